This is an optimization exercise on Yosys and OpenROAD, whose aim is small area, not a production implementation. Only simulation tests tie the RTL to the original design; equivalence was not proved. The runs stand in the order in which they began. Some may have run side by side, so a run need not build on the results above it, and the first need not be the original design. The series may have gaps, and a smaller design here may also do less where the tests do not look. Power and IR drop assume default switching activity.

`design/flow/config.mk`:
```
export PLATFORM = sky130hd
export DESIGN_NAME = seelevel
export DESIGN_NICKNAME = seelevel
export VERILOG_FILES = /design/flow/design.v
export SDC_FILE = /design/flow/constraint.sdc
export NUM_CORES = 4
export LEC_CHECK = 0
export CAP_MARGIN = 20
export CORE_MARGIN = 2
export CORE_UTILIZATION = 40
export SLEW_MARGIN = 20
```
`design/flow/design.v`:
```
module seelevel_eval (
    input  wire [3:0]        op,            
    input  wire [7:0]        cur_s,         
    input  wire [96*16-1:0]  dur,           
    input  wire [6:0]        dur_count,
    input  wire [12*8-1:0]   frame,         
    input  wire [3:0]        frame_count,
    input  wire [10*8-1:0]   seg,           
    input  wire [3:0]        seg_count,
    input  wire [7:0]        cal_valid,
    input  wire [8*16-1:0]   cal_ref,       
    output reg               dec_ok,        
    output reg  [12*8-1:0]   dec_bytes,     
    output reg  [2:0]        fail_code,     
    output reg  [10*8-1:0]   seg_out,       
    output reg  [3:0]        seg_n,         
    output reg               lvl_fault,     
    output reg  [31:0]       lvl_num,
    output reg  [31:0]       lvl_den
);
    localparam [3:0] OP_READ     = 4'h1;
    localparam [3:0] OP_CAPTURE  = 4'h3;
    localparam [3:0] OP_DECODE   = 4'h4;
    localparam [3:0] OP_VALIDATE = 4'h5;
    localparam [3:0] OP_LEVEL    = 4'h6;
    localparam [2:0] RES_NO_RESPONSE = 3'd2;
    localparam [2:0] RES_PREAMBLE    = 3'd3;
    localparam [2:0] RES_CHECKSUM    = 3'd4;
    integer i, j;
    always @* begin
        dec_ok = (dur_count == 7'd96);
        for (j = 0; j < 12; j = j + 1)
            for (i = 0; i < 8; i = i + 1)
                dec_bytes[8*j + 7 - i] = (dur[16*(8*j + i) +: 16] > 16'd26);
    end
    reg [12*8-1:0] vb;         
    reg            v_len_ok;
    reg [3:0]      bs;         
    reg            scanning;
    reg [11:0]     cs_sum;
    reg [7:0]      cs;
    reg [7:0]      b1;
    always @* begin
        if (op == OP_VALIDATE) begin
            vb       = frame;
            v_len_ok = (frame_count == 4'd12);
        end else begin
            vb       = dec_bytes;
            v_len_ok = dec_ok;
        end
        bs       = 4'd1;
        scanning = 1'b1;
        for (i = 11; i >= 2; i = i - 1) begin
            if (scanning && vb[8*i +: 8] != 8'hFF) begin
                bs       = i[3:0];
                scanning = 1'b0;
            end
        end
        cs_sum = 12'd0;
        for (i = 2; i < 12; i = i + 1)
            if (i <= bs)
                cs_sum = cs_sum + {4'd0, vb[8*i +: 8]};
        cs = cs_sum[7:0] - 8'd2;
        b1 = vb[15:8];
        if (!v_len_ok)
            fail_code = RES_NO_RESPONSE;
        else if (vb[7:4] != 4'h9)
            fail_code = RES_PREAMBLE;
        else if (cs != b1)
            fail_code = RES_CHECKSUM;
        else
            fail_code = 3'd0;
        seg_n   = bs - 4'd1;
        seg_out = 80'd0;
        for (i = 0; i < 10; i = i + 1)
            if (i < seg_n)
                seg_out[8*i +: 8] = vb[8*(i+2) +: 8];
        if (seg_n >= 4'd2 && seg_out[15:8] == 8'd0)
            seg_out[7:0] = 8'd0;
    end
    reg [10*8-1:0] ls_seg;     
    reg [3:0]      n;
    reg            found;
    reg [3:0]      ls;         
    reg [7:0]      seg_ls;
    reg [11:0]     sum_all;    
    reg [11:0]     sum_above;  
    reg [3:0]      k;
    reg            cal_present;
    reg [15:0]     ref_val;
    reg [31:0]     num, den;
    always @* begin
        if (op == OP_LEVEL) begin
            ls_seg = seg;
            n      = seg_count;
        end else begin
            ls_seg = seg_out;
            n      = seg_n;
        end
        found   = 1'b0;
        ls      = 4'd0;
        sum_all = 12'd0;
        for (i = 0; i < 10; i = i + 1) begin
            if (i < n) begin
                sum_all = sum_all + {4'd0, ls_seg[8*i +: 8]};
                if (!found && ls_seg[8*i +: 8] != 8'd0) begin
                    found = 1'b1;
                    ls    = i[3:0];
                end
            end
        end
        seg_ls = ls_seg[8*ls +: 8];
        sum_above = 12'd0;
        for (i = 0; i < 10; i = i + 1)
            if (i > ls && i < n)
                sum_above = sum_above + {4'd0, ls_seg[8*i +: 8]};
        k = n - 4'd1 - ls;
        cal_present = (cur_s < 8'd8) && cal_valid[cur_s[2:0]];
        ref_val     = cal_ref[16*cur_s[2:0] +: 16];
        lvl_fault = 1'b0;
        num       = 32'd0;
        den       = 32'd1;
        if (!found) begin
            num = 32'd0;
            den = 32'd1;
        end else if (cal_present) begin
            if (ref_val == 16'd0)
                lvl_fault = 1'b1;
            else begin
                num = 32'd100 * sum_all;
                den = {16'd0, ref_val};
            end
        end else if (k == 4'd0) begin
            num = 32'd100 * seg_ls;
            den = 32'd255 * n;
        end else if (sum_above == 12'd0) begin
            lvl_fault = 1'b1;
        end else begin
            num = 32'd100 * k * (seg_ls + sum_above);
            den = sum_above * n;
            if (num > 32'd100 * den) begin
                num = 32'd100;
                den = 32'd1;
            end
        end
        lvl_num = num;
        lvl_den = den;
    end
endmodule
module seelevel (
    input  wire        clk,
    input  wire        rst,
    input  wire        rx,
    output wire        tx,
    output wire        irq,
    input  wire        bus_en,
    input  wire        bus_we,
    input  wire [11:0] bus_addr,
    input  wire [31:0] bus_wdata,
    output reg  [31:0] bus_rdata
);
    localparam [3:0] OP_NOP      = 4'h0;
    localparam [3:0] OP_READ     = 4'h1;
    localparam [3:0] OP_SELECT   = 4'h2;
    localparam [3:0] OP_CAPTURE  = 4'h3;
    localparam [3:0] OP_DECODE   = 4'h4;
    localparam [3:0] OP_VALIDATE = 4'h5;
    localparam [3:0] OP_LEVEL    = 4'h6;
    localparam [3:0] OP_CLRCNT   = 4'h7;
    localparam [2:0] PH_IDLE     = 3'd0;
    localparam [2:0] PH_SEL_OFF  = 3'd1;
    localparam [2:0] PH_SEL_ON   = 3'd2;
    localparam [2:0] PH_CAP_HIGH = 3'd3;
    localparam [2:0] PH_CAP_LOW  = 3'd4;
    localparam [2:0] PH_EVAL     = 3'd5;
    localparam [2:0] RES_NONE        = 3'd0;
    localparam [2:0] RES_OK          = 3'd1;
    localparam [2:0] RES_NO_RESPONSE = 3'd2;
    localparam [2:0] RES_PREAMBLE    = 3'd3;
    localparam [2:0] RES_CHECKSUM    = 3'd4;
    localparam [2:0] RES_LEVEL_FAULT = 3'd5;
    localparam [15:0] TIMEOUT_RST   = 16'd10000;
    localparam [15:0] SEL_OFF_RST   = 16'd0;
    localparam [15:0] SEL_ON_RST    = 16'd0;
    localparam [9:0] W_CTRL        = 10'h000;
    localparam [9:0] W_CMD         = 10'h001;
    localparam [9:0] W_STATUS      = 10'h002;
    localparam [9:0] W_TIMEOUT     = 10'h003;
    localparam [9:0] W_SEL_OFF     = 10'h004;
    localparam [9:0] W_SEL_ON      = 10'h005;
    localparam [9:0] W_LEVEL_NUM   = 10'h006;
    localparam [9:0] W_LEVEL_DEN   = 10'h007;
    localparam [9:0] W_CNT_NORESP  = 10'h008;
    localparam [9:0] W_CNT_PRE     = 10'h009;
    localparam [9:0] W_CNT_CS      = 10'h00A;
    localparam [9:0] W_DUR_COUNT   = 10'h00B;
    localparam [9:0] W_FRAME_COUNT = 10'h00C;
    localparam [9:0] W_SEG_COUNT   = 10'h00D;
    localparam [9:0] W_US_NOW      = 10'h00E;
    localparam [9:0] W_CAL0        = 10'h010;    
    localparam [9:0] W_FRAME0      = 10'h020;    
    localparam [9:0] W_SEG0        = 10'h030;    
    localparam [9:0] W_DUR0        = 10'h040;    
    reg         ctrl_to_en, ctrl_ie, ctrl_tx;
    reg         st_done, st_ign;
    reg  [2:0]  st_result;
    reg  [2:0]  phase;
    reg         sync1, sync2;
    reg  [31:0] us;
    reg  [15:0] timeout_us, sel_off_us, sel_on_us;
    reg  [31:0] level_num, level_den;
    reg  [31:0] cnt_noresp, cnt_pre, cnt_cs;
    reg  [6:0]  dur_count;
    reg  [3:0]  frame_count, seg_count;
    reg  [7:0]      cal_valid;
    reg  [8*16-1:0] cal_ref;
    reg  [12*8-1:0] frame_q;
    reg  [10*8-1:0] seg_q;
    reg  [96*16-1:0] dur_q;
    reg  [31:0] t_start, t_fall;
    reg  [8:0]  sel_remain;
    reg  [3:0]  cur_op;
    reg  [7:0]  cur_s;
    wire        busy = (phase != PH_IDLE);
    wire        rx_s = sync2;
    assign tx  = ctrl_tx;
    assign irq = st_done & ctrl_ie;
    wire [9:0] w      = bus_addr[11:2];
    wire       wr     = bus_en & bus_we;
    wire is_cal   = (w >= W_CAL0)   && (w < W_CAL0 + 10'd8);
    wire is_frame = (w >= W_FRAME0) && (w < W_FRAME0 + 10'd12);
    wire is_seg   = (w >= W_SEG0)   && (w < W_SEG0 + 10'd10);
    wire is_dur   = (w >= W_DUR0)   && (w < W_DUR0 + 10'd96);
    wire [2:0] cal_idx   = w[2:0];
    wire [3:0] frame_idx = w - W_FRAME0;
    wire [3:0] seg_idx   = w - W_SEG0;
    wire [6:0] dur_idx   = w - W_DUR0;
    wire is_rw_idle = (w == W_CTRL) || (w == W_TIMEOUT) || (w == W_SEL_OFF) ||
                      (w == W_SEL_ON) || (w == W_DUR_COUNT) ||
                      (w == W_FRAME_COUNT) || (w == W_SEG_COUNT) ||
                      is_cal || is_frame || is_seg || is_dur;
    wire hw     = wr && !busy;
    wire       cmd_wr  = wr && (w == W_CMD);
    wire [3:0] cmd_op  = bus_wdata[3:0];
    wire [7:0] cmd_s   = bus_wdata[15:8];
    wire       cmd_reserved = cmd_wr && cmd_op[3];
    wire       cmd_busy_ign = cmd_wr && !cmd_op[3] && (cmd_op != OP_NOP) && busy;
    wire       cmd_clrcnt   = cmd_wr && (cmd_op == OP_CLRCNT) && !busy;
    wire       cmd_start    = cmd_wr && !busy && (cmd_op != OP_NOP) &&
                              (cmd_op != OP_CLRCNT) && !cmd_op[3];
    wire       set_ign = cmd_reserved || cmd_busy_ign || (wr && busy && is_rw_idle);
    wire [31:0] status_word = {14'd0, ctrl_tx, rx_s, 5'd0, phase, 1'b0,
                               st_result, 1'b0, st_ign, st_done, busy};
    always @* begin
        bus_rdata = 32'd0;
        case (w)
            W_CTRL:        bus_rdata = {29'd0, ctrl_tx, ctrl_ie, ctrl_to_en};
            W_STATUS:      bus_rdata = status_word;
            W_TIMEOUT:     bus_rdata = {16'd0, timeout_us};
            W_SEL_OFF:     bus_rdata = {16'd0, sel_off_us};
            W_SEL_ON:      bus_rdata = {16'd0, sel_on_us};
            W_LEVEL_NUM:   bus_rdata = level_num;
            W_LEVEL_DEN:   bus_rdata = level_den;
            W_CNT_NORESP:  bus_rdata = cnt_noresp;
            W_CNT_PRE:     bus_rdata = cnt_pre;
            W_CNT_CS:      bus_rdata = cnt_cs;
            W_DUR_COUNT:   bus_rdata = {25'd0, dur_count};
            W_FRAME_COUNT: bus_rdata = {28'd0, frame_count};
            W_SEG_COUNT:   bus_rdata = {28'd0, seg_count};
            W_US_NOW:      bus_rdata = us;
            default: begin
                if (is_cal)
                    bus_rdata = {cal_valid[cal_idx], 15'd0, cal_ref[16*cal_idx +: 16]};
                else if (is_frame)
                    bus_rdata = {24'd0, frame_q[8*frame_idx +: 8]};
                else if (is_seg)
                    bus_rdata = {24'd0, seg_q[8*seg_idx +: 8]};
                else if (is_dur)
                    bus_rdata = {16'd0, dur_q[16*dur_idx +: 16]};
            end
        endcase
    end
    wire            ev_dec_ok;
    wire [12*8-1:0] ev_dec_bytes;
    wire [2:0]      ev_fail;
    wire [10*8-1:0] ev_seg;
    wire [3:0]      ev_seg_n;
    wire            ev_lvl_fault;
    wire [31:0]     ev_num, ev_den;
    seelevel_eval u_eval (
        .op          (cur_op),
        .cur_s       (cur_s),
        .dur         (dur_q),
        .dur_count   (dur_count),
        .frame       (frame_q),
        .frame_count (frame_count),
        .seg         (seg_q),
        .seg_count   (seg_count),
        .cal_valid   (cal_valid),
        .cal_ref     (cal_ref),
        .dec_ok      (ev_dec_ok),
        .dec_bytes   (ev_dec_bytes),
        .fail_code   (ev_fail),
        .seg_out     (ev_seg),
        .seg_n       (ev_seg_n),
        .lvl_fault   (ev_lvl_fault),
        .lvl_num     (ev_num),
        .lvl_den     (ev_den)
    );
    wire [31:0] el_start = us - t_start;      
    wire [31:0] el_fall  = us - t_fall;       
    wire [15:0] dur_meas = (el_fall > 32'd65535) ? 16'hFFFF : el_fall[15:0];
    wire frame_op = (cur_op == OP_READ) || (cur_op == OP_CAPTURE) ||
                    (cur_op == OP_DECODE);
    integer i;
    always @(posedge clk) begin
        if (rst) begin
            ctrl_to_en  <= 1'b1;
            ctrl_ie     <= 1'b0;
            ctrl_tx     <= 1'b0;
            st_done     <= 1'b0;
            st_ign      <= 1'b0;
            st_result   <= RES_NONE;
            phase       <= PH_IDLE;
            sync1       <= 1'b1;
            sync2       <= 1'b1;
            us          <= 32'd0;
            timeout_us  <= TIMEOUT_RST;
            sel_off_us  <= SEL_OFF_RST;
            sel_on_us   <= SEL_ON_RST;
            level_num   <= 32'hFFFFFFFF;
            level_den   <= 32'd1;
            cnt_noresp  <= 32'd0;
            cnt_pre     <= 32'd0;
            cnt_cs      <= 32'd0;
            dur_count   <= 7'd0;
            frame_count <= 4'd0;
            seg_count   <= 4'd0;
            cal_valid   <= 8'd0;
            cal_ref     <= {8*16{1'b0}};
            frame_q     <= {12*8{1'b0}};
            seg_q       <= {10*8{1'b0}};
            dur_q       <= {96*16{1'b0}};
            t_start     <= 32'd0;
            t_fall      <= 32'd0;
            sel_remain  <= 9'd0;
            cur_op      <= 4'd0;
            cur_s       <= 8'd0;
        end else begin
            sync1 <= rx;
            sync2 <= sync1;
            us    <= us + 32'd1;
            if (wr && w == W_STATUS) begin
                if (bus_wdata[1]) st_done <= 1'b0;
                if (bus_wdata[2]) st_ign  <= 1'b0;
            end
            if (set_ign)
                st_ign <= 1'b1;
            if (hw) begin
                case (w)
                    W_CTRL: begin
                        ctrl_to_en <= bus_wdata[0];
                        ctrl_ie    <= bus_wdata[1];
                        ctrl_tx    <= bus_wdata[2];
                    end
                    W_TIMEOUT:     timeout_us  <= bus_wdata[15:0];
                    W_SEL_OFF:     sel_off_us  <= bus_wdata[15:0];
                    W_SEL_ON:      sel_on_us   <= bus_wdata[15:0];
                    W_DUR_COUNT:   dur_count   <= bus_wdata[6:0];
                    W_FRAME_COUNT: frame_count <= bus_wdata[3:0];
                    W_SEG_COUNT:   seg_count   <= (bus_wdata[3:0] > 4'd10) ? 4'd10 : bus_wdata[3:0];
                    default: begin
                        if (is_cal) begin
                            cal_valid[cal_idx]        <= bus_wdata[31];
                            cal_ref[16*cal_idx +: 16] <= bus_wdata[15:0];
                        end
                        if (is_frame)
                            frame_q[8*frame_idx +: 8] <= bus_wdata[7:0];
                        if (is_seg)
                            seg_q[8*seg_idx +: 8] <= bus_wdata[7:0];
                        if (is_dur)
                            dur_q[16*dur_idx +: 16] <= bus_wdata[15:0];
                    end
                endcase
            end
            if (cmd_clrcnt) begin
                cnt_noresp <= 32'd0;
                cnt_pre    <= 32'd0;
                cnt_cs     <= 32'd0;
            end
            if (cmd_start) begin
                st_done <= 1'b0;
                cur_op  <= cmd_op;
                cur_s   <= cmd_s;
                case (cmd_op)
                    OP_READ, OP_SELECT: begin
                        sel_remain <= {1'b0, cmd_s} + 9'd1;
                        ctrl_tx    <= 1'b0;
                        t_start    <= us;
                        phase      <= PH_SEL_OFF;
                    end
                    OP_CAPTURE: begin
                        dur_count <= 7'd0;
                        t_start   <= us;
                        phase     <= PH_CAP_HIGH;
                    end
                    default:
                        phase <= PH_EVAL;
                endcase
            end
            case (phase)
                PH_SEL_OFF: begin
                    if (el_start >= {16'd0, sel_off_us}) begin
                        ctrl_tx <= 1'b1;
                        t_start <= us;
                        phase   <= PH_SEL_ON;
                    end
                end
                PH_SEL_ON: begin
                    if (el_start >= {16'd0, sel_on_us}) begin
                        if (sel_remain > 9'd1) begin
                            sel_remain <= sel_remain - 9'd1;
                            ctrl_tx    <= 1'b0;
                            t_start    <= us;
                            phase      <= PH_SEL_OFF;
                        end else begin
                            sel_remain <= 9'd0;
                            if (cur_op == OP_READ) begin
                                dur_count <= 7'd0;
                                t_start   <= us;
                                phase     <= PH_CAP_HIGH;
                            end else begin
                                st_result <= RES_NONE;
                                st_done   <= 1'b1;
                                phase     <= PH_IDLE;
                            end
                        end
                    end
                end
                PH_CAP_HIGH: begin
                    if (!rx_s) begin
                        t_fall <= us;
                        phase  <= PH_CAP_LOW;
                    end else if (ctrl_to_en && el_start >= {16'd0, timeout_us}) begin
                        phase <= PH_EVAL;
                    end
                end
                PH_CAP_LOW: begin
                    if (rx_s) begin
                        dur_q[16*dur_count +: 16] <= dur_meas;
                        dur_count <= dur_count + 7'd1;
                        if (dur_count == 7'd95) begin
                            phase <= PH_EVAL;
                        end else begin
                            t_start <= us;
                            phase   <= PH_CAP_HIGH;
                        end
                    end else if (ctrl_to_en && el_fall >= {16'd0, timeout_us}) begin
                        phase <= PH_EVAL;
                    end
                end
                PH_EVAL: begin
                    if (frame_op) begin
                        if (ev_dec_ok) begin
                            frame_q     <= ev_dec_bytes;
                            frame_count <= 4'd12;
                        end else begin
                            frame_count <= 4'd0;
                        end
                    end
                    if (cur_op != OP_LEVEL && ev_fail != 3'd0) begin
                        seg_count <= 4'd0;
                        st_result <= ev_fail;
                        level_num <= 32'hFFFFFFFF;
                        level_den <= 32'd1;
                        case (ev_fail)
                            RES_NO_RESPONSE:
                                if (cnt_noresp != 32'hFFFFFFFF) cnt_noresp <= cnt_noresp + 32'd1;
                            RES_PREAMBLE:
                                if (cnt_pre != 32'hFFFFFFFF) cnt_pre <= cnt_pre + 32'd1;
                            default:
                                if (cnt_cs != 32'hFFFFFFFF) cnt_cs <= cnt_cs + 32'd1;
                        endcase
                    end else begin
                        if (cur_op != OP_LEVEL) begin
                            for (i = 0; i < 10; i = i + 1)
                                if (i < ev_seg_n)
                                    seg_q[8*i +: 8] <= ev_seg[8*i +: 8];
                            seg_count <= ev_seg_n;
                        end
                        if (ev_lvl_fault) begin
                            st_result <= RES_LEVEL_FAULT;
                            level_num <= 32'hFFFFFFFF;
                            level_den <= 32'd1;
                        end else begin
                            st_result <= RES_OK;
                            level_num <= ev_num;
                            level_den <= ev_den;
                        end
                    end
                    st_done <= 1'b1;
                    phase   <= PH_IDLE;
                end
                default: ;
            endcase
        end
    end
endmodule
```
`design/flow/run.sh`:
```
#!/bin/bash
# synth_recipe.tcl (not shown) runs the flow's synth.tcl, then flattens the netlist and writes it again
# the make line also repeats each setting of config.mk as NAME=value (left out here)
make -C /OpenROAD-flow-scripts/flow DESIGN_CONFIG=/design/flow/config.mk WORK_HOME=/design/flow/orfs CLKGATE_MAP_FILE= SYNTH_SCRIPT=/design/flow/synth_recipe.tcl finish
```
`design/flow/constraint.sdc`:
```
create_clock -name core_clock -period 50.0 [get_ports {clk}]
set_input_delay 10.0000 -clock core_clock [delete_from_list [all_inputs] [get_ports {clk}]]
set_output_delay 10.0000 -clock core_clock [all_outputs]
set_load 0.01 [all_outputs]
```
==> impl_metrics.ini, run 1 <==
[cts]
path_clk_slew_ns = 0.06
cts_tree = built
cts_buffers = 262
cts_buffer_depth = 4
postCtsHoldBufs = 0
cts_setup_buffers = 0
h-tree-depth = 5
cts_sinks = 2178
insertion_delay_ns = 0.98
cts-resized-gates = 0
root_buffer = clkbuf_16

[setup_path]
path_class = reg2reg
r2r_slack_ns = 22.72
cp-endpoint = level_num[19]
path_max_fanout = 74
critPathMaxStageDelay_ns = 0.72
crit_slowest_cell = xor2_1
cp.required_ns = 50.86
crit_start = cur_op[0]
rr_worst_depth = 92
critPathCaptureType = flop
r2r_start = cur_op[0]
timing.critical_path.mode_cell = a21oi_1
r2r-end = level_num[19]
cp-start-kind = flop
critPathArrivalTime_ns = 28.14

[cells_and_area]
final_cell_area_mm2 = 0.162
drive_gt1_frac = 0.205
num-fill-cells = 35800
fin_nets = 16600
stdcell_count = 20900
areaGrowthSynthToFinish_pct = 9.49

[synth]
syn_nets = 17300
async_flop_share = 0
yosys_warnings = 2
synth_fa_ha_area_frac = 0.0718
syn_area_mm2 = 0.148
yosys.area_share.simple = 0.144
synth.area.mux_share = 0.234
synth_xor_area_frac = 0.0211
synth_edf_count = 0
syn_area_per_cell_um2 = 8.95
ys_seq_elements = 2178
synthFlopType = dfxtp_1
synthCells = 16500
synth_cell_type_count = 105
ys_seq_area_frac = 0.295
synth_compound_area_frac = 0.182
synth_comb_area_leader = multiplexers

[run]
max_cap_viol_count = 0

[floorplanning]
initial_core_util = 0.401
die_x_um = 612
coreArea_mm2 = 0.369
row_count = 223
die-height_um = 612
num_io_pins = 83
die_area_mm2 = 0.375

[grt]
grt_pass1_wl_um = 854000
use_met1 = 0.401
top_usage_layer = met2
grt_max_degree = 165
antenna_found_initial = 37
met2_usage = 0.450
first_global_vias = 121000
overflow = 0
track_usage = 0.303
gr-usage-met3 = 0.0679

[route]
drcViolationCount = 0
ant_nets = 0
viasPerCell = 6.31
first_iter_violations = 16600
drt_pass1_iterations = 7
dr_total_vias = 132000
avgRoutedWirePerCell_um = 28.1
wl_um = 588000

[placed_design]
place_hpwl_um = 407000
placed_cell_area_mm2 = 0.153
port_buffers = 65
post-place-cells = 20500
gp_congestion = 1.01

[timing]
timing.final.crit_share = 0.546
hold_viol = 0
tightestPinTransition_ns = 1.36
final.min_clock_period_ns = 27.28
slew_violations = 0
tns_ns = 0
rsz0062_at_grt = false
max_freq_ghz = 0.0367
max-slew-margin-rel = 0.0929
clock_skew_ns = 0.0676
setup_violations = 0

[power]
ir_drop_uv = 50.0
power_leakage_nw = 61.2
finalPower_mw = 4.36
power.density_mw_per_mm2 = 26.9

[min_path]
holdCritPathClass = reg2reg

[run_status]
outcome = finished clean
-- layer usage --
layer	vias up	share of wire
met2	6948	0.42
met4	30	0.067
met3	1409	0.10
met1	64200	0.41
met5	-	0.0011
li1	59500	-
-- metrics by stage --
stage | hold WS [ns] | utilization | setup WS [ns]
4_1_cts | 0.420 | 0.439 | 23.10
5_1_grt | 0.428 | 0.439 | 20.94
2_1_floorplan | 0.389 | - | 25.30
3_5_place_dp | 0.398 | 0.415 | 23.19
6_report | 0.415 | 0.439 | 22.72
3_3_place_gp | 0.398 | 0.415 | 23.31
-- power breakdown --
| group | internal, mW | leakage, nW | switching (mW) | total, mW |
|---|---|---|---|---|
| combinational | 0.149 | 39.4 | 0.488 | 0.637 |
| clock | 1.15 | 4.30 | 0.833 | 1.98 |
| sequential | 1.74 | 17.5 | 0.00500 | 1.74 |
| total | 3.04 | 61.2 | 1.33 | 4.36 |
-- cell type report --
type | count | area (um2) | area share
diodes | 20 | 50.0 | 0.000309
clock buffers | 380 | 7760 | 0.0479
clock inverters | 76 | 966 | 0.00597
inverters | 586 | 2210 | 0.0136
multi-input cells | 12300 | 97300 | 0.601
flip-flops and latches | 2178 | 43600 | 0.269
well taps | 4950 | 6190 | 0.0383
repair buffers | 460 | 3860 | 0.0238
-- layout by cell type, fill, tap and decap left out, types with 49 or more instances in the layout --
master	netlist	layout
mux2_2	1600	1600
dfxtp_1	2178	2177
mux4_2	587	587
nor2b_1	107	107
a22oi_1	210	210
xnor2_1	233	231
mux2i_1	327	327
a211oi_1	1768	1768
nor2_1	2427	2324
buf_4	2	380
and2_1	94	94
nand2_1	1003	1001
o21bai_1	108	108
clkbuf_1	1291	49
nor3_1	276	235
o22ai_1	92	85
nand2b_1	75	75
o21ai_0	334	329
o211ai_1	59	59
ha_1	598	598
xor2_1	118	118
nand3_1	224	224
nand4_1	69	69
a21o_1	150	150
and3_1	97	97
a21oi_1	614	614
clkbuf_16	0	268
nor4_1	284	278
inv_1	580	578
fa_1	156	156
nor2_2	0	93
clkbuf_8	0	63
or3_1	58	58
o31ai_1	49	49
-- registers in the layout (all words and copies together) (netlist names), 80 cells and up --
name	count
cal_ref	128
dur_q	1536
frame_q	96
seg_q	80
-- kinds of logic (layout without fill, tap and decap cells) --
family / Yosys count / count (layout)
AND/OR/NAND/NOR: 4841 / 4841
buffers and inverters: 2050 / 1502
adder cells (fa/ha/maj): 755 / 755
AO/OA/AOI/OAI: 3832 / 3832
other: 0 / 20
multiplexers: 2515 / 2515
XOR/XNOR: 354 / 354
flip-flops: 2178 / 2178
-- synthesized netlist by cell type (327+ instances only) --
master	instances	area, um2
clkbuf_1	1291	4850
mux2i_1	327	3270
inv_1	580	2180
nor2_1	2427	9110
o21ai_0	334	1670
nand2_1	1003	3760
a211oi_1	1768	13300
mux4_2	587	13200
ha_1	598	7480
a21oi_1	614	3070
dfxtp_1	2178	43600
mux2_2	1600	18000
-- critical path, delay by kind of cell, from the launching register on --
kind | cells | cell delay [ns]
AOI/OAI and AO/OA | 37 | 9.22
xor gates and xnor gates | 4 | 1.70
adders and majority gates | 18 | 7.90
buffers and inverters | 10 | 1.87
DFF | 1 | 0.52
muxes | 2 | 0.63
and+or+nand+nor | 21 | 5.13
-- how the worst min path moves through the flow --
stage                        to  slack (ns)  depth (start not counted)  start
after floorplan           sync2        0.39                          1  sync1
after global placement    sync2        0.40                          1  sync1
after global routing      sync2        0.43                          1  sync1
final                     sync2        0.41                          1  sync1
after detailed placement  sync2        0.40                          1  sync1
after CTS                 sync2        0.42                          1  sync1
==> run 2, diff against run 1 <==
==> design/flow/design.v (replaced) <==
module seelevel_eval (
    input  wire              is_val,        
    input  wire              is_lvl,        
    input  wire              s_big,         
    input  wire [2:0]        s_lo,          
    input  wire [95:0]       dbit,          
    input  wire [6:0]        dur_count,
    input  wire [12*8-1:0]   frame,         
    input  wire [3:0]        frame_count,
    input  wire [10*8-1:0]   seg,           
    input  wire [3:0]        seg_count,
    input  wire [7:0]        cal_valid,
    input  wire [8*16-1:0]   cal_ref,       
    output wire              dec_ok,        
    output wire [12*8-1:0]   dec_bytes,     
    output wire [2:0]        fail_code,     
    output wire [10*8-1:0]   seg_out,       
    output wire [9:0]        seg_wr,        
    output wire [3:0]        seg_n,         
    output wire              lvl_fault,     
    output wire [14:0]       lvl_m,         
    output wire [15:0]       lvl_den
);
    integer i, j;
    genvar gj, gi;
    generate
        for (gj = 0; gj < 12; gj = gj + 1) begin : g_byte
            for (gi = 0; gi < 8; gi = gi + 1) begin : g_bit
                assign dec_bytes[8*gj + 7 - gi] = dbit[8*gj + gi];
            end
        end
    endgenerate
    assign dec_ok = (dur_count == 7'd96);
    wire [12*8-1:0] vb = is_val ? frame : dec_bytes;
    wire v_len_ok = is_val ? (frame_count == 4'd12) : dec_ok;
    wire [9:0] nff;
    generate
        for (gj = 0; gj < 10; gj = gj + 1) begin : g_nff
            assign nff[gj] = ~&vb[8*(gj+2) +: 8];
        end
    endgenerate
    reg  [9:0] keep;
    reg  [3:0] sn;
    always @* begin
        keep[9] = nff[9];
        for (i = 8; i >= 0; i = i - 1)
            keep[i] = keep[i+1] | nff[i];
        sn = 4'd0;
        for (i = 0; i < 10; i = i + 1)
            if (nff[i]) sn = i[3:0] + 4'd1;
    end
    assign seg_n  = sn;
    assign seg_wr = keep;
    wire quirk = keep[1] & (vb[31:24] == 8'd0);
    assign seg_out = {vb[95:24], quirk ? 8'd0 : vb[23:16]};
    wire [3:0] n = is_lvl ? seg_count : sn;
    reg  [9:0] msk;
    reg  [7:0] sm [0:9];
    reg  [11:0] s_all;
    always @* begin
        s_all = 12'd0;
        for (i = 0; i < 10; i = i + 1) begin
            msk[i] = is_lvl ? (i < seg_count) : keep[i];
            sm[i]  = (is_lvl ? seg[8*i +: 8] : seg_out[8*i +: 8]) & {8{msk[i]}};
            s_all  = s_all + {4'd0, sm[i]};
        end
    end
    wire [7:0] cs = s_all[7:0] + (quirk ? vb[23:16] : 8'd0) - 8'd2;
    assign fail_code = !v_len_ok               ? 3'd2 :
                       (vb[7:4] != 4'h9)       ? 3'd3 :
                       (cs != vb[15:8])        ? 3'd4 : 3'd0;
    reg [9:0] nz, first;
    reg [3:0] ls;
    reg [7:0] seg_ls;
    reg       seen;
    always @* begin
        seen   = 1'b0;
        ls     = 4'd0;
        seg_ls = 8'd0;
        for (i = 0; i < 10; i = i + 1) begin
            nz[i]    = |sm[i];
            first[i] = nz[i] & ~seen;
            seen     = seen | nz[i];
            if (first[i]) ls = i[3:0];
            seg_ls   = seg_ls | (sm[i] & {8{first[i]}});
        end
    end
    wire found = seen;
    wire [11:0] s_above = s_all - {4'd0, seg_ls};
    wire [3:0]  k       = n - 4'd1 - ls;
    wire        k0      = (k == 4'd0);
    wire        cal_present = !s_big && cal_valid[s_lo];
    wire [15:0] ref_val     = cal_ref[16*s_lo +: 16];
    wire [3:0]  kk   = (cal_present | k0) ? 4'd1 : k;
    wire [14:0] prod = kk * s_all;
    wire [11:0] ymul = k0 ? 12'd255 : s_above;
    wire [15:0] dmul = ymul * n;
    wire clamp = !cal_present && !k0 && ({1'b0, prod} > dmul);
    assign lvl_fault = found && (cal_present ? (ref_val == 16'd0)
                                             : (!k0 && s_above == 12'd0));
    assign lvl_m     = !found ? 15'd0 : clamp ? 15'd1 : prod;
    assign lvl_den   = (!found || clamp) ? 16'd1 : cal_present ? ref_val : dmul;
endmodule
module seelevel (
    input  wire        clk,
    input  wire        rst,
    input  wire        rx,
    output wire        tx,
    output wire        irq,
    input  wire        bus_en,
    input  wire        bus_we,
    input  wire [11:0] bus_addr,
    input  wire [31:0] bus_wdata,
    output wire [31:0] bus_rdata
);
    localparam [2:0] PH_IDLE     = 3'd0;
    localparam [2:0] PH_SEL_OFF  = 3'd1;
    localparam [2:0] PH_SEL_ON   = 3'd2;
    localparam [2:0] PH_CAP_HIGH = 3'd3;
    localparam [2:0] PH_CAP_LOW  = 3'd4;
    localparam [2:0] PH_EVAL     = 3'd5;
    localparam [1:0] C_DEC = 2'd0;    
    localparam [1:0] C_VAL = 2'd1;    
    localparam [1:0] C_LVL = 2'd2;    
    localparam [1:0] C_SEL = 2'd3;    
    genvar g;
    integer i;
    reg         ctrl_to_en, ctrl_ie, ctrl_tx;
    reg         st_done, st_ign;
    reg  [2:0]  st_result;
    reg  [2:0]  phase;
    reg         sync1, sync2;
    reg  [31:0] us;
    reg  [31:0] el;                  
    reg  [15:0] timeout_us, sel_off_us, sel_on_us;
    reg         lv_neg;              
    reg  [14:0] lv_m;                
    reg  [15:0] lv_den;
    reg  [31:0] cnt_noresp, cnt_pre, cnt_cs;
    reg  [6:0]  dur_count;
    reg  [3:0]  frame_count, seg_count;
    reg  [7:0]  cal_valid;
    reg  [8*16-1:0]  cal_ref;
    reg  [12*8-1:0]  frame_q;
    reg  [10*8-1:0]  seg_q;
    reg  [96*16-1:0] dur_q;
    reg  [7:0]  sel_rem;             
    reg  [1:0]  cop;                 
    reg         s_big;               
    reg  [2:0]  s_lo;                
    wire busy = (phase != PH_IDLE);
    wire rx_s = sync2;
    assign tx  = ctrl_tx;
    assign irq = st_done & ctrl_ie;
    wire [9:0] w  = bus_addr[11:2];
    wire       wr = bus_en & bus_we;
    wire lo_page  = (w[9:4] == 6'h00);
    wire is_cal   = (w[9:3] == 7'h02);
    wire is_frame = (w[9:4] == 6'h02) && (w[3:0] < 4'd12);
    wire is_seg   = (w[9:4] == 6'h03) && (w[3:0] < 4'd10);
    wire is_dur   = (w[9:6] == 4'b0001) || (w[9:5] == 5'b00100);
    wire [6:0] dur_idx = {w[7], w[5:0]};
    wire [15:0] wsel;                
    generate
        for (g = 0; g < 16; g = g + 1) begin : g_wsel
            assign wsel[g] = lo_page && (w[3:0] == g);
        end
    endgenerate
    wire is_rw_idle = wsel[0] | wsel[3] | wsel[4] | wsel[5] | wsel[11] |
                      wsel[12] | wsel[13] | is_cal | is_frame | is_seg | is_dur;
    wire hw = wr & ~busy;
    wire       cmd_wr  = wr & wsel[1];
    wire [3:0] cmd_op  = bus_wdata[3:0];
    wire       op_run  = ~cmd_op[3] & (cmd_op[2:0] != 3'd0) & (cmd_op[2:0] != 3'd7);
    wire       cmd_clrcnt = cmd_wr & ~busy & (cmd_op == 4'd7);
    wire       cmd_start  = cmd_wr & ~busy & op_run;
    wire       set_ign    = (cmd_wr & cmd_op[3]) | (cmd_wr & busy & op_run) |
                            (cmd_wr & busy & (cmd_op == 4'd7)) |
                            (wr & busy & is_rw_idle);
    wire [15:0] wd16 = bus_wdata[15:0] & {16{~rst}};
    wire        use_int = busy & ~rst;
    wire [15:0] lim = (phase == PH_SEL_OFF) ? sel_off_us :
                      (phase == PH_SEL_ON)  ? sel_on_us  : timeout_us;
    wire        ge  = (el[15:0] >= lim);
    wire [15:0] dur_meas = (|el[31:16]) ? 16'hFFFF : el[15:0];
    wire in_soff = (phase == PH_SEL_OFF);
    wire in_son  = (phase == PH_SEL_ON);
    wire in_ch   = (phase == PH_CAP_HIGH);
    wire in_cl   = (phase == PH_CAP_LOW);
    wire in_eval = (phase == PH_EVAL);
    wire sel_more = (sel_rem != 8'd0);
    wire cap_store = in_cl & rx_s;
    wire [95:0] dbit;
    generate
        for (g = 0; g < 96; g = g + 1) begin : g_dbit
            assign dbit[g] = (dur_q[16*g +: 16] > 16'd26);
        end
    endgenerate
    wire            ev_dec_ok;
    wire [12*8-1:0] ev_dec_bytes;
    wire [2:0]      ev_fail;
    wire [10*8-1:0] ev_seg;
    wire [9:0]      ev_seg_wr;
    wire [3:0]      ev_seg_n;
    wire            ev_lvl_fault;
    wire [14:0]     ev_m;
    wire [15:0]     ev_den;
    seelevel_eval u_eval (
        .is_val      (cop == C_VAL),
        .is_lvl      (cop == C_LVL),
        .s_big       (s_big),
        .s_lo        (s_lo),
        .dbit        (dbit),
        .dur_count   (dur_count),
        .frame       (frame_q),
        .frame_count (frame_count),
        .seg         (seg_q),
        .seg_count   (seg_count),
        .cal_valid   (cal_valid),
        .cal_ref     (cal_ref),
        .dec_ok      (ev_dec_ok),
        .dec_bytes   (ev_dec_bytes),
        .fail_code   (ev_fail),
        .seg_out     (ev_seg),
        .seg_wr      (ev_seg_wr),
        .seg_n       (ev_seg_n),
        .lvl_fault   (ev_lvl_fault),
        .lvl_m       (ev_m),
        .lvl_den     (ev_den)
    );
    wire is_lvl    = (cop == C_LVL);
    wire frame_op  = (cop == C_DEC);
    wire ev_failed = in_eval & ~is_lvl & (ev_fail != 3'd0);
    wire ev_passed = in_eval & (is_lvl | (ev_fail == 3'd0));
    wire seg_commit = ev_passed & ~is_lvl;
    wire frame_commit = in_eval & frame_op & ev_dec_ok;
    wire [6:0]  dur_widx = busy ? dur_count : dur_idx;
    wire        dur_we   = busy ? cap_store : (hw & is_dur);
    wire [15:0] dur_wd   = use_int ? dur_meas : wd16;
    generate
        for (g = 0; g < 96; g = g + 1) begin : g_dur
            always @(posedge clk)
                if (rst | (dur_we & (dur_widx == g)))
                    dur_q[16*g +: 16] <= dur_wd;
        end
    endgenerate
    generate
        for (g = 0; g < 12; g = g + 1) begin : g_frame
            always @(posedge clk)
                if (rst | frame_commit | (hw & is_frame & (w[3:0] == g)))
                    frame_q[8*g +: 8] <= use_int ? ev_dec_bytes[8*g +: 8] : wd16[7:0];
        end
    endgenerate
    generate
        for (g = 0; g < 10; g = g + 1) begin : g_seg
            always @(posedge clk)
                if (rst | (seg_commit & ev_seg_wr[g]) | (hw & is_seg & (w[3:0] == g)))
                    seg_q[8*g +: 8] <= use_int ? ev_seg[8*g +: 8] : wd16[7:0];
        end
    endgenerate
    generate
        for (g = 0; g < 8; g = g + 1) begin : g_cal
            always @(posedge clk)
                if (rst | (hw & is_cal & (w[2:0] == g))) begin
                    cal_valid[g]          <= bus_wdata[31] & ~rst;
                    cal_ref[16*g +: 16]   <= wd16;
                end
        end
    endgenerate
    wire [31:0] cnt_src = (ev_fail == 3'd2) ? cnt_noresp :
                          (ev_fail == 3'd3) ? cnt_pre : cnt_cs;
    wire        cnt_sat = &cnt_src;
    wire        cnt_clr = rst | cmd_clrcnt;
    wire [31:0] cnt_wd  = (cnt_src + 32'd1) & {32{~cnt_clr}};
    wire        cnt_inc = ev_failed & ~cnt_sat;
    always @(posedge clk) begin
        if (cnt_clr | (cnt_inc & (ev_fail == 3'd2))) cnt_noresp <= cnt_wd;
        if (cnt_clr | (cnt_inc & (ev_fail == 3'd3))) cnt_pre    <= cnt_wd;
        if (cnt_clr | (cnt_inc & (ev_fail == 3'd4))) cnt_cs     <= cnt_wd;
    end
    always @(posedge clk) begin
        if (rst | ev_failed | ev_passed)
            lv_neg <= rst | ev_failed | ev_lvl_fault;
        if (~rst & ev_passed & ~ev_lvl_fault) begin
            lv_m   <= ev_m;
            lv_den <= ev_den;
        end
    end
    always @(posedge clk) begin
        if (~busy) begin
            s_big <= |bus_wdata[15:11];
            s_lo  <= bus_wdata[10:8];
            cop   <= (cmd_op[2:0] == 3'd5) ? C_VAL :
                     (cmd_op[2:0] == 3'd6) ? C_LVL :
                     (cmd_op[2:0] == 3'd2) ? C_SEL : C_DEC;
        end
        if (~busy | (in_son & ge))
            sel_rem <= busy ? sel_rem - 8'd1 : bus_wdata[15:8];
    end
    wire el_load = ~busy | in_eval |
                   ((in_soff | in_son) & ge) |
                   (in_ch & ~rx_s) | (in_cl & rx_s) |
                   ((in_ch | in_cl) & ctrl_to_en & ge);
    always @(posedge clk)
        el <= el_load ? 32'd1 : el + 32'd1;
    always @(posedge clk) begin
        if (rst) begin
            ctrl_to_en  <= 1'b1;
            ctrl_ie     <= 1'b0;
            ctrl_tx     <= 1'b0;
            st_done     <= 1'b0;
            st_ign      <= 1'b0;
            st_result   <= 3'd0;
            phase       <= PH_IDLE;
            sync1       <= 1'b1;
            sync2       <= 1'b1;
            us          <= 32'd0;
            timeout_us  <= 16'd10000;
            sel_off_us  <= 16'd0;
            sel_on_us   <= 16'd0;
            dur_count   <= 7'd0;
            frame_count <= 4'd0;
            seg_count   <= 4'd0;
        end else begin
            sync1 <= rx;
            sync2 <= sync1;
            us    <= us + 32'd1;
            if (wr && wsel[2]) begin
                if (bus_wdata[1]) st_done <= 1'b0;
                if (bus_wdata[2]) st_ign  <= 1'b0;
            end
            if (set_ign)
                st_ign <= 1'b1;
            if (hw) begin
                if (wsel[0]) begin
                    ctrl_to_en <= bus_wdata[0];
                    ctrl_ie    <= bus_wdata[1];
                    ctrl_tx    <= bus_wdata[2];
                end
                if (wsel[3])  timeout_us  <= bus_wdata[15:0];
                if (wsel[4])  sel_off_us  <= bus_wdata[15:0];
                if (wsel[5])  sel_on_us   <= bus_wdata[15:0];
                if (wsel[11]) dur_count   <= bus_wdata[6:0];
                if (wsel[12]) frame_count <= bus_wdata[3:0];
                if (wsel[13]) seg_count   <= (bus_wdata[3:0] > 4'd10) ? 4'd10 : bus_wdata[3:0];
            end
            if (cmd_start) begin
                st_done <= 1'b0;
                case (cmd_op[2:0])
                    3'd1, 3'd2: begin
                        ctrl_tx <= 1'b0;
                        phase   <= PH_SEL_OFF;
                    end
                    3'd3: begin
                        dur_count <= 7'd0;
                        phase     <= PH_CAP_HIGH;
                    end
                    default:
                        phase <= PH_EVAL;
                endcase
            end
            case (phase)
                PH_SEL_OFF: begin
                    if (ge) begin
                        ctrl_tx <= 1'b1;
                        phase   <= PH_SEL_ON;
                    end
                end
                PH_SEL_ON: begin
                    if (ge) begin
                        if (sel_more) begin
                            ctrl_tx <= 1'b0;
                            phase   <= PH_SEL_OFF;
                        end else if (cop == C_DEC) begin
                            dur_count <= 7'd0;
                            phase     <= PH_CAP_HIGH;
                        end else begin
                            st_result <= 3'd0;
                            st_done   <= 1'b1;
                            phase     <= PH_IDLE;
                        end
                    end
                end
                PH_CAP_HIGH: begin
                    if (!rx_s)
                        phase <= PH_CAP_LOW;
                    else if (ctrl_to_en && ge)
                        phase <= PH_EVAL;
                end
                PH_CAP_LOW: begin
                    if (rx_s) begin
                        dur_count <= dur_count + 7'd1;
                        phase     <= (dur_count == 7'd95) ? PH_EVAL : PH_CAP_HIGH;
                    end else if (ctrl_to_en && ge) begin
                        phase <= PH_EVAL;
                    end
                end
                PH_EVAL: begin
                    if (frame_op)
                        frame_count <= ev_dec_ok ? 4'd12 : 4'd0;
                    if (ev_failed) begin
                        seg_count <= 4'd0;
                        st_result <= ev_fail;
                    end else begin
                        if (!is_lvl)
                            seg_count <= ev_seg_n;
                        st_result <= ev_lvl_fault ? 3'd5 : 3'd1;
                    end
                    st_done <= 1'b1;
                    phase   <= PH_IDLE;
                end
                default: ;
            endcase
        end
    end
    wire [31:0] num_rd = lv_neg ? 32'hFFFFFFFF : (32'd100 * lv_m);
    wire [31:0] den_rd = {16'd0, lv_den[15:1] & {15{~lv_neg}}, lv_den[0] | lv_neg};
    wire [31:0] status_word = {14'd0, ctrl_tx, rx_s, 5'd0, phase, 1'b0,
                               st_result, 1'b0, st_ign, st_done, busy};
    reg [31:0] rd_lo;
    reg [15:0] rd_dur;
    reg [7:0]  rd_byte;
    reg [16:0] rd_cal;
    always @* begin
        rd_lo = ({32{wsel[0]}}  & {29'd0, ctrl_tx, ctrl_ie, ctrl_to_en}) |
                ({32{wsel[2]}}  & status_word) |
                ({32{wsel[3]}}  & {16'd0, timeout_us}) |
                ({32{wsel[4]}}  & {16'd0, sel_off_us}) |
                ({32{wsel[5]}}  & {16'd0, sel_on_us}) |
                ({32{wsel[6]}}  & num_rd) |
                ({32{wsel[7]}}  & den_rd) |
                ({32{wsel[8]}}  & cnt_noresp) |
                ({32{wsel[9]}}  & cnt_pre) |
                ({32{wsel[10]}} & cnt_cs) |
                ({32{wsel[11]}} & {25'd0, dur_count}) |
                ({32{wsel[12]}} & {28'd0, frame_count}) |
                ({32{wsel[13]}} & {28'd0, seg_count}) |
                ({32{wsel[14]}} & us);
        rd_cal = 17'd0;
        for (i = 0; i < 8; i = i + 1)
            rd_cal = rd_cal | ({17{is_cal && w[2:0] == i}} &
                               {cal_valid[i], cal_ref[16*i +: 16]});
        rd_byte = 8'd0;
        for (i = 0; i < 12; i = i + 1)
            rd_byte = rd_byte | ({8{is_frame && w[3:0] == i}} & frame_q[8*i +: 8]);
        for (i = 0; i < 10; i = i + 1)
            rd_byte = rd_byte | ({8{is_seg && w[3:0] == i}} & seg_q[8*i +: 8]);
        rd_dur = 16'd0;
        for (i = 0; i < 96; i = i + 1)
            rd_dur = rd_dur | ({16{is_dur && dur_idx == i}} & dur_q[16*i +: 16]);
    end
    assign bus_rdata = rd_lo |
                       {rd_cal[16], 15'd0, rd_cal[15:0]} |
                       {24'd0, rd_byte} |
                       {16'd0, rd_dur};
endmodule
==> run 2 against run 1 <==
  * Clock skew increased by 0.029 ns
  * Global-route usage increased by 21 points
  * Final cell count decreased by 43%
  * Utilization increased by 2.6 points
  * Routed wire length increased by 12%
  * Design area decreased by 29%
  * First-iteration DRC count increased by 6.2%
  * Worst hold slack improved by 0.0034 ns
==> impl_metrics.ini, run 2 <==
[timing]
max-slew-margin-rel = 0.0498
layout_setup_ws_ns = 22.55
final.min_clock_period_ns = 27.45
tightestPinTransition_ns = 1.41
max_freq_ghz = 0.0364
hold_viol = 0
timing.final.crit_share = 0.549
slew_violations = 0
tns_ns = 0
rsz0062_at_grt = false
setup_violations = 0
clock_skew_ns = 0.0968

[floorplanning]
row_count = 182
initial_core_util = 0.403
coreArea_mm2 = 0.246
die-height_um = 502
num_io_pins = 83
die_area_mm2 = 0.252
die_x_um = 502

[synth]
ys_seq_area_frac = 0.631
synthCells = 7931
ys_top_cells_by_area = edfxtp_1 60%, a22oi_1 3.6%, nand2_1 3.2%
synthTopCellsByCount = 1990 x edfxtp_1, 842 x nand2_1, 532 x nor2_1
syn_nets = 8259
synth_edf_count = 1990
synth_most_common_cell = edfxtp_1
synthFlopType = edfxtp_1
yosys_warnings = 3
ys_seq_elements = 2130
syn_area_per_cell_um2 = 12.5
syn_area_mm2 = 0.0991
async_flop_share = 0
synth_top_area_frac = 0.603
synth_area_leader_cell = edfxtp_1
synth_cell_type_count = 93

[cells_and_area]
layout_common_cells = 1990 x edfxtp_1, 799 x nand2_1, 510 x nor2_1, 474 x a22oi_1, 399 x o21ai_0
largest_reg_flops = 1536
top_register = dur_q
reg_top3 = dur_q x1536, cal_ref x128, frame_q x96
fin_nets = 8601
areaGrowthSynthToFinish_pct = 15.7
drive_gt1_frac = 0.126
final_common_cell = edfxtp_1

[cts]
cts_buffers = 229
root_buffer = clkbuf_16
cts-resized-gates = 0
insertion_delay_ns = 0.99
h-tree-depth = 4
cts_sinks = 2130
postCtsHoldBufs = 0
cts_tree = built
path_clk_slew_ns = 0.06
cts_setup_buffers = 0
cts_buffer_depth = 3

[placed_design]
gp_congestion = 1.16
port_buffers = 65
preCtsSetupSlack_ns = 23.16
place_hpwl_um = 498000

[grt]
overflow = 0
grt_pass1_wl_um = 828000
first_global_vias = 77800
antenna_found_initial = 90
grt_max_degree = 97
track_usage = 0.513

[route]
dr_total_vias = 86800
ant_nets = 0
drcViolationCount = 0
viasPerCell = 7.33
avgRoutedWirePerCell_um = 55.4
first_iter_violations = 17600
drt_pass1_iterations = 10
wl_um = 656000

[setup_path]
path_class = in2out
critPathCaptureType = output port
cp-start-kind = primary input
critPathArrivalTime_ns = 17.45
path_max_fanout = 33
cp.required_ns = 40.00

[run_status]
outcome = finished clean

[min_path]
holdCritPathClass = reg2reg

[run]
max_cap_viol_count = 0
## run 2: metrics by stage
step	utilization	cell area (um2)	hold WS, ns	instances
after floorplan	-	99100	0.389	7931
after CTS	0.463	114000	0.427	11800
final	0.466	115000	0.418	11800
after detailed placement	0.432	106000	0.410	11300
after global placement	0.432	106000	0.412	11300
after global routing	0.465	114000	0.433	11800
## run 2: final timing paths
check / cells past startpoint / slack, ns / endpoint / from
worst max-delay path: 15 / 22.55 / bus_rdata[2] / bus_addr[7]
worst min register to register: 1 / 0.42 / sync2 / sync1
worst min-delay path: 1 / 0.42 / sync2 / sync1
worst max register to register: 43 / 32.76 / lv_den[8] / cop[1]
## run 2: layout make-up
class / count / area [um2]
inverters: 214 / 805
multi-input cells: 5215 / 35500
diodes: 67 / 168
well taps: 3312 / 4140
fillers: 22300 / 132000
clock inverters: 151 / 1580
clock buffers: 275 / 6010
repair buffers: 483 / 3870
flip-flops and latches: 2130 / 62600
## run 2: critical path, cell delays in order
cell and delay, ns:
clkdlybuf4s50_1 0.70, nor2b_1 0.25, mux2i_1 0.20, or3_4 0.62, buf_4 0.68, or3_1 0.53, nor2_1 0.30, buf_4 0.32
a221oi_1 0.60, nand3_1 0.44, nor4_1 1.15, nand4_1 0.19, nor4_1 0.33, nand3_1 0.35, clkdlybuf4s50_1 0.63
## run 2: logic make-up (layout without fill, tap and decap cells)
family,Yosys count,after routing,synth area share
AOI/OAI and AO/OA,2076,2076,0.146
xor gates and xnor gates,155,155,0.0137
adders and majority gates,279,279,0.0435
buffers and inverters,586,1123,0.0234
DFF,2130,2130,0.631
muxes,118,118,0.0164
other,0,67,0
and+or+nand+nor,2587,2587,0.126
## run 2: layer usage
metal,track usage,wire [um],up-vias
li1,-,-,32100
met1,0.563,210000,43900
met2,0.729,270000,8372
met3,0.225,90700,2445
met4,0.508,84400,38
met5,0.0120,455,-
Power of run 2 is left out: the tool's default activity adds up to more than one toggle a clock period on the data nets, which glitch-free logic cannot reach.
--- run 3: outline of the changes from run 2 ---
design/flow/design.v: 456 -> 3511 lines; modules unchanged: 0
  sl_fa: new, 7 lines
  sl_ha: new, 7 lines
  sl_cge: new, 6 lines
  sl_ao222n: new, 6 lines
  seelevel: edited, 353 -> 3485 lines, shown in part
  removed: seelevel_eval
==> module sl_fa as of run 3 <==
module sl_fa (
    input  wire a, b, ci,
    output wire s, co
);
    assign s  = a ^ b ^ ci;
    assign co = (a & b) | (ci & (a ^ b));
endmodule
==> module sl_ha as of run 3 <==
module sl_ha (
    input  wire a, b,
    output wire s, co
);
    assign s  = a ^ b;
    assign co = a & b;
endmodule
==> module sl_cge as of run 3 <==
module sl_cge (
    input  wire a, b, ci,
    output wire co
);
    assign co = (a & ~b) | (ci & (a | ~b));
endmodule
==> module sl_ao222n as of run 3 <==
module sl_ao222n (
    input  wire a1, b1, a2, b2, a3, b3,
    output wire y
);
    assign y = ~((a1 & b1) | (a2 & b2) | (a3 & b3));
endmodule
==> module seelevel, changes in run 3, first 48 of 3426 lines <==
@@ -38,8 +38,10 @@
     reg  [3:0]  frame_count, seg_count;
     reg  [7:0]  cal_valid;
     reg  [8*16-1:0]  cal_ref;
-    reg  [12*8-1:0]  frame_q;
-    reg  [10*8-1:0]  seg_q;
+    reg  [12*8-1:0]  frame_n;            
+    reg  [10*8-1:0]  seg_n_q;            
+    wire [12*8-1:0]  frame_q = ~frame_n;
+    wire [10*8-1:0]  seg_q   = ~seg_n_q;
     reg  [96*16-1:0] dur_q;
     reg  [7:0]  sel_rem;             
     reg  [1:0]  cop;                 
@@ -76,9 +78,11 @@
                             (wr & busy & is_rw_idle);
     wire [15:0] wd16 = bus_wdata[15:0] & {16{~rst}};
     wire        use_int = busy & ~rst;
-    wire [15:0] lim = (phase == PH_SEL_OFF) ? sel_off_us :
-                      (phase == PH_SEL_ON)  ? sel_on_us  : timeout_us;
-    wire        ge  = (el[15:0] >= lim);
+    wire [15:0] lim;                     
+    wire        lim_off = (phase == PH_SEL_OFF);
+    wire        lim_on  = (phase == PH_SEL_ON);
+    wire        lim_to  = ~lim_off & ~lim_on;
+    wire        ge;                  
     wire [15:0] dur_meas = (|el[31:16]) ? 16'hFFFF : el[15:0];
     wire in_soff = (phase == PH_SEL_OFF);
     wire in_son  = (phase == PH_SEL_ON);
@@ -93,66 +97,162 @@
             assign dbit[g] = (dur_q[16*g +: 16] > 16'd26);
         end
     endgenerate
-    wire            ev_dec_ok;
-    wire [12*8-1:0] ev_dec_bytes;
-    wire [2:0]      ev_fail;
-    wire [10*8-1:0] ev_seg;
-    wire [9:0]      ev_seg_wr;
-    wire [3:0]      ev_seg_n;
-    wire            ev_lvl_fault;
-    wire [14:0]     ev_m;
-    wire [15:0]     ev_den;
-    seelevel_eval u_eval (
-        .is_val      (cop == C_VAL),
-        .is_lvl      (cop == C_LVL),
-        .s_big       (s_big),
-        .s_lo        (s_lo),
-        .dbit        (dbit),
-        .dur_count   (dur_count),
removed: design/flow/run.sh
==> design/flow/flow/run.sh (new file) <==
#!/bin/bash
# Own layout flow: the standard ORFS flow (standard.sh, unchanged
# synthesis, floorplan, placement, routing and finishing) with two changes:
#  - clock tree synthesis with fixed sink clusters (30 sinks, 80 um) and no
#    dummy loads;
#  - minimum-size buffers on the input and output ports.
# The make output goes to standard.log; ORFS keeps each tool's log under
# orfs/logs/.
set -euo pipefail
export CTS_ARGS="-sink_clustering_enable -repair_clock_nets -dont_use_dummy_load -sink_clustering_size 30 -sink_clustering_max_diameter 80"
export BUFFER_PORTS_ARGS="-buffer_cell sky130_fd_sc_hd__buf_1"
bash standard.sh > standard.log 2>&1
==> design/flow/standard.sh (new file) <==
#!/bin/bash
# synth_recipe.tcl (not shown) runs the flow's synth.tcl, then flattens the netlist and writes it again
# the make line also repeats each setting of config.mk as NAME=value (left out here)
make -C /OpenROAD-flow-scripts/flow DESIGN_CONFIG=/design/flow/config.mk WORK_HOME=/design/flow/orfs CLKGATE_MAP_FILE= SYNTH_SCRIPT=/design/flow/synth_recipe.tcl "${@:-finish}"
--- a/design/flow/config.mk
+++ b/design/flow/config.mk
@@ -7,5 +7,7 @@
 export LEC_CHECK = 0
 export CAP_MARGIN = 20
 export CORE_MARGIN = 2
-export CORE_UTILIZATION = 40
+export CORE_UTILIZATION = 80
+export PLACE_DENSITY = 0.88
 export SLEW_MARGIN = 20
+export SYNTH_HIERARCHICAL = 1
==> run 3 against run 2 <==
  * Area after synthesis decreased by 7.4%
  * Synthesized cell count decreased by 18%
  * The run now fails in global routing (5_1_grt)
==> impl_metrics.ini, run 3 <==
[synth]
synthFlopType = edfxtp_1
ys_seq_elements = 2130
syn_nets = 6815
synth_top_area_frac = 0.594
synth_cell_type_count = 85
ys_top_cells_by_area = edfxtp_1 59%, a222oi_1 11%, dfxtp_1 6.9%
async_flop_share = 0
ys_seq_area_frac = 0.663
yosys.area_share.simple = 0.103
syn_area_per_cell_um2 = 14.2
synth_area_leader_cell = edfxtp_1
yosys_warnings = 8
synth_comb_area_leader = compound AO/OA/AOI/OAI gates
synthCells = 6469
synth_compound_area_frac = 0.152
synth_fa_ha_area_frac = 0.0580
synth_xor_area_frac = 0.00258
synth_most_common_cell = edfxtp_1
synth.area.mux_share = 0.00209
synthTopCellsByCount = 1814 x edfxtp_1, 1046 x a222oi_1, 487 x nor2_1
synth_edf_count = 1814
syn_area_mm2 = 0.0918

[cts]
cts_buffers = 85
cts_setup_buffers = 0
postCtsHoldBufs = 0
cts_buffer_depth = 3
root_buffer = clkbuf_16
cts_sinks = 2130
h-tree-depth = 3
cts-resized-gates = 0

[run_status]
error = [ERROR GRT-0232] Routing congestion too high. Check the congestion heatmap in the GUI.
failed_stage = global routing (5_1_grt)
outcome = aborted with a tool error

[floorplanning]
num_io_pins = 83
die_x_um = 343
die-height_um = 343
initial_core_util = 0.805
row_count = 124

[placed_design]
gp_congestion = 1.19
port_buffers = 65
place_hpwl_um = 260000

[grt]
grt_max_degree = 96
## run 3: worst max-delay path by stage
| stage | from | end | slack [ns] | depth (start not counted) |
|---|---|---|---|---|
| 4_1_cts | bus_addr[11] | bus_rdata[15] | 24.91 | 9 |
| 3_5_place_dp | bus_addr[11] | bus_rdata[15] | 25.21 | 9 |
| 3_3_place_gp | bus_addr[11] | bus_rdata[11] | 25.35 | 9 |
| 2_1_floorplan | bus_addr[8] | bus_rdata[11] | 27.10 | 8 |
## run 3: cell families after synthesis
| kind of cell | after synthesis |
|---|---|
| flip-flops | 2130 |
| multiplexers | 19 |
| adder cells (fa/ha/maj) | 326 |
| buffers and inverters | 490 |
| AO/OA/AOI/OAI | 1602 |
| XOR/XNOR | 27 |
| AND/OR/NAND/NOR | 1875 |
## run 3: per-stage QoR
step / utilization / instance area (um2) / worst slack, ns / instances
after detailed placement: 0.847 / 96600 / 25.21 / 8290
after global placement: 0.846 / 96400 / 25.35 / 8277
after floorplan: - / 91800 / 27.10 / 6469
after CTS: 0.866 / 98700 / 24.91 / 8375
## run 3: Yosys stat by module (local to each module, per instance)
module     cell area, um2  flops+latches  cells  times used
seelevel            76100           2130   5087           1
sl_ha                12.5              0      1         109
sl_cge               15.0              0      2          29
sl_ao222n            10.0              0      1        1046
sl_fa                20.0              0      1         169
==> run 4, diff against run 3 <==
--- a/design/flow/design.v
+++ b/design/flow/design.v
@@ -117,12 +117,7 @@
     wire in_eval = (phase == PH_EVAL);
     wire sel_more = (sel_rem != 8'd0);
     wire cap_store = in_cl & rx_s;
-    wire [95:0] dbit;
-    generate
-        for (g = 0; g < 96; g = g + 1) begin : g_dbit
-            assign dbit[g] = (dur_q[16*g +: 16] > 16'd26);
-        end
-    endgenerate
+    reg  [95:0] dbit;
     wire            dec_ok;
     wire [12*8-1:0] dec_bytes;
     wire [2:0]      fail_code;
@@ -241,6 +236,7 @@
     wire [6:0]  dur_widx = busy ? dur_count : dur_idx;
     wire        dur_we   = busy ? cap_store : (hw & is_dur);
     wire [15:0] dur_wd   = use_int ? dur_meas : wd16;
+    wire        dur_wd_gt = (dur_wd > 16'd26);
     wire [5:0]  dwh;
     wire [15:0] dwl;
     generate
@@ -252,8 +248,10 @@
         end
         for (g = 0; g < 96; g = g + 1) begin : g_dur
             always @(posedge clk)
-                if (dwh[g/16] & dwl[g%16])
+                if (dwh[g/16] & dwl[g%16]) begin
                     dur_q[16*g +: 16] <= dur_wd;
+                    dbit[g]           <= dur_wd_gt;
+                end
         end
     endgenerate
     genvar b;
==> design/flow/run.sh (new file) <==
#!/bin/bash
# synth_recipe.tcl (not shown) runs the flow's synth.tcl, then flattens the netlist and writes it again
# the make line also repeats each setting of config.mk as NAME=value (left out here)
make -C /OpenROAD-flow-scripts/flow DESIGN_CONFIG=/design/flow/config.mk WORK_HOME=/design/flow/orfs CLKGATE_MAP_FILE= SYNTH_SCRIPT=/design/flow/synth_recipe.tcl finish
==> design/flow/config.mk (replaced) <==
export PLATFORM = sky130hd
export DESIGN_NAME = seelevel
export DESIGN_NICKNAME = seelevel
export VERILOG_FILES = /design/flow/design.v
export SDC_FILE = /design/flow/constraint.sdc
export NUM_CORES = 4
export LEC_CHECK = 0
export CAP_MARGIN = 35
export CORE_MARGIN = 2
export CORE_UTILIZATION = 65
export CTS_CLUSTER_DIAMETER = 80
export CTS_CLUSTER_SIZE = 30
export PLACE_DENSITY = 0.75
export SLEW_MARGIN = 45
export SYNTH_HIERARCHICAL = 1
removed: design/flow/flow/run.sh
removed: design/flow/standard.sh
==> run 4 against run 3 <==
  * Area after synthesis shrank 0.41%
  * Synthesized cell count shrank 8.1%
  * Now clean on timing, DRC and antenna
==> impl_metrics.ini, run 4 <==
[run_status]
outcome = finished clean

[cells_and_area]
fin_nets = 6796
drive_gt1_frac = 0.139
largest_reg_flops = 1536
num-fill-cells = 8846
final_util = 0.731
areaGrowthSynthToFinish_pct = 11.6
final_common_cell = edfxtp_1
reg_top3 = dur_q x1536, cal_ref x128
top_register = dur_q
layout_common_cells = 1910 x edfxtp_1, 1046 x a222oi_1, 390 x nor2_1, 369 x buf_4, 351 x inv_1

[timing]
clock_skew_ns = 0.0761
hold_slack_ns = 0.440
tightestPinTransition_ns = 0.913
layout_setup_ws_ns = 24.18
slew_violations = 0
final.min_clock_period_ns = 25.82
rsz0062_at_grt = false
hold_viol = 0
setup_violations = 0
tns_ns = 0
max-slew-margin-rel = 0.386
timing.final.crit_share = 0.516
max_freq_ghz = 0.0387

[route]
dr_total_vias = 65800
ant_nets = 0
viasPerCell = 7.83
drt_pass1_iterations = 13
wl_um = 329000
drcViolationCount = 0
avgRoutedWirePerCell_um = 39.1
first_iter_violations = 16700

[floorplanning]
die_area_mm2 = 0.144
die_x_um = 379
row_count = 137
die-height_um = 379
coreArea_mm2 = 0.140
num_io_pins = 83
initial_core_util = 0.655

[cts]
cts-resized-gates = 0
postCtsHoldBufs = 0
cts_tree = built
cts_buffers = 100
root_buffer = clkbuf_16
insertion_delay_ns = 0.80
cts_setup_buffers = 0
path_clk_slew_ns = 0.09
h-tree-depth = 3
cts_sinks = 2226
cts_buffer_depth = 3

[synth]
synthCells = 5942
synth_area_leader_cell = edfxtp_1
ys_seq_area_frac = 0.697
synthFlopType = edfxtp_1
synthTopCellsByCount = 1910 x edfxtp_1, 1046 x a222oi_1, 499 x nor2_1
synth_cell_type_count = 83
syn_nets = 6288
yosys_warnings = 8
async_flop_share = 0
synth_most_common_cell = edfxtp_1
ys_top_cells_by_area = edfxtp_1 63%, a222oi_1 11%, dfxtp_1 6.9%
ys_seq_elements = 2226
syn_area_mm2 = 0.0914
syn_area_per_cell_um2 = 15.4
synth_top_area_frac = 0.628
synth_edf_count = 1910

[grt]
grt_pass1_wl_um = 455000
overflow = 0
first_global_vias = 60900
antenna_found_initial = 20
track_usage = 0.455
grt_max_degree = 98

[placed_design]
place_hpwl_um = 226000
preCtsSetupSlack_ns = 24.58
gp_congestion = 1.08
port_buffers = 65

[setup_path]
path_class = in2out
critPathArrivalTime_ns = 15.82
path_max_fanout = 32
critPathCaptureType = output port
cp-start-kind = primary input
cp.required_ns = 40.00

[run]
max_cap_viol_count = 0

[min_path]
holdCritPathClass = reg2reg
[run 4: cell count changes after synthesis, moves of 41 or more]
cell      delta
edfxtp_1    +96
nand2_1    -142
nor2b_1     +41
o21ai_0     -77
nor4_1     -290
a21oi_1    -104
[run 4: layout make-up]
| cell class | count | area [um2] | area share |
|---|---|---|---|
| clock buffers | 128 | 2660 | 0.0261 |
| multi-input cells | 3232 | 27000 | 0.265 |
| diodes | 10 | 25.0 | 0.000245 |
| clock inverters | 48 | 779 | 0.00764 |
| repair buffers | 532 | 4170 | 0.0409 |
| well taps | 1876 | 2350 | 0.0230 |
| inverters | 358 | 1340 | 0.0132 |
| flip-flops and latches | 2226 | 63700 | 0.624 |
[run 4: critical path, cell delays in order]
cell	delay [ns]
clkdlybuf4s50_1	0.93
nor2_1	0.26
nand2_1	0.53
buf_4	0.41
nor2_2	0.05
buf_4	0.27
a222oi_1	0.71
nand4_1	0.55
nor4_1	0.80
nand3_1	0.59
clkdlybuf4s50_1	0.66
[run 4: cells by family after synthesis]
logic type                 Yosys count  synth area share
AOI/OAI and AO/OA                 1383             0.139
xor gates and xnor gates            21           0.00201
adders and majority gates          326            0.0582
buffers and inverters              484            0.0202
DFF                               2226             0.697
muxes                               18           0.00199
and+or+nand+nor                   1484            0.0816
[run 4: worst paths after layout]
| check | start | to | slack, ns | depth (start not counted) |
|---|---|---|---|---|
| min reg2reg | us[0] | us[0] | 0.44 | 1 |
| max reg2reg | cop[0] | lv_m[14] | 29.44 | 48 |
| max | bus_addr[3] | bus_rdata[10] | 24.18 | 11 |
| min | us[0] | us[0] | 0.44 | 1 |
[run 4: layer usage]
metal | up-vias | global-route usage | share of wire
met5 | - | 0.000686 | 0.00052
met4 | 26 | 0.287 | 0.080
met3 | 1113 | 0.147 | 0.16
met2 | 6217 | 0.665 | 0.43
met1 | 32300 | 0.593 | 0.33
li1 | 26200 | - | -
[run 4: per-module statistics from Yosys (local to each module, per instance)]
module | cells | flip-flops and latches
seelevel | 4560 | 2226
sl_ao222n | 1 | 0
sl_cge | 2 | 0
sl_fa | 1 | 0
sl_ha | 1 | 0
[run 4: stage by stage]
stage / area [um2] / std cells
global placement: 97300 / 8137
detailed placement: 98300 / 8210
finish: 102000 / 8410
floorplan: 91400 / 5942
global route: 102000 / 8401
CTS: 102000 / 8386
Power of run 4 is left out for the same reason.
--- run 5: outline of the changes from run 4 ---
design/flow/design.v: 3509 -> 3406 lines; modules unchanged: 4
  seelevel: edited, 3483 -> 3380 lines, shown in part
==> module seelevel, changes in run 5, first 70 of 2145 lines <==
@@ -263,13 +263,14 @@
         end
     endgenerate
     wire [31:0] cnt_src;                 
-    wire        fc_nr = (fail_code == 3'd2);
-    wire        fc_pr = (fail_code == 3'd3);
-    wire        fc_cs = ~fc_nr & ~fc_pr;
+    wire        cnt_clr = rst | cmd_clrcnt;
+    wire        fc_nr = ~cnt_clr & (fail_code == 3'd2);
+    wire        fc_pr = ~cnt_clr & (fail_code == 3'd3);
+    wire        fc_cs = ~cnt_clr & (fail_code != 3'd2) & (fail_code != 3'd3);
+    wire        cnt_ci = ~cnt_clr;
     wire [32:0] cnt_nx;                  
     wire        cnt_sat = cnt_nx[32];
-    wire        cnt_clr = rst | cmd_clrcnt;
-    wire [31:0] cnt_wd  = cnt_nx[31:0] & {32{~cnt_clr}};
+    wire [31:0] cnt_wd  = cnt_nx[31:0];
     wire        cnt_inc = ev_failed & ~cnt_sat;
     always @(posedge clk) begin
         if (cnt_clr | (cnt_inc & (fail_code == 3'd2))) cnt_noresp <= cnt_wd;
@@ -567,69 +568,69 @@
     wire ga_184;
     wire ga_185;
     wire ga_186;
-    wire ga_187;
+    wire ga_188;
     wire ga_189;
-    wire ga_190;
+    wire ga_191;
     wire ga_192;
-    wire ga_193;
+    wire ga_194;
     wire ga_195;
-    wire ga_196;
+    wire ga_197;
     wire ga_198;
-    wire ga_199;
+    wire ga_200;
     wire ga_201;
-    wire ga_202;
+    wire ga_203;
     wire ga_204;
-    wire ga_205;
+    wire ga_206;
     wire ga_207;
-    wire ga_208;
+    wire ga_209;
     wire ga_210;
-    wire ga_211;
+    wire ga_212;
     wire ga_213;
-    wire ga_214;
+    wire ga_215;
     wire ga_216;
-    wire ga_217;
+    wire ga_218;
     wire ga_219;
-    wire ga_220;
+    wire ga_221;
     wire ga_222;
-    wire ga_223;
+    wire ga_224;
     wire ga_225;
-    wire ga_226;
+    wire ga_227;
     wire ga_228;
-    wire ga_229;
+    wire ga_230;
     wire ga_231;
-    wire ga_232;
removed: design/flow/run.sh
==> design/flow/flow/run.sh (new file) <==
#!/bin/bash
# Own layout flow: the standard ORFS flow (standard.sh, unchanged
# synthesis, floorplan, placement, routing and finishing) with two changes:
#  - clock tree synthesis with fixed sink clusters (30 sinks, 80 um) and no
#    dummy loads;
#  - minimum-size buffers on the input and output ports.
# The make output goes to standard.log; ORFS keeps each tool's log under
# orfs/logs/.
set -euo pipefail
export CTS_ARGS="-sink_clustering_enable -repair_clock_nets -dont_use_dummy_load -sink_clustering_size 30 -sink_clustering_max_diameter 80"
export BUFFER_PORTS_ARGS="-buffer_cell sky130_fd_sc_hd__buf_1"
bash standard.sh > standard.log 2>&1
==> design/flow/standard.sh (new file) <==
#!/bin/bash
# synth_recipe.tcl (not shown) runs the flow's synth.tcl, then flattens the netlist and writes it again
# the make line also repeats each setting of config.mk as NAME=value (left out here)
make -C /OpenROAD-flow-scripts/flow DESIGN_CONFIG=/design/flow/config.mk WORK_HOME=/design/flow/orfs CLKGATE_MAP_FILE= SYNTH_SCRIPT=/design/flow/synth_recipe.tcl "${@:-finish}"
==> design/flow/config.mk (replaced) <==
export PLATFORM = sky130hd
export DESIGN_NAME = seelevel
export DESIGN_NICKNAME = seelevel
export VERILOG_FILES = /design/flow/design.v
export SDC_FILE = /design/flow/constraint.sdc
export NUM_CORES = 4
export LEC_CHECK = 0
export CAP_MARGIN = 30
export CORE_MARGIN = 2
export CORE_UTILIZATION = 68
export PLACE_DENSITY = 0.78
export SLEW_MARGIN = 30
export SYNTH_HIERARCHICAL = 1
==> run 5 against run 4 <==
  * Count of clock-buffer cells in the layout shrank 35
  * Routed wire length grew 0.98%
  * Non-clock buffer count grew 2
  * Setup slack gained 0.57 ns
  * Die area shrank 5.3%
  * Synthesized cell count shrank 2.5%
  * Register-to-register slack gained 1.2 ns
  * Final cell count shrank 4.1%
  * Global-route usage grew 3.1 points
  * Clock skew grew 0.082 ns
  * Flip-flop and latch count is the same
  * Critical path depth shrank 1
  * Critical path type unchanged
  * Critical endpoint is now bus_rdata[6]
==> impl_metrics.ini, run 5 <==
[cells_and_area]
drive_gt1_frac = 0.129
areaGrowthSynthToFinish_pct = 9.57
final_common_cell = edfxtp_1
multiInputGateArea_mm2 = 0.0258
layout_common_cells = 1910 x edfxtp_1, 1046 x a222oi_1, 441 x nor2_1, 433 x buf_4, 355 x inv_1
reg_top3 = dur_q x1536, cal_ref x128
fin_nets = 6623
num-fill-cells = 7770
stdcell_count = 8065
final_util = 0.752
seq_area_mm2 = 0.0637
largest_reg_flops = 1536
top_register = dur_q

[floorplanning]
die-height_um = 369
row_count = 133
num_io_pins = 83
initial_core_util = 0.686
die_area_mm2 = 0.136
coreArea_mm2 = 0.132
die_x_um = 369

[timing]
clock_skew_ns = 0.158
timing.final.crit_share = 0.505
max_freq_ghz = 0.0396
setup_violations = 0
tns_ns = 0
max-slew-margin-rel = 0.187
slew_violations = 0
final.min_clock_period_ns = 25.25
hold_slack_ns = 0.443
tightestPinTransition_ns = 1.21
rsz0062_at_grt = false
hold_viol = 0

[grt]
use_met1 = 0.627
met2_usage = 0.701
grt_pass1_wl_um = 462000
overflow = 0
track_usage = 0.486
first_global_vias = 61500
gr-usage-met3 = 0.164
top_usage_layer = met2
antenna_found_initial = 33
grt_max_degree = 98

[cts]
root_buffer = clkbuf_16
cts_setup_buffers = 0
postCtsHoldBufs = 0
cts_sinks = 2226
cts-resized-gates = 0
insertion_delay_ns = 0.80
cts_tree = built
h-tree-depth = 3
cts_buffers = 93
path_clk_slew_ns = 0.11
cts_buffer_depth = 3

[placed_design]
port_buffers = 65
gp_congestion = 1.07
place_hpwl_um = 222000
post-place-cells = 7951

[synth]
ys_seq_area_frac = 0.704
syn_nets = 6120
synth_edf_count = 1910
syn_area_per_cell_um2 = 15.6
synth_most_common_cell = edfxtp_1
syn_area_mm2 = 0.0905
synthTopCellsByCount = 1910 x edfxtp_1, 1046 x a222oi_1, 496 x nor2_1
synthCells = 5794
ys_seq_elements = 2226
synth_top_area_frac = 0.634
synth_area_leader_cell = edfxtp_1
async_flop_share = 0
yosys_warnings = 8
synth_cell_type_count = 84
synthFlopType = edfxtp_1
ys_top_cells_by_area = edfxtp_1 63%, a222oi_1 12%, dfxtp_1 7.0%

[setup_path]
path_max_fanout = 18
cp-start-kind = primary input
crit_slowest_cell = nor4_2
crit_start = bus_addr[9]
critPathCaptureType = output port
critPathMaxStageDelay_ns = 1.00
r2r_start = cop[1]
timing.critical_path.mode_cell = nand4_1
path_class = in2out
crit_chain = buf_1, nor4_2, nand4_1, buf_4, nor2_1, a222oi_1, nand4_1, nor4_2, nand4_1, buf_1
critPathArrivalTime_ns = 15.25
cp.required_ns = 40.00

[route]
dr_total_vias = 65800
first_iter_violations = 18300
ant_nets = 0
viasPerCell = 8.16
drt_pass1_iterations = 14
wl_um = 332000
avgRoutedWirePerCell_um = 41.2
drcViolationCount = 0

[min_path]
hp-start = sync1
holdCritPathClass = reg2reg

[run]
max_cap_viol_count = 0

[run_status]
outcome = finished clean
run 5: cell count changes in the layout (fill, tap and decap cells not counted), moves of 22 or more:
cell,previous run,this run
nor2b_1,120,81
nor2_1,390,441
o21a_1,31,1
nor2_2,67,38
clkdlybuf4s50_1,63,0
buf_1,10,64
clkbuf_1,25,0
nand2_1,264,231
nor2_4,42,18
buf_2,47,25
buf_4,369,433
run 5: worst paths after layout:
check,endpoint,depth (start not counted),slack (ns)
worst min register to register,sync2,1,0.44
worst max-delay path,bus_rdata[6],10,24.75
worst max register to register,lv_m[14],46,30.68
worst min-delay path,sync2,1,0.44
run 5: stage by stage:
step	cell area, um2	worst slack, ns
final	99100	24.75
after global routing	99100	25.20
after CTS	98900	25.12
after detailed placement	96600	25.16
after global placement	96300	24.98
after floorplan	90500	27.22
run 5: area by class of cell:
class,count,share of cell area
diodes,15,0.000379
well taps,1755,0.0222
multi-input cells,3085,0.260
flip-flops and latches,2226,0.642
inverters,357,0.0135
clock buffers,93,0.0235
repair buffers,534,0.0379
run 5: logic make-up after synthesis:
family | count (synthesis) | synth area share
multiplexers | 27 | 0.00302
adder cells (fa/ha/maj) | 306 | 0.0543
buffers and inverters | 483 | 0.0202
AND/OR/NAND/NOR | 1347 | 0.0745
flip-flops | 2226 | 0.704
XOR/XNOR | 27 | 0.00261
AO/OA/AOI/OAI | 1378 | 0.142
run 5: layer usage:
layer / vias up / wire length (um)
met5: - / 264
met4: 40 / 30000
met3: 1291 / 57000
met2: 7016 / 141000
met1: 31800 / 104000
li1: 25600 / -
run 5: modules after synthesis, one instance, submodules excluded:
module | flip-flops and latches | cells | cell area [um2] | times used
sl_ao222n | 0 | 1 | 10.0 | 1046
sl_cge | 0 | 2 | 15.0 | 29
seelevel | 2226 | 4432 | 75200 | 1
sl_ha | 0 | 1 | 12.5 | 110
sl_fa | 0 | 1 | 20.0 | 148
run 5: worst max-delay path, delay by kind of cell:
family,cells,cell delay (ns)
and+or+nand+nor,6,3.08
buffers and inverters,3,1.21
AOI/OAI and AO/OA,1,0.91
Power of run 5 is left out for the same reason.
==> run 6, diff against run 5 <==
--- a/design/flow/config.mk
+++ b/design/flow/config.mk
@@ -5,9 +5,9 @@
 export SDC_FILE = /design/flow/constraint.sdc
 export NUM_CORES = 4
 export LEC_CHECK = 0
-export CAP_MARGIN = 30
+export CAP_MARGIN = 25
 export CORE_MARGIN = 2
 export CORE_UTILIZATION = 68
 export PLACE_DENSITY = 0.78
-export SLEW_MARGIN = 30
+export SLEW_MARGIN = 25
 export SYNTH_HIERARCHICAL = 1
==> run 6 against run 5 <==
  * Still clean
  * Synthesized cell count unchanged
  * Clock skew fell by 0.022 ns
  * Count of clock-buffer cells in the layout up 2
  * Utilization fell by 0.053 points
  * Setup slack worse by 0.57 ns
  * Area after synthesis did not move
  * Final cell count hardly changed
  * Register-to-register slack lost 0.05 ns
  * Flip-flop and latch count did not move
  * First-iteration DRC count is 3.2% higher
  * Largest cell class unchanged
==> impl_metrics.ini, run 6 <==
[run_status]
outcome = finished clean

[floorplanning]
die-height_um = 369
coreArea_mm2 = 0.132
num_io_pins = 83
die_area_mm2 = 0.136
row_count = 133
die_x_um = 369
initial_core_util = 0.686

[route]
ant_nets = 0
wl_um = 332000
viasPerCell = 8.12
drcViolationCount = 0
avgRoutedWirePerCell_um = 41.2
drt_pass1_iterations = 17
dr_total_vias = 65500
first_iter_violations = 18900

[synth]
synthCells = 5794
yosys_warnings = 8
ys_seq_area_frac = 0.704
syn_area_per_cell_um2 = 15.6
ys_top_cells_by_area = edfxtp_1 63%, a222oi_1 12%, dfxtp_1 7.0%
syn_nets = 6120
synth_edf_count = 1910
synth_top_area_frac = 0.634
synthTopCellsByCount = 1910 x edfxtp_1, 1046 x a222oi_1, 496 x nor2_1
synth_most_common_cell = edfxtp_1
synth_cell_type_count = 84
async_flop_share = 0
synthFlopType = edfxtp_1
synth_area_leader_cell = edfxtp_1
syn_area_mm2 = 0.0905
ys_seq_elements = 2226

[grt]
grt_pass1_wl_um = 461000
overflow = 0
track_usage = 0.486
grt_max_degree = 98
antenna_found_initial = 35
first_global_vias = 60900

[cells_and_area]
top_register = dur_q
final_common_cell = edfxtp_1
stdcell_count = 8066
layout_common_cells = 1910 x edfxtp_1, 1046 x a222oi_1, 441 x nor2_1, 433 x buf_4, 355 x inv_1
largest_reg_flops = 1536
reg_top3 = dur_q x1536, cal_ref x128
areaGrowthSynthToFinish_pct = 9.49
drive_gt1_frac = 0.127
fin_nets = 6621

[cts]
cts_buffers = 95
cts_buffer_depth = 3
cts-resized-gates = 0
path_clk_slew_ns = 0.11
cts_sinks = 2226
cts_tree = built
insertion_delay_ns = 0.79
cts_setup_buffers = 0
postCtsHoldBufs = 0
h-tree-depth = 3
root_buffer = clkbuf_16

[setup_path]
cp-start-kind = primary input
crit_slowest_cell = nand4_1
path_max_fanout = 18
critPathCaptureType = output port
path_class = in2out
crit_chain = buf_1, nor2_1, nand2_1, nor2_1, buf_4, a222oi_1, nand4_1, nor4_1, nand4_1, buf_1
critPathMaxStageDelay_ns = 1.17
critPathArrivalTime_ns = 15.82
cp.required_ns = 40.00

[timing]
final.min_clock_period_ns = 25.82
setup_violations = 0
tightestPinTransition_ns = 1.25
max_freq_ghz = 0.0387
hold_slack_ns = 0.447
slew_violations = 0
tns_ns = 0
max-slew-margin-rel = 0.157
timing.final.crit_share = 0.516
rsz0062_at_grt = false
clock_skew_ns = 0.136
hold_viol = 0

[placed_design]
port_buffers = 65
gp_congestion = 1.07
post-place-cells = 7945
place_hpwl_um = 222000

[run]
max_cap_viol_count = 0

[min_path]
holdCritPathClass = reg2reg
run 6: through the flow:
step,setup WS [ns],area (um2),utilization
global route,24.67,99000,0.751
global placement,24.98,96300,0.730
CTS,25.05,98800,0.750
detailed placement,25.09,96400,0.732
floorplan,27.22,90500,-
finish,24.18,99100,0.752
run 6: path summary, 6_finish.rpt:
kind	from	endpoint	slack (ns)	cells past startpoint
hold / removal	sync1	sync2	0.45	1
setup / recovery	bus_addr[7]	bus_rdata[4]	24.18	10
setup reg to reg	cop[0]	lv_m[14]	30.63	47
hold reg to reg	sync1	sync2	0.45	1
run 6: cells by family after synthesis:
family,share of synthesized area
flip-flops,0.704
multiplexers,0.00302
adder cells (fa/ha/maj),0.0543
buffers and inverters,0.0202
XOR/XNOR,0.00261
AND/OR/NAND/NOR,0.0745
AO/OA/AOI/OAI,0.142
run 6: modules after synthesis, one instance, submodules excluded:
module,cells inside,times used,flip-flops and latches
sl_ha,1,110,0
seelevel,4432,1,2226
sl_ao222n,1,1046,0
sl_fa,1,148,0
sl_cge,2,29,0
run 6: layout make-up:
| class | count | area, um2 |
|---|---|---|
| Sequential cell | 2226 | 63700 |
| Multi-Input combinational cell | 3085 | 25700 |
| Antenna cell | 18 | 45.0 |
| Timing Repair Buffer | 530 | 3720 |
| Inverter | 357 | 1340 |
| Fill cell | 7723 | 32700 |
| Tap cell | 1755 | 2200 |
| Clock buffer | 95 | 2380 |
run 6: worst max-delay path, delay by kind of cell:
kind	cells	cell delay, ns
and+or+nand+nor	6	3.65
buffers and inverters	3	1.07
AOI/OAI and AO/OA	1	1.07
run 6: layer usage:
layer	track usage	vias to the layer above	routed length (um)
met2	0.708	7045	142000
li1	-	25600	-
met3	0.158	1259	57100
met1	0.633	31500	104000
met4	0.312	20	28700
met5	0.00783	-	139
Power of run 6 is left out for the same reason.
==> run 7, diff against run 6 <==
==> design/flow/flow/run.sh (replaced) <==
#!/bin/bash
# Own layout flow: the standard ORFS flow (standard.sh, unchanged
# synthesis, floorplan, placement, routing and finishing) with two changes:
#  - clock tree synthesis with fixed sink clusters (18 sinks, 60 um) of
#    clkbuf_8 buffers and no
#    dummy loads;
#  - minimum-size buffers on the input and output ports.
# The make output goes to standard.log; ORFS keeps each tool's log under
# orfs/logs/.
set -euo pipefail
export CTS_ARGS="-sink_clustering_enable -repair_clock_nets -dont_use_dummy_load -sink_clustering_size 18 -sink_clustering_max_diameter 60 -buf_list sky130_fd_sc_hd__clkbuf_8"
export BUFFER_PORTS_ARGS="-buffer_cell sky130_fd_sc_hd__buf_1"
bash standard.sh > standard.log 2>&1
--- a/design/flow/config.mk
+++ b/design/flow/config.mk
@@ -5,9 +5,9 @@
 export SDC_FILE = /design/flow/constraint.sdc
 export NUM_CORES = 4
 export LEC_CHECK = 0
-export CAP_MARGIN = 25
+export CAP_MARGIN = 30
 export CORE_MARGIN = 2
 export CORE_UTILIZATION = 68
 export PLACE_DENSITY = 0.78
-export SLEW_MARGIN = 25
+export SLEW_MARGIN = 30
 export SYNTH_HIERARCHICAL = 1
==> run 7 against run 6 <==
  * Still clean
  * Sequential share of layout area barely moved
  * Flip-flop and latch count unchanged
  * Non-clock buffer count is 6 higher
  * Global-route usage fell by 0.35 points
  * Routed wire length fell by 0.59%
  * Highest routed layer unchanged
==> impl_metrics.ini, run 7 <==
[run_status]
outcome = finished clean

[route]
drt_pass1_iterations = 15
first_iter_violations = 18700
drcViolationCount = 0
viasPerCell = 8.05
wl_um = 330000
avgRoutedWirePerCell_um = 40.6
dr_total_vias = 65500
ant_nets = 0

[floorplanning]
die_x_um = 369
coreArea_mm2 = 0.132
initial_core_util = 0.686
row_count = 133
die_area_mm2 = 0.136
die-height_um = 369
num_io_pins = 83

[timing]
max-slew-margin-rel = 0.156
setup_violations = 0
timing.final.crit_share = 0.505
slew_violations = 0
tns_ns = 0
clock_skew_ns = 0.153
final.min_clock_period_ns = 25.24
max_freq_ghz = 0.0396
layout_setup_ws_ns = 24.76
hold_viol = 0
rsz0062_at_grt = false
tightestPinTransition_ns = 1.27

[synth]
synth_top_area_frac = 0.634
synth_cell_type_count = 84
syn_nets = 6120
synthFlopType = edfxtp_1
ys_top_cells_by_area = edfxtp_1 63%, a222oi_1 12%, dfxtp_1 7.0%
synth_edf_count = 1910
syn_area_mm2 = 0.0905
async_flop_share = 0
yosys_warnings = 8
synthCells = 5794
syn_area_per_cell_um2 = 15.6
synth_area_leader_cell = edfxtp_1
synthTopCellsByCount = 1910 x edfxtp_1, 1046 x a222oi_1, 496 x nor2_1
ys_seq_elements = 2226
ys_seq_area_frac = 0.704
synth_most_common_cell = edfxtp_1

[placed_design]
preCtsSetupSlack_ns = 25.16
port_buffers = 65
post-place-cells = 7951
place_hpwl_um = 222000
gp_congestion = 1.07

[cts]
postCtsHoldBufs = 0
cts_buffer_depth = 3
cts_tree = built
insertion_delay_ns = 1.00
h-tree-depth = 4
cts_setup_buffers = 0
cts_sinks = 2226
path_clk_slew_ns = 0.11
root_buffer = clkbuf_8
cts_buffers = 158
cts-resized-gates = 0

[grt]
antenna_found_initial = 38
first_global_vias = 61100
grt_max_degree = 98
grt_pass1_wl_um = 457000
track_usage = 0.482
overflow = 0

[setup_path]
cp-start-kind = primary input
r2r_slack_ns = 30.76
cp.required_ns = 40.00
critPathCaptureType = output port
path_max_fanout = 18
path_class = in2out
rr_worst_depth = 46
r2r_start = cop[1]
r2r-end = lv_den[6]
critPathArrivalTime_ns = 15.24

[min_path]
hold_depth = 1
whs_endpoint = frame_n[3]
holdCritPathClass = reg2reg
hp-start = dbit[4]

[cells_and_area]
reg_top3 = dur_q x1536, cal_ref x128
layout_common_cells = 1910 x edfxtp_1, 1046 x a222oi_1, 441 x nor2_1, 432 x buf_4, 355 x inv_1
drive_gt1_frac = 0.138
fin_nets = 6690
final_util = 0.751
top_register = dur_q
areaGrowthSynthToFinish_pct = 9.42
stdcell_count = 8136
largest_reg_flops = 1536
final_common_cell = edfxtp_1

[run]
max_cap_viol_count = 0
==> run 7: cell types whose count changed in the layout (fill, tap and decap cells not counted), moves of 3 or more <==
cell	before	now
buf_2	21	28
o31ai_1	18	15
nor4_2	13	8
clkbuf_4	4	1
nor2_4	14	18
nor2_2	42	38
nor4_4	13	18
o31ai_2	12	16
clkbuf_8	0	158
clkbuf_16	95	0
==> run 7: final cells by class <==
class / count / area, um2
diodes: 19 / 47.5
clock buffers: 158 / 2170
fillers: 7837 / 32800
inverters: 357 / 1340
multi-input cells: 3085 / 25800
flip-flops and latches: 2226 / 63700
well taps: 1755 / 2200
repair buffers: 536 / 3760
==> run 7: Yosys stat by module, one instance, submodules excluded <==
module     flops+latches  cell area (um2)  times used  cells inside
seelevel            2226            75200           1          4432
sl_fa                  0             20.0         148             1
sl_cge                 0             15.0          29             2
sl_ha                  0             12.5         110             1
sl_ao222n              0             10.0        1046             1
==> run 7: worst max-delay path: stages <==
cell,delay (ns)
buf_1,0.51
nor2_1,0.24
nand2_1,0.67
nor2_1,0.11
buf_4,0.25
a222oi_1,0.40
buf_2,0.27
nand4_1,0.65
nor4_1,0.89
nand4_1,0.88
buf_1,0.34
==> run 7: worst max path at each step <==
stage,depth (start not counted),slack (ns),from,to
after global placement,10,24.98,bus_addr[7],bus_rdata[6]
after floorplan,9,27.22,bus_addr[9],bus_rdata[10]
after CTS,10,25.16,bus_addr[7],bus_rdata[5]
after detailed placement,10,25.16,bus_addr[7],bus_rdata[5]
after global routing,11,25.07,bus_addr[7],bus_rdata[6]
final,11,24.76,bus_addr[7],bus_rdata[6]
==> run 7: cells by family after synthesis <==
logic type                 Yosys count  share of synthesized area
AOI/OAI and AO/OA                 1378                      0.142
xor gates and xnor gates            27                    0.00261
adders and majority gates          306                     0.0543
buffers and inverters              483                     0.0202
DFF                               2226                      0.704
muxes                               27                    0.00302
and+or+nand+nor                   1347                     0.0745
==> run 7: layer usage <==
layer / wire, um / part of all wire / up-vias / GRT usage
li1: - / - / 25700 / -
met4: 28800 / 0.087 / 26 / 0.307
met1: 103000 / 0.31 / 31500 / 0.618
met3: 57500 / 0.17 / 1309 / 0.177
met5: 283 / 0.00086 / - / 0.00819
met2: 141000 / 0.43 / 6854 / 0.700
==> run 7: stage by stage <==
stage / hold slack (ns) / area [um2]
finish: 0.420 / 99000
global placement: 0.404 / 96300
floorplan: 0.383 / 90500
global route: 0.419 / 98900
CTS: 0.410 / 98800
detailed placement: 0.423 / 96600
Power of run 7 is left out for the same reason.

## what the ideal ports hide
The results above use ideal ports. As a check the final layouts listed here were re-extracted and re-timed, cells and wires unchanged.
Step 1 sets driving cells, clkbuf_16 on the clock port and buf_2 on the other inputs (assumed; they add their load-dependent delay and slew).
Step 2, shift: input delay + t, output delay - t, t = (earliest + latest rising clock arrival at the registers) / 2. This alone moves slack from input paths to output paths.
a / b / c = ideal / step 1 / step 2; a / b = the first two.
run | shift t [ns] | setup slack, ns | hold slack, ns | worst slew at a driven data input, ns | cell pins on the clock port's net
run 1 | 1.054 | 22.721 / 22.678 / 22.678 | 0.415 / 0.415 / 0.415 | 0.22 | 1
run 2 | 1.041 | 22.554 / 22.527 / 22.527 | 0.418 / 0.418 / 0.418 | 0.14 | 1
run 4 | 0.855 | 24.181 / 24.155 / 24.155 | 0.440 / 0.440 / 0.440 | 0.07 | 1
run 5 | 0.808 | 24.752 / 24.723 / 24.723 | 0.443 / 0.443 / 0.443 | 0.15 | 1
run 6 | 0.819 | 24.183 / 24.153 / 24.153 | 0.447 / 0.447 / 0.447 | 0.15 | 1
run 7 | 1.002 | 24.755 / 24.729 / 24.729 | 0.420 / 0.420 / 0.420 | 0.16 | 1
After both steps every run listed still meets setup and hold. The setup slack of run 1, which loses most, moves by -0.043 ns with the drivers and by -0.043 ns with both steps.
